Context: an optimization exercise on an open-source flow, tuned for a short achievable clock period and few clock cycles. The choices shown serve that exercise and are no tape-out recipe.
Function was checked by simulation only, so behaviour that the tests miss may differ from the original.
Order is by start time. A run may have started before the one above it ended, and the first run may already hold edits.
Some runs may be left out. An edit can pass the tests and still lose a function that they never use.
No activity file was given, so power comes from the tool's default toggle rates.

## design.v

```verilog
module vm16_core (
  input  wire         clk,
  input  wire         rst,         
  input  wire         start,       
  output wire         done,        
  output reg  [2:0]   err,         
  output wire [191:0] regs,        
  output reg          mem_req,
  output reg          mem_we,
  output reg  [15:0]  mem_addr,
  output reg  [15:0]  mem_wdata,
  input  wire         mem_ready,
  input  wire [15:0]  mem_rdata
);
  localparam [2:0] E_OK    = 3'd0;
  localparam [2:0] E_MEM   = 3'd3;    
  localparam [2:0] E_OPC   = 3'd4;    
  localparam [2:0] E_SOVF  = 3'd5;    
  localparam [2:0] E_SUNF  = 3'd6;    
  localparam [3:0] IP  = 4'd0;
  localparam [3:0] ACC = 4'd1;
  localparam [3:0] SP  = 4'd10;
  localparam [3:0] FP  = 4'd11;
  localparam [7:0] OP_MOVLR  = 8'h10;
  localparam [7:0] OP_MOVRR  = 8'h11;
  localparam [7:0] OP_MOVRM  = 8'h12;
  localparam [7:0] OP_MOVMR  = 8'h13;
  localparam [7:0] OP_ADD    = 8'h14;
  localparam [7:0] OP_JNE    = 8'h15;
  localparam [7:0] OP_PUSHL  = 8'h16;
  localparam [7:0] OP_PUSHR  = 8'h17;
  localparam [7:0] OP_POP    = 8'h18;
  localparam [7:0] OP_CALLL  = 8'h19;
  localparam [7:0] OP_CALLR  = 8'h1A;
  localparam [7:0] OP_RET    = 8'h1B;
  localparam [3:0] S_IDLE = 4'd0;
  localparam [3:0] S_OPC  = 4'd1;    
  localparam [3:0] S_OPND = 4'd2;    
  localparam [3:0] S_EXEC = 4'd3;    
  localparam [3:0] S_DWR  = 4'd4;    
  localparam [3:0] S_DRD  = 4'd5;    
  localparam [3:0] S_PUSH = 4'd6;    
  localparam [3:0] S_POP  = 4'd7;    
  localparam [3:0] S_FIN  = 4'd8;    
  localparam [3:0] S_DONE = 4'd9;
  reg [3:0]   state;
  reg [191:0] rf;           
  reg [15:0]  fbc;          
  reg [7:0]   op;
  reg [1:0]   idx;          
  reg [3:0]   ra, rb;       
  reg [15:0]  imm1, imm2;   
  reg [15:0]  val;          
  reg [15:0]  fsize;        
  reg [15:0]  nargs;        
  reg [3:0]   k;            
  assign regs = rf;
  assign done = (state == S_DONE);
  function automatic [15:0] rd(input [3:0] i);
    rd = rf[i*16 +: 16];
  endfunction
  function automatic [3:0] mod12(input [7:0] b);
    reg [7:0] m;
    m = b % 8'd12;
    mod12 = m[3:0];
  endfunction
  function automatic [1:0] n_opnds(input [7:0] o);
    case (o)
      OP_RET:                              n_opnds = 2'd0;
      OP_PUSHL, OP_PUSHR, OP_POP,
      OP_CALLL, OP_CALLR:                  n_opnds = 2'd1;
      default:                             n_opnds = 2'd2;
    endcase
  endfunction
  function automatic opnd16(input [7:0] o, input [1:0] i);
    case (o)
      OP_MOVLR, OP_MOVMR: opnd16 = (i == 2'd0);
      OP_MOVRM:           opnd16 = (i == 2'd1);
      OP_JNE, OP_PUSHL,
      OP_CALLL:           opnd16 = 1'b1;
      default:            opnd16 = 1'b0;
    endcase
  endfunction
  wire [15:0] pc = rd(IP);
  wire [15:0] sp = rd(SP);
  wire [15:0] fp = rd(FP);
  wire        is16 = opnd16(op, idx);
  wire        is_call = (op == OP_CALLL) || (op == OP_CALLR);
  wire [7:0]  rbyte = mem_rdata[15:8];
  reg [15:0] push_data;
  always @(*) begin
    if (is_call) begin
      if (k < 4'd8)       push_data = rd(4'd2 + k);    
      else if (k == 4'd8) push_data = pc;              
      else                push_data = fbc + 16'd2;     
    end else begin
      push_data = val;
    end
  end
  always @(*) begin
    mem_req   = 1'b0;
    mem_we    = 1'b0;
    mem_addr  = pc;
    mem_wdata = push_data;
    case (state)
      S_OPC:  mem_req = (pc != 16'hFFFF);
      S_OPND: mem_req = is16 ? (pc < 16'hFFFE) : (pc != 16'hFFFF);
      S_DWR: begin
        mem_req   = 1'b1;
        mem_we    = 1'b1;
        mem_addr  = imm1;
        mem_wdata = val;
      end
      S_DRD: begin
        mem_req  = 1'b1;
        mem_addr = imm1;
      end
      S_PUSH: begin
        mem_req  = (sp >= 16'd2) && (sp != 16'hFFFF);
        mem_we   = 1'b1;
        mem_addr = sp;
      end
      S_POP: begin
        mem_req  = (sp < 16'hFFFD);
        mem_addr = sp + 16'd2;
      end
      default: ;
    endcase
  end
  wire xfer = mem_req && mem_ready;
  always @(posedge clk) begin
    if (rst) begin
      state <= S_IDLE;
      err   <= E_OK;
      fbc   <= 16'd0;
      rf    <= {16'hFFFE, 16'hFFFE, 160'd0};    
    end else begin
      case (state)
        S_IDLE, S_DONE: begin
          if (start) begin
            err   <= E_OK;
            state <= S_OPC;
          end else begin
            state <= S_IDLE;
          end
        end
        S_OPC: begin
          if (pc == 16'hFFFF) begin
            err   <= E_MEM;
            state <= S_DONE;
          end else if (xfer) begin
            if (rbyte < OP_MOVLR || rbyte > OP_RET) begin
              err   <= E_OPC;
              state <= S_DONE;
            end else begin
              op <= rbyte;
              idx <= 2'd0;
              rf[IP*16 +: 16] <= pc + 16'd1;
              state <= (n_opnds(rbyte) == 2'd0) ? S_EXEC : S_OPND;
            end
          end
        end
        S_OPND: begin
          if (!mem_req) begin
            err   <= E_MEM;
            state <= S_DONE;
          end else if (xfer) begin
            if (is16) begin
              if (op == OP_JNE && idx == 2'd1) imm2 <= mem_rdata;
              else                             imm1 <= mem_rdata;
              rf[IP*16 +: 16] <= pc + 16'd2;
            end else begin
              if ((op == OP_MOVRR || op == OP_ADD) && idx == 2'd1) rb <= mod12(rbyte);
              else                                                  ra <= mod12(rbyte);
              if (op == OP_MOVRM)
                val <= (mod12(rbyte) == IP) ? pc + 16'd1 : rd(mod12(rbyte));
              rf[IP*16 +: 16] <= pc + 16'd1;
            end
            idx <= idx + 2'd1;
            if (idx + 2'd1 == n_opnds(op)) state <= S_EXEC;
          end
        end
        S_EXEC: begin
          state <= S_DONE;
          case (op)
            OP_MOVLR: rf[ra*16 +: 16] <= imm1;
            OP_MOVRR: rf[rb*16 +: 16] <= rd(ra);
            OP_MOVRM: begin
              if (imm1 == 16'hFFFF) err <= E_MEM;
              else                  state <= S_DWR;
            end
            OP_MOVMR: begin
              if (imm1 == 16'hFFFF) err <= E_MEM;
              else                  state <= S_DRD;
            end
            OP_ADD:   rf[ACC*16 +: 16] <= rd(ra) + rd(rb);
            OP_JNE:   if (rd(ACC) != imm1) rf[IP*16 +: 16] <= imm2;
            OP_PUSHL: begin
              val   <= imm1;
              state <= S_PUSH;
            end
            OP_PUSHR: begin
              val   <= rd(ra);
              state <= S_PUSH;
            end
            OP_POP:   state <= S_POP;
            OP_CALLL: begin
              val   <= imm1;
              k     <= 4'd0;
              state <= S_PUSH;
            end
            OP_CALLR: begin
              val   <= rd(ra);
              k     <= 4'd0;
              state <= S_PUSH;
            end
            OP_RET: begin
              rf[SP*16 +: 16] <= fp;
              k     <= 4'd0;
              state <= S_POP;
            end
            default: ;
          endcase
        end
        S_DWR: begin
          if (xfer) state <= S_DONE;
        end
        S_DRD: begin
          if (xfer) begin
            rf[ra*16 +: 16] <= mem_rdata;
            state <= S_DONE;
          end
        end
        S_PUSH: begin
          if (sp < 16'd2) begin
            err   <= E_SOVF;
            state <= S_DONE;
          end else if (sp == 16'hFFFF) begin
            err   <= E_MEM;
            state <= S_DONE;
          end else if (xfer) begin
            rf[SP*16 +: 16] <= sp - 16'd2;
            fbc <= fbc + 16'd2;
            if (!is_call) begin
              state <= S_DONE;
            end else if (k == 4'd9) begin
              rf[FP*16 +: 16] <= sp - 16'd2;
              fbc <= 16'd0;
              rf[IP*16 +: 16] <= val;
              state <= S_DONE;
            end else begin
              k <= k + 4'd1;
            end
          end
        end
        S_POP: begin
          if (sp >= 16'hFFFD) begin
            err   <= E_SUNF;
            state <= S_DONE;
          end else if (xfer) begin
            rf[SP*16 +: 16] <= sp + 16'd2;
            fbc <= fbc - 16'd2;
            if (op == OP_POP) begin
              rf[ra*16 +: 16] <= mem_rdata;       
              state <= S_DONE;
            end else begin
              case (k)
                4'd0: begin
                  fsize <= mem_rdata;
                  fbc   <= mem_rdata - 16'd2;
                  k     <= k + 4'd1;
                end
                4'd1: begin
                  rf[IP*16 +: 16] <= mem_rdata;
                  k <= k + 4'd1;
                end
                4'd10: begin
                  nargs <= mem_rdata;
                  if (mem_rdata == 16'd0) state <= S_FIN;
                  else                    k <= 4'd11;
                end
                4'd11: begin
                  nargs <= nargs - 16'd1;
                  if (nargs == 16'd1) state <= S_FIN;
                end
                default: begin
                  rf[(4'd11 - k)*16 +: 16] <= mem_rdata;    
                  k <= k + 4'd1;
                end
              endcase
            end
          end
        end
        S_FIN: begin
          if ({1'b0, fp} + {1'b0, fsize} > 17'h0FFFF) err <= E_MEM;
          else rf[FP*16 +: 16] <= fp + fsize;
          state <= S_DONE;
        end
        default: state <= S_IDLE;
      endcase
    end
  end
endmodule
```

## run.sh

```bash
#!/bin/bash
# synth_recipe.tcl (not shown) runs the flow's synth.tcl, then flattens the netlist and writes it again
# the make line also repeats each setting of config.mk as NAME=value (left out here)
make -C /OpenROAD-flow-scripts/flow DESIGN_CONFIG=/design/flow/config.mk WORK_HOME=/design/flow/orfs CLKGATE_MAP_FILE= SYNTH_SCRIPT=/design/flow/synth_recipe.tcl finish
```

## config.mk

```make
export PLATFORM = sky130hd
export DESIGN_NAME = vm16_core
export DESIGN_NICKNAME = vm16_core
export VERILOG_FILES = /design/flow/design.v
export SDC_FILE = /design/flow/constraint.sdc
export NUM_CORES = 4
export LEC_CHECK = 0
export CAP_MARGIN = 20
export CORE_MARGIN = 2
export CORE_UTILIZATION = 30
export PLACE_DENSITY = 0.5
export SLEW_MARGIN = 20
```

## constraint.sdc

```tcl
create_clock -name core_clock -period 8.0 [get_ports {clk}]
set_input_delay 1.6000 -clock core_clock [delete_from_list [all_inputs] [get_ports {clk}]]
set_output_delay 1.6000 -clock core_clock [all_outputs]
set_load 0.01 [all_outputs]
```

==> summary.txt, run 1 <==
* Clk buf depth at 3
* Skew final at 0.0379 ns
* Worst Hold Class: flip-flop to flip-flop
* VDD IR-drop max at 0.189 mV
* Status: no timing/DRC/antenna violations
* Crit Path Max Fanout at 35
* Worst slew margin at 0.208
* Synth area leader: dfxtp_1
* FF-to-FF Start: k[3]$_DFFE_PP_
* RR Endpoint: rf[84]$_SDFFE_PP0P_
* Synthesized flop and latch total at 317
* RSZ-0062 raised after global routing: no
* Clk root buf: clkbuf_16
* Compound-Gate Fraction of Synth Area at 0.277
* H-tree depth at 2
* Largest net degree at the start of global routing at 81
* Worst Setup End Kind: primary output
* Post-CTS sizing at 0
* WL final at 218000 um
* Num rows at 124
* CTS sink count at 317
* Worst path slowest cell: nand2_1
* Final GP Congestion at 1.06
* # IOs at 250
* Vias in the first global route at 36500
* Post-DRT Antenna Nets at 0
* Netlist Area Pre-Place at 0.0345 sq mm
* Fmax at 0.161 GHz
* Hold Buf Count CTS at 0
* Die W at 343 um
* Tot Pwr at 8770 uW
* Max stage delay on crit path at 0.74 ns
* Tmin final at 6.23 ns
* Ranking of synthesized cells by area: dfxtp_1, mux4_2, edfxtp_1, mux2i_1, nor2_1
* Met3 GRT Util at 0.110
* DRC at 0
* Post-Syn Nets at 4444
* Fin crit share at 0.779
* Post-synth top flop: dfxtp_1
* PwrDens at 219 mW/mm^2
* Met1 Usage GRT at 0.466
* Data required time of the worst path at 6.40 ns
* Overflow after GRT at 0
* Worst slew pin tran at 1.19 ns
* Setup slack, reg-to-reg at 2.40 ns
* CTS clk-pin slew, worst paths at 0.07 ns
* Fraction of layout cells with a size suffix above 1 at 0.133
* EDFF count, synth at 102
* Distinct cells, synth at 92
* XOR/XNOR share of the synthesized area at 0.0368
* Adder-cell share of the synthesized area at 0.0246
* DR vias/cell at 6.99
* WL/cell at 37.0 um
* Worst-case reg-to-reg path depth at 10
* M2 GR Usage at 0.502
* Post-Syn Instances at 4358
* Setup TNS at 0 ns
* Most used routing layer: met2
* Setup Buffers After CTS at 0
* 1st-pass router iterations at 8
* Leak Pwr at 0.0139 uW
* Total CTS buffers at 44
* Layout area overhead at 16.4%
* Final setup fails at 0
* Worst Setup Path Type: flip-flop to primary output
* Hold depth at 2
* Vias after detailed routing at 41200
* Final core occ at 0.351
* Die Footprint at 0.118 sq mm
* Total GRT Usage at 0.353
* Hpwl dp at 147000 um
* Simple-gate area share of the yosys netlist at 0.181
* Final hold vios at 0
* Critical Path Start Type: flip-flop
* Async S/R FF share, synth at 0
* Post-Syn Area per Cell at 7.91 sq um
* Seq/Total Area, Yosys at 0.214
* Core Box Area at 0.114 sq mm
* Mux share of post-synthesis cell area at 0.200
* Hold Path Origin: err[1]$_SDFFE_PP0P_
* Largest family of logic cells by synthesized area: compound AO/OA/AOI/OAI gates
* Die Y at 343 um
* PortBufs at 249
* Initial detailed-routing violation count at 7609
* # nets final at 4417
* Post-synth top area share at 0.125
* Global-route wire length before repair at 297000 um
* Min Hold Slack at 0.467 ns
* Antenna violations before repair at 13
* CP cell instances: buf_4 > inv_1 > ha_1 > nand2_1 > mux2_2 > a222oi_1 > a21oi_1 > clkdlybuf4s50_1
* Clock Latency Late Sink at 0.64 ns
* Warnings from Yosys at 1
* CTS tree: built
* Hold endpoint: err[1]$_SDFFE_PP0P_
* WP data arrival at 4.63 ns
* Final max-slew violation count at 0
* Max cap viols at 0
* Starting Density at 0.302
power by group:
group	leakage, uW	internal [uW]	switching, uW
clock	0.000755	1320	913
sequential	0.00267	1840	577
combinational	0.0105	1570	2560
flip-flops by register name (all words and copies together) (netlist names), 3 cells and up:
register and flops:
val 16, k 4, nargs 16, fbc 16, op 8, rf 192
fsize 16, state 4, imm2 16, err 3, ra 4, imm1 16
rb 4
how the worst max path moves through the flow:
stage | startpoint | end | slack, ns | cells after the start
2_1_floorplan | rb[1]$_DFFE_PP_ | rf[28]$_SDFFE_PP0P_ | 2.90 | 17
3_3_place_gp | k[0]$_DFFE_PP_ | mem_wdata[2] | 2.75 | 8
3_5_place_dp | k[0]$_DFFE_PP_ | mem_wdata[2] | 2.66 | 8
4_1_cts | k[0]$_DFFE_PP_ | mem_wdata[2] | 1.98 | 8
5_1_grt | k[0]$_DFFE_PP_ | mem_wdata[2] | 1.67 | 8
6_report | k[0]$_DFFE_PP_ | mem_wdata[2] | 1.77 | 8
cells in the final DEF (no fill, tap or decap), types with 21 or more instances in the layout:
| cell | count |
|---|---|
| nor4_1 | 34 |
| ha_1 | 63 |
| a211oi_1 | 40 |
| a22oi_1 | 219 |
| o21ai_0 | 247 |
| a31oi_1 | 24 |
| nand2b_1 | 26 |
| a221oi_1 | 31 |
| o221ai_1 | 81 |
| buf_4 | 206 |
| a22o_1 | 38 |
| clkbuf_16 | 49 |
| clkdlybuf4s50_1 | 233 |
| edfxtp_1 | 102 |
| nand2_1 | 338 |
| nor2_1 | 432 |
| and2_1 | 23 |
| xnor2_1 | 65 |
| o22ai_1 | 174 |
| and3_1 | 25 |
| dfxtp_1 | 215 |
| mux2_2 | 26 |
| mux4_2 | 176 |
| o211ai_1 | 33 |
| xor2_1 | 80 |
| a222oi_1 | 47 |
| inv_1 | 62 |
| a21oi_1 | 305 |
| nand3_1 | 64 |
| nor3_1 | 238 |
| nand4_1 | 31 |
| mux2i_1 | 263 |
| a221o_1 | 21 |
through the flow:
stage | setup WS (ns) | area, sq um | cells
after floorplan | 2.90 | 34500 | 4358
after CTS | 1.98 | 40100 | 5874
after global routing | 1.67 | 40100 | 5876
final | 1.77 | 40100 | 5886
after global placement | 2.75 | 38500 | 5795
after detailed placement | 2.66 | 38500 | 5795
critical path, delay by kind of cell, from the launching register on:
| family | cells | cell delay [ns] |
|---|---|---|
| buf+inv | 3 | 1.35 |
| compound gates | 2 | 0.76 |
| simple gates | 1 | 0.74 |
| mux | 1 | 0.42 |
| fa+ha+maj | 1 | 0.35 |
| flops | 1 | 0.34 |
final cells by class:
class / instances / area (sq um)
clock inverters: 14 / 213
flip-flops and latches: 317 / 7370
repair buffers: 456 / 3990
fillers: 12100 / 74100
multi-input cells: 3444 / 25100
inverters: 68 / 255
clock buffers: 65 / 1340
diodes: 10 / 25.0
well taps: 1512 / 1890
layer usage:
layer,part of all wire,up-vias
met5,0.00024,-
met4,0.076,10
met3,0.14,788
met1,0.38,20100
met2,0.40,3557
li1,-,16700
cell usage after synthesis (all sizes together), types with 42 or more instances:
library cell,instances
a211oi,42
a21oi,308
a222oi,47
a22oi,219
buf,116
clkbuf,413
dfxtp,215
edfxtp,102
ha,63
inv,64
mux2i,263
mux4,176
nand2,341
nand3,66
nor2,441
nor3,241
nor4,43
o21ai,272
o221ai,81
o22ai,174
xnor2,65
xor2,80
cells by family (layout without fill, tap and decap cells):
group / after synthesis / count (layout)
adders and majority gates: 66 / 66
DFF: 317 / 317
muxes: 465 / 465
and+or+nand+nor: 1343 / 1343
xor gates and xnor gates: 145 / 145
buffers and inverters: 597 / 603
AOI/OAI and AO/OA: 1425 / 1425
other: 0 / 10
Testbench counts, summed over its fixed seeds: cycles 112,000.
==> run 2, diff against run 1 <==
==> design.v (replaced) <==
module vm16_core (
  input  wire         clk,
  input  wire         rst,         
  input  wire         start,       
  output wire         done,        
  output reg  [2:0]   err,         
  output wire [191:0] regs,        
  output reg          mem_req,
  output reg          mem_we,
  output reg  [15:0]  mem_addr,
  output reg  [15:0]  mem_wdata,
  input  wire         mem_ready,
  input  wire [15:0]  mem_rdata
);
  localparam [2:0] E_OK    = 3'd0;
  localparam [2:0] E_MEM   = 3'd3;    
  localparam [2:0] E_OPC   = 3'd4;    
  localparam [2:0] E_SOVF  = 3'd5;    
  localparam [2:0] E_SUNF  = 3'd6;    
  localparam [1:0] P_EX   = 2'd0;     
  localparam [1:0] P_X1   = 2'd1;     
  localparam [1:0] P_STK  = 2'd2;     
  localparam [1:0] P_FIN  = 2'd3;     
  localparam [1:0] X_ST   = 2'd0;     
  localparam [1:0] X_LD   = 2'd1;     
  localparam [1:0] X_PUSH = 2'd2;
  localparam [1:0] X_POP  = 2'd3;
  localparam integer QN = 8;          
  reg [191:0]    rf;                  
  reg [15:0]     fbc;                 
  reg [1:0]      ph;
  reg [1:0]      xk;                  
  reg            scall;               
  reg            busy;                
  reg            done_r;
  reg [3:0]      k;                   
  reg [3:0]      dreg;                
  reg [15:0]     val;                 
  reg [15:0]     fsz;                 
  reg [15:0]     nargs;               
  reg            pv;                  
  reg [8*QN-1:0] q;                   
  reg [4*QN-1:0] qm;                  
  reg [3:0]      qn;                  
  reg [15:0]     fa;                  
  assign regs = rf;
  assign done = done_r;
  function automatic [3:0] mod12(input [7:0] b);
    reg [7:0] m;
    begin
      m = b % 8'd12;
      mod12 = m[3:0];
    end
  endfunction
  wire [15:0] pc  = rf[15:0];
  wire [15:0] acc = rf[31:16];
  wire [15:0] sp  = rf[175:160];
  wire [15:0] fp  = rf[191:176];
  wire [7:0] op = q[7:0];
  wire [7:0] b1 = q[15:8];
  wire [7:0] b2 = q[23:16];
  wire [7:0] b3 = q[31:24];
  wire [7:0] b4 = q[39:32];
  wire [3:0] m1 = qm[7:4];
  wire [3:0] m2 = qm[11:8];
  wire [3:0] m3 = qm[15:12];
  wire o_movlr = (op == 8'h10);
  wire o_movrr = (op == 8'h11);
  wire o_movrm = (op == 8'h12);
  wire o_movmr = (op == 8'h13);
  wire o_add   = (op == 8'h14);
  wire o_jne   = (op == 8'h15);
  wire o_pushl = (op == 8'h16);
  wire o_pushr = (op == 8'h17);
  wire o_pop   = (op == 8'h18);
  wire o_calll = (op == 8'h19);
  wire o_callr = (op == 8'h1A);
  wire o_ret   = (op == 8'h1B);
  wire o_valid = (op[7:4] == 4'h1) && (op[3:0] <= 4'hB);
  reg [2:0] ilen;
  always @(*) begin
    case (op[3:0])
      4'h0, 4'h2, 4'h3: ilen = 3'd4;
      4'h1, 4'h4, 4'h6, 4'h9: ilen = 3'd3;
      4'h5: ilen = 3'd5;
      4'h7, 4'h8, 4'hA: ilen = 3'd2;
      default: ilen = 3'd1;
    endcase
  end
  wire [2:0] e0 = (o_movlr || o_movmr || o_jne || o_pushl || o_calll) ? 3'd3 : 3'd2;
  wire [15:0] pc1 = pc + 16'd1;
  wire [15:0] pc2 = pc + 16'd2;
  wire [15:0] pc3 = pc + 16'd3;
  wire [15:0] pc4 = pc + 16'd4;
  wire [15:0] pc5 = pc + 16'd5;
  wire [15:0] ipv = (o_movrr || o_add) ? pc3 : pc2;
  reg [15:0] pcl;
  always @(*) begin
    case (ilen)
      3'd1: pcl = pc1;
      3'd2: pcl = pc2;
      3'd3: pcl = pc3;
      3'd4: pcl = pc4;
      default: pcl = pc5;
    endcase
  end
  function automatic [15:0] rdx(input [3:0] i, input [191:0] r, input [15:0] ip);
    begin
      case (i)
        4'd0:  rdx = ip;
        4'd1:  rdx = r[31:16];
        4'd2:  rdx = r[47:32];
        4'd3:  rdx = r[63:48];
        4'd4:  rdx = r[79:64];
        4'd5:  rdx = r[95:80];
        4'd6:  rdx = r[111:96];
        4'd7:  rdx = r[127:112];
        4'd8:  rdx = r[143:128];
        4'd9:  rdx = r[159:144];
        4'd10: rdx = r[175:160];
        default: rdx = r[191:176];
      endcase
    end
  endfunction
  wire [15:0] rd1 = rdx(m1, rf, ipv);
  wire [15:0] rd2 = rdx(m2, rf, ipv);
  wire [15:0] lit = {b1, b2};
  wire [15:0] imm2 = {b3, b4};
  wire [15:0] addr_rm = {b2, b3};
  wire pc_ffff = (pc == 16'hFFFF);
  wire fa_end  = (fa == 16'hFFFF);
  wire have    = (qn >= {1'b0, ilen});
  wire ex_rdy  = pc_ffff || ((qn != 4'd0) && (!o_valid || have || fa_end));
  wire jne_tk  = (acc != lit);
  wire sp_lt2  = (sp < 16'd2);
  wire sp_lt4  = (sp < 16'd4);
  wire sp_ffff = (sp == 16'hFFFF);
  wire [15:0] sp_p2 = sp + 16'd2;
  wire [15:0] sp_p4 = sp + 16'd4;
  wire [15:0] sp_m2 = sp - 16'd2;
  wire sp_hi   = (sp >= 16'hFFFD);
  wire sp2_hi  = (sp >= 16'hFFFB);    
  wire fp_hi   = (fp >= 16'hFFFD);
  wire act = busy || start;
  localparam integer FD = 4;
  reg [FD-1:0]     fc_v;
  reg [16*FD-1:0]  fc_t;              
  reg [160*FD-1:0] fc_d;
  wire [15:0]  fc_w0 = fc_d[15:0];
  wire         fc_hit = fc_v[0] && (fc_t[15:0] == fp);
  wire [15:0]  fp20 = fp + 16'd20;
  wire [15:0]  fp22 = fp + 16'd22;
  wire         fp20_hi = (fp20 >= 16'hFFFD);
  wire xfer    = pv && mem_ready;                  
  wire fetched = !pv && mem_req && mem_ready;      
  wire [15:0] wd = mem_addr - pc;
  wire w_hit = (wd < 16'd8) || (wd == 16'hFFFF);
  function automatic [15:0] pushv(input [3:0] j, input [191:0] r, input [15:0] f);
    begin
      case (j)
        4'd0: pushv = r[47:32];
        4'd1: pushv = r[63:48];
        4'd2: pushv = r[79:64];
        4'd3: pushv = r[95:80];
        4'd4: pushv = r[111:96];
        4'd5: pushv = r[127:112];
        4'd6: pushv = r[143:128];
        4'd7: pushv = r[159:144];
        4'd8: pushv = r[15:0];
        default: pushv = f + 16'd2;
      endcase
    end
  endfunction
  reg [191:0]    rf_n;
  reg [15:0]     fbc_n, val_n, fsz_n, nargs_n;
  reg [1:0]      ph_n, xk_n;
  reg            scall_n;
  reg [2:0]      err_n;
  reg [3:0]      k_n, dreg_n;
  reg            pv_n, pwe_n;         
  reg [15:0]     pa_n, pd_n;
  reg            commit;              
  reg            flush;               
  reg            fin;                 
  reg            fc_push, fc_pop;
  wire [15:0] sp_room = sp_hi ? 16'd0 : ((16'hFFFE - sp) >> 1);
  wire        n_fits  = (nargs <= sp_room);
  wire [15:0] n_pop   = n_fits ? nargs : sp_room;
  wire [16:0] fp_sum  = {1'b0, fp} + {1'b0, fsz};
  integer i;
  always @(*) begin
    rf_n    = rf;
    fbc_n   = fbc;
    val_n   = val;
    fsz_n   = fsz;
    nargs_n = nargs;
    ph_n    = ph;
    xk_n    = xk;
    scall_n = scall;
    k_n     = k;
    dreg_n  = dreg;
    err_n   = err;
    pv_n    = pv;
    pwe_n   = mem_we;
    pa_n    = mem_addr;
    pd_n    = mem_wdata;
    commit  = 1'b0;
    flush   = 1'b0;
    fin     = 1'b0;
    fc_push = 1'b0;
    fc_pop  = 1'b0;
    if (act) begin
      case (ph)
        P_EX: if (ex_rdy) begin
          if (pc_ffff) begin
            err_n = E_MEM; fin = 1'b1; flush = 1'b1;
          end else if (!o_valid) begin
            err_n = E_OPC; fin = 1'b1;
          end else if (!have) begin
            rf_n[15:0] = pc + ((qn >= {1'b0, e0}) ? {13'd0, e0} : 16'd1);
            err_n = E_MEM; fin = 1'b1; flush = 1'b1;
          end else begin
            err_n = E_OK;
            commit = 1'b1;
            rf_n[15:0] = pcl;
            case (1'b1)
              o_movlr: begin
                for (i = 0; i < 12; i = i + 1) if (m3 == i) rf_n[16*i +: 16] = lit;
                fin = 1'b1;
                if (m3 == 4'd0) flush = 1'b1;
              end
              o_movrr: begin
                for (i = 0; i < 12; i = i + 1) if (m2 == i) rf_n[16*i +: 16] = rd1;
                fin = 1'b1;
                if (m2 == 4'd0) flush = 1'b1;
              end
              o_movrm: begin
                if (addr_rm == 16'hFFFF) begin
                  err_n = E_MEM; fin = 1'b1; flush = 1'b1;
                end else begin
                  pv_n = 1'b1; pwe_n = 1'b1; pa_n = addr_rm; pd_n = rd1;
                  xk_n = X_ST; ph_n = P_X1;
                end
              end
              o_movmr: begin
                if (lit == 16'hFFFF) begin
                  err_n = E_MEM; fin = 1'b1; flush = 1'b1;
                end else begin
                  pv_n = 1'b1; pwe_n = 1'b0; pa_n = lit;
                  dreg_n = m3; xk_n = X_LD; ph_n = P_X1;
                end
              end
              o_add: begin
                rf_n[31:16] = rd1 + rd2;
                fin = 1'b1;
              end
              o_jne: begin
                if (jne_tk) begin
                  rf_n[15:0] = imm2; flush = 1'b1;
                end
                fin = 1'b1;
              end
              o_pushl, o_pushr, o_calll, o_callr: begin
                if (sp_lt2) begin
                  err_n = E_SOVF; fin = 1'b1; flush = 1'b1;
                end else if (sp_ffff) begin
                  err_n = E_MEM; fin = 1'b1; flush = 1'b1;
                end else begin
                  pv_n = 1'b1; pwe_n = 1'b1; pa_n = sp;
                  pd_n = o_pushl ? lit : o_pushr ? rd1 : rf[47:32];
                  val_n = o_calll ? lit : rd1;
                  xk_n = X_PUSH;
                  k_n = 4'd0;
                  scall_n = 1'b1;
                  ph_n = (o_calll || o_callr) ? P_STK : P_X1;
                end
              end
              o_pop: begin
                if (sp_hi) begin
                  err_n = E_SUNF; fin = 1'b1; flush = 1'b1;
                end else begin
                  pv_n = 1'b1; pwe_n = 1'b0; pa_n = sp_p2;
                  dreg_n = m1; xk_n = X_POP; ph_n = P_X1;
                end
              end
              default: begin    
                scall_n = 1'b0;
                fc_pop = 1'b1;
                if (fc_hit) begin
                  rf_n[15:0] = fc_d[31:16];
                  for (i = 1; i <= 8; i = i + 1) rf_n[16*(i+1) +: 16] = fc_d[16*(10-i) +: 16];
                  fsz_n = fc_w0;
                  rf_n[175:160] = fp20;
                  fbc_n = fc_w0 - 16'd20;
                  flush = 1'b1;
                  if (fp20_hi) begin
                    err_n = E_SUNF; fin = 1'b1;
                  end else begin
                    pv_n = 1'b1; pwe_n = 1'b0; pa_n = fp22;
                    k_n = 4'd10; ph_n = P_STK;
                  end
                end else begin
                  rf_n[175:160] = fp;
                  if (fp_hi) begin
                    err_n = E_SUNF; fin = 1'b1; flush = 1'b1;
                  end else begin
                    pv_n = 1'b1; pwe_n = 1'b0; pa_n = fp + 16'd2;
                    k_n = 4'd0; ph_n = P_STK;
                  end
                end
              end
            endcase
          end
        end
        P_X1: if (mem_ready) begin
          pv_n = 1'b0;
          fin = 1'b1;
          case (xk)
            X_ST: if (w_hit) flush = 1'b1;
            X_LD: begin
              for (i = 0; i < 12; i = i + 1) if (dreg == i) rf_n[16*i +: 16] = mem_rdata;
              if (dreg == 4'd0) flush = 1'b1;
            end
            X_PUSH: begin
              rf_n[175:160] = sp_m2;
              fbc_n = fbc + 16'd2;
              if (w_hit) flush = 1'b1;
            end
            default: begin    
              rf_n[175:160] = sp_p2;
              fbc_n = fbc - 16'd2;
              for (i = 0; i < 12; i = i + 1) if (dreg == i) rf_n[16*i +: 16] = mem_rdata;
              if (dreg == 4'd0) flush = 1'b1;
            end
          endcase
        end
        P_STK: if (mem_ready) begin
          if (scall) begin
            rf_n[175:160] = sp_m2;
            fbc_n = fbc + 16'd2;
            k_n = k + 4'd1;
            if (w_hit) flush = 1'b1;
            if (k == 4'd9) begin
              rf_n[191:176] = sp_m2;
              fbc_n = 16'd0;
              rf_n[15:0] = val;
              pv_n = 1'b0;
              fin = 1'b1; flush = 1'b1; fc_push = 1'b1;
            end else if (sp_lt4) begin
              pv_n = 1'b0;
              err_n = E_SOVF; fin = 1'b1;
            end else begin
              pa_n = sp_m2;
              pd_n = pushv(k + 4'd1, rf, fbc + 16'd2);
            end
          end else begin
            rf_n[175:160] = sp_p2;
            fbc_n = fbc - 16'd2;
            k_n = k + 4'd1;
            pa_n = sp_p4;
            case (k)
              4'd0: begin fsz_n = mem_rdata; fbc_n = mem_rdata - 16'd2; end
              4'd1: begin rf_n[15:0] = mem_rdata; flush = 1'b1; end
              4'd2: rf_n[159:144] = mem_rdata;    
              4'd3: rf_n[143:128] = mem_rdata;
              4'd4: rf_n[127:112] = mem_rdata;
              4'd5: rf_n[111:96]  = mem_rdata;
              4'd6: rf_n[95:80]   = mem_rdata;
              4'd7: rf_n[79:64]   = mem_rdata;
              4'd8: rf_n[63:48]   = mem_rdata;
              4'd9: rf_n[47:32]   = mem_rdata;    
              default: begin nargs_n = mem_rdata; ph_n = P_FIN; pv_n = 1'b0; end
            endcase
            if (k != 4'd10 && sp2_hi) begin
              pv_n = 1'b0;
              err_n = E_SUNF; fin = 1'b1;
            end
          end
        end
        default: begin    
          rf_n[175:160] = sp + {n_pop[14:0], 1'b0};
          fbc_n = fbc - {n_pop[14:0], 1'b0};
          fin = 1'b1;
          if (!n_fits)              err_n = E_SUNF;
          else if (fp_sum[16])      err_n = E_MEM;
          else                      rf_n[191:176] = fp_sum[15:0];
        end
      endcase
    end
  end
  reg [8*QN-1:0] q_n;
  reg [4*QN-1:0] qm_n;
  reg [3:0]      qn_n;
  reg [15:0]     fa_n;
  reg [3:0]      qb;
  wire [3:0] fm_hi = mod12(mem_rdata[15:8]);
  wire [3:0] fm_lo = mod12(mem_rdata[7:0]);
  wire       f_one = (fa == 16'hFFFE);    
  always @(*) begin
    q_n  = q;
    qm_n = qm;
    qb   = qn;
    if (commit) begin
      q_n  = q  >> (8 * ilen);
      qm_n = qm >> (4 * ilen);
      qb   = qn - {1'b0, ilen};
    end
    qn_n = qb;
    fa_n = fa;
    if (flush) begin
      qn_n = 4'd0;
      fa_n = rf_n[15:0];
    end else if (fetched) begin
      for (i = 0; i < QN; i = i + 1) begin
        if (i == qb)          begin q_n[8*i +: 8] = mem_rdata[15:8]; qm_n[4*i +: 4] = fm_hi; end
        if (i == qb + 4'd1)   begin q_n[8*i +: 8] = mem_rdata[7:0];  qm_n[4*i +: 4] = fm_lo; end
      end
      qn_n = qb + (f_one ? 4'd1 : 4'd2);
      fa_n = fa + (f_one ? 16'd1 : 16'd2);
    end
  end
  wire f_ok_n = (fa_n != 16'hFFFF) && (qn_n <= QN - 2);
  wire pv_nn  = pv_n && !fin;
  wire             wr_now = pv && mem_we && mem_ready;
  reg [FD-1:0]     fc_v_n, fc_vk;
  reg [16*FD-1:0]  fc_t_n;
  reg [160*FD-1:0] fc_d_n;
  reg [159:0]      fc_new;
  reg [15:0]       fde;
  always @(*) begin
    for (i = 0; i < FD; i = i + 1) begin
      fde = mem_addr - fc_t[16*i +: 16];
      fc_vk[i] = fc_v[i] && !(wr_now && fde >= 16'd1 && fde <= 16'd21);
    end
    fc_new[15:0]  = mem_wdata;                  
    fc_new[31:16] = pc;
    for (i = 1; i <= 8; i = i + 1) fc_new[16*(10-i) +: 16] = rf[16*(i+1) +: 16];
    fc_v_n = fc_vk;
    fc_t_n = fc_t;
    fc_d_n = fc_d;
    if (fc_push) begin
      fc_v_n = {fc_vk[FD-2:0], 1'b1};
      fc_t_n = {fc_t[16*FD-17:0], sp_m2};
      fc_d_n = {fc_d[160*FD-161:0], fc_new};
    end else if (fc_pop) begin
      fc_v_n = {1'b0, fc_vk[FD-1:1]};
      fc_t_n = {16'd0, fc_t[16*FD-1:16]};
      fc_d_n = {160'd0, fc_d[160*FD-1:160]};
    end
  end
  always @(posedge clk) begin
    fc_t <= fc_t_n;
    fc_d <= fc_d_n;
    if (rst) fc_v <= {FD{1'b0}};
    else     fc_v <= fc_v_n;
  end
  always @(posedge clk) begin
    if (rst) begin
      rf        <= {16'hFFFE, 16'hFFFE, 160'd0};    
      fbc       <= 16'd0;
      ph        <= P_EX;
      busy      <= 1'b0;
      done_r    <= 1'b0;
      err       <= E_OK;
      k         <= 4'd0;
      qn        <= 4'd0;
      fa        <= 16'd0;
      pv        <= 1'b0;
      mem_req   <= 1'b1;
      mem_we    <= 1'b0;
      mem_addr  <= 16'd0;
    end else begin
      rf        <= rf_n;
      fbc       <= fbc_n;
      ph        <= fin ? P_EX : ph_n;
      busy      <= act && !fin;
      done_r    <= act && fin;
      err       <= err_n;
      k         <= k_n;
      qn        <= qn_n;
      fa        <= fa_n;
      pv        <= pv_nn;
      mem_req   <= pv_nn || f_ok_n;
      mem_we    <= pv_nn && pwe_n;
      mem_addr  <= pv_nn ? pa_n : fa_n;
    end
    mem_wdata <= pd_n;
    xk    <= xk_n;
    scall <= scall_n;
    dreg  <= dreg_n;
    val   <= val_n;
    fsz   <= fsz_n;
    nargs <= nargs_n;
    q     <= q_n;
    qm    <= qm_n;
  end
endmodule
--- a/config.mk
+++ b/config.mk
@@ -7,2 +7,3 @@
 export LEC_CHECK = 0
+export ABC_CLOCK_PERIOD_IN_PS = 4000
 export CAP_MARGIN = 20
@@ -11,2 +12,3 @@
 export PLACE_DENSITY = 0.5
+export SETUP_SLACK_MARGIN = 4.0
 export SLEW_MARGIN = 20
==> run 2 against run 1 <==
Effect of this change:
- still clean
- critical path depth rose by 24
- fmax up 8.6%
- wire length up 110%
- design area up 140%
- clock skew rose by 0.019 ns
- die area rose by 110%
- via count up 93%
- flip-flop and latch count grew 815
- synthesized area rose by 110%
- global-route usage fell by 0.16 points
==> summary.txt, run 2 <==
* Hold endpoint: q[56]$_DFF_P_
* Post-route setup slack at 2.26 ns
* H-tree depth at 4
* Most common cell on crit path: o21a_1
* Synthesized flop and latch total at 1132
* Cell internal pwr at 12300 uW
* Top reg by flops: fc_d
* WL/cell at 36.7 um
* Worst path slowest cell: dfxtp_4
* RR Endpoint: rf[173]$_SDFFE_PP1P_
* Commonest non-fill, non-tap cell in the layout: nand2_1
* Hold Buf Count CTS at 0
* Vias in the first global route at 72900
* Final hold vios at 0
* Post-synth top area share at 0.314
* Largest regs: fc_d: 640 flops, rf: 192 flops
* Seq/Total Area, Yosys at 0.411
* Ranking of synthesized cells by area: edfxtp_1, nand2_1, dfxtp_1, a21oi_1, ha_1
* Async S/R FF share, synth at 0
* Final GP Congestion at 1.05
* FF-to-FF Start: rf[162]$_SDFFE_PP1P_
* Max reg flops at 640
* Seq pwr share at 0.347
* Global-route wire length before repair at 618000 um
* Setup WS pre-CTS at 1.16 ns
* Worst slew margin at 0.158
* Fin crit share at 0.717
* Post-synth top flop: edfxtp_1
* Data required time of the worst path at 8.68 ns
* Clock power frac at 0.341
* Leak Pwr at 0.0368 uW
* Warnings from Yosys at 1
* 1st-pass router iterations at 9
* DR vias/cell at 6.27
* CTS clk-pin slew, worst paths at 0.06 ns
* Starting Density at 0.301
* VDD IR-drop max at 0.235 mV
* Fraction of layout cells with a size suffix above 1 at 0.212
* Critical Path Start Type: flip-flop
* Die Y at 501 um
* Num rows at 182
* Crit Path Max Fanout at 6
* Worst Hold Class: flip-flop to flip-flop
* # IOs at 250
* Total GRT Usage at 0.352
* Distinct cells, synth at 120
* Layout area overhead at 29.5%
* CTS sink count at 1132
* Sw Share at 0.366
* Worst Setup Path Type: flip-flop to flip-flop
* PortBufs at 249
* Initial detailed-routing violation count at 11500
* # nets final at 9577
* Core Box Area at 0.246 sq mm
* Overflow after GRT at 0
* Setup slack, reg-to-reg at 2.26 ns
* CTS tree: built
* Post-Syn Nets at 9012
* Skew final at 0.0567 ns
* Post-Syn Area per Cell at 8.44 sq um
* Max stage delay on crit path at 0.42 ns
* Setup TNS at 0 ns
* Post-Syn Instances at 8775
* Die Footprint at 0.251 sq mm
* Status: no timing/DRC/antenna violations
* Worst slew pin tran at 1.25 ns
* Final max-slew violation count at 0
* Tmin final at 5.74 ns
* DRC at 0
* Cell with the most instances after synthesis: nand2_1
* Post-DRT Antenna Nets at 0
* Synth area leader: edfxtp_1
* PwrDens at 203 mW/mm^2
* Clock Latency Late Sink at 0.86 ns
* Hold depth at 1
* Hold Path Origin: q[56]$_DFF_P_
* Top post-synthesis cells by count: nand2_1, edfxtp_1, a21oi_1
* P_sw at 7110 uW
* Max cap viols at 0
* Die W at 501 um
* Hpwl dp at 318000 um
* Worst Setup End Kind: flip-flop
* Clk buf depth at 3
* EDFF count, synth at 775
* WP data arrival at 6.42 ns
* Antenna violations before repair at 42
* RSZ-0062 raised after global routing: yes
* Commonest non-fill, non-tap cells in the layout: nand2_1, edfxtp_1, buf_4
* Clk root buf: clkbuf_16
* Vias after detailed routing at 79600
* Tot Pwr at 19400 uW
* Worst-case reg-to-reg path depth at 32
* Total CTS buffers at 141
* Fmax at 0.174 GHz
* Min Hold Slack at 0.489 ns
* Netlist Area Pre-Place at 0.0740 sq mm
* Final setup fails at 0
* Comb pwr share at 0.312
* Largest net degree at the start of global routing at 179
* WL final at 466000 um
* Crit path from: rf[162]$_SDFFE_PP1P_
-- run 2: changes by cell type after synthesis, sizes merged, moves of 116 or more --
cell    previous run  this run
a21oi            308       598
and2              28       209
clkbuf           413       529
dfxtp            215       357
edfxtp           102       775
ha                63       203
inv               64       209
mux2i            263       121
mux4             176        14
nand2            341      2023
nor2             441       588
o21ai            272       498
xnor2             65       187
-- run 2: area by class of cell --
class	instances	area, sq um
Fill cell	24900	150000
Multi-Input combinational cell	6768	44800
Sequential cell	1132	30500
Timing Repair Buffer	1079	10800
Tap cell	3220	4030
Clock buffer	199	3960
Inverter	216	922
Clock inverter	64	732
Antenna cell	20	50.0
Timing Repair inverter	2	15.0
-- run 2: cells by family after synthesis --
kind of cell               synth area share
AOI/OAI and AO/OA                     0.215
xor gates and xnor gates             0.0375
adders and majority gates            0.0381
buffers and inverters                0.0474
DFF                                   0.411
muxes                                0.0311
and+or+nand+nor                       0.220
-- run 2: worst max path at each step --
stage | end | depth (start not counted)
after floorplan | fc_d[0]$_DFFE_PP_ | 8
after global placement | rf[175]$_SDFFE_PP1P_ | 24
after detailed placement | rf[175]$_SDFFE_PP1P_ | 24
after CTS | rf[175]$_SDFFE_PP1P_ | 29
after global routing | rf[173]$_SDFFE_PP1P_ | 32
final | rf[173]$_SDFFE_PP1P_ | 32
-- run 2: power groups by stage --
stage	combinational, uW	sequential [uW]	clock, uW
floorplan	2600	6700	0
global placement	4510	6840	0
detailed placement	4500	6840	0
CTS	5360	6710	6730
global route	6090	6750	6950
finish	6050	6740	6630
-- run 2: what timing repair did --
action | CTS | global route
setup buffers | 288 | 123
endpoints found under the setup margin | 1787 | 519
pin swaps | 214 | 246
gates cloned | 28 | 20
gates resized for setup | 732 | 458
-- run 2: per-stage QoR --
stage | cell area, sq um | cells | util
floorplan | 74600 | 8775 | -
global placement | 81600 | 12000 | 0.332
detailed placement | 81600 | 12000 | 0.332
CTS | 92500 | 12500 | 0.376
global route | 95800 | 12700 | 0.390
finish | 95900 | 12700 | 0.390
-- run 2: layer usage --
metal  part of all wire  track usage
met4              0.085        0.233
met2               0.40        0.502
met5            0.00022            0
met1               0.39        0.450
met3               0.12        0.115
-- run 2: critical path: cells and delay by family (launching register included) --
kind,cells,cell delay [ns]
adder cells (fa/ha/maj),4,0.87
AO/OA/AOI/OAI,16,2.65
multiplexers,1,0.34
buffers and inverters,5,0.62
flip-flops,1,0.42
AND/OR/NAND/NOR,5,0.58
XOR/XNOR,1,0.06
Testbench counts for the RTL of run 2, summed over its fixed seeds: cycles 51,598.
==> run 3, diff against run 2 <==
--- a/design.v
+++ b/design.v
@@ -41,4 +41,7 @@
   reg            pv;                  
+  reg            pr;                  
+  reg            pj;                  
   reg [8*QN-1:0] q;                   
   reg [4*QN-1:0] qm;                  
+  reg [3*QN-1:0] qi;                  
   reg [3:0]      qn;                  
@@ -79,19 +82,16 @@
   wire o_valid = (op[7:4] == 4'h1) && (op[3:0] <= 4'hB);
-  reg [2:0] ilen;
-  always @(*) begin
-    case (op[3:0])
-      4'h0, 4'h2, 4'h3: ilen = 3'd4;
-      4'h1, 4'h4, 4'h6, 4'h9: ilen = 3'd3;
-      4'h5: ilen = 3'd5;
-      4'h7, 4'h8, 4'hA: ilen = 3'd2;
-      default: ilen = 3'd1;
-    endcase
-  end
+  function automatic [2:0] oplen(input [7:0] b);
+    begin
+      case (b[3:0])
+        4'h0, 4'h2, 4'h3: oplen = 3'd4;
+        4'h1, 4'h4, 4'h6, 4'h9: oplen = 3'd3;
+        4'h5: oplen = 3'd5;
+        4'h7, 4'h8, 4'hA: oplen = 3'd2;
+        default: oplen = 3'd1;
+      endcase
+    end
+  endfunction
+  wire [2:0] ilen = qi[2:0];
   wire [2:0] e0 = (o_movlr || o_movmr || o_jne || o_pushl || o_calll) ? 3'd3 : 3'd2;
-  wire [15:0] pc1 = pc + 16'd1;
-  wire [15:0] pc2 = pc + 16'd2;
-  wire [15:0] pc3 = pc + 16'd3;
-  wire [15:0] pc4 = pc + 16'd4;
-  wire [15:0] pc5 = pc + 16'd5;
-  wire [15:0] ipv = (o_movrr || o_add) ? pc3 : pc2;
+  reg  [15:0] pc1, pc2, pc3, pc4, pc5;
   reg [15:0] pcl;
@@ -124,4 +124,5 @@
   endfunction
-  wire [15:0] rd1 = rdx(m1, rf, ipv);
-  wire [15:0] rd2 = rdx(m2, rf, ipv);
+  wire [15:0] rd1a = rdx(m1, rf, pc3);    
+  wire [15:0] rd2a = rdx(m2, rf, pc3);
+  wire [15:0] rd1b = rdx(m1, rf, pc2);    
   wire [15:0] lit = {b1, b2};
@@ -129,3 +130,3 @@
   wire [15:0] addr_rm = {b2, b3};
-  wire pc_ffff = (pc == 16'hFFFF);
+  reg  pc_ffff;                       
   wire fa_end  = (fa == 16'hFFFF);
@@ -154,5 +155,5 @@
   wire xfer    = pv && mem_ready;                  
-  wire fetched = !pv && mem_req && mem_ready;      
-  wire [15:0] wd = mem_addr - pc;
-  wire w_hit = (wd < 16'd8) || (wd == 16'hFFFF);
+  wire fetched = !pv && !pr && !pj && mem_req && mem_ready;    
+  reg  [12:0] wb_lo, wb_hi;
+  wire w_hit = (mem_addr[15:3] == wb_lo) || (mem_addr[15:3] == wb_hi);
   function automatic [15:0] pushv(input [3:0] j, input [191:0] r, input [15:0] f);
@@ -183,7 +184,12 @@
   reg            flush;               
+  reg            jflush;              
   reg            fin;                 
   reg            fc_push, fc_pop;
-  wire [15:0] sp_room = sp_hi ? 16'd0 : ((16'hFFFE - sp) >> 1);
-  wire        n_fits  = (nargs <= sp_room);
-  wire [15:0] n_pop   = n_fits ? nargs : sp_room;
+  reg [1:0]      sp_mv;               
+  reg            fp_mv;               
+  wire [17:0] sp_2n   = {2'b00, sp} + {1'b0, nargs, 1'b0};
+  wire        n_fits  = (sp_2n <= 18'h0FFFE);
+  wire [15:0] sp_stop = sp[0] ? 16'hFFFD : 16'hFFFE;
+  wire [15:0] fbc_stop = fbc + sp + (sp[0] ? 16'd3 : 16'd2);    
+  wire [15:0] fbc_2n  = fbc - {nargs[14:0], 1'b0};
   wire [16:0] fp_sum  = {1'b0, fp} + {1'b0, fsz};
@@ -208,2 +214,3 @@
     flush   = 1'b0;
+    jflush  = 1'b0;
     fin     = 1'b0;
@@ -211,2 +218,4 @@
     fc_pop  = 1'b0;
+    sp_mv   = 2'd0;
+    fp_mv   = 1'b0;
     if (act) begin
@@ -219,3 +228,3 @@
           end else if (!have) begin
-            rf_n[15:0] = pc + ((qn >= {1'b0, e0}) ? {13'd0, e0} : 16'd1);
+            rf_n[15:0] = (qn < {1'b0, e0}) ? pc1 : (e0 == 3'd3) ? pc3 : pc2;
             err_n = E_MEM; fin = 1'b1; flush = 1'b1;
@@ -227,3 +236,3 @@
               o_movlr: begin
-                for (i = 0; i < 12; i = i + 1) if (m3 == i) rf_n[16*i +: 16] = lit;
+                for (i = 0; i < 12; i = i + 1) if (m3 == i) rf_n[16*i +: 16] = lit; if (m3 == 4'd10) sp_mv = 2'd3; if (m3 == 4'd11) fp_mv = 1'b1;
                 fin = 1'b1;
@@ -232,3 +241,3 @@
               o_movrr: begin
-                for (i = 0; i < 12; i = i + 1) if (m2 == i) rf_n[16*i +: 16] = rd1;
+                for (i = 0; i < 12; i = i + 1) if (m2 == i) rf_n[16*i +: 16] = rd1a; if (m2 == 4'd10) sp_mv = 2'd3; if (m2 == 4'd11) fp_mv = 1'b1;
                 fin = 1'b1;
@@ -240,3 +249,3 @@
                 end else begin
-                  pv_n = 1'b1; pwe_n = 1'b1; pa_n = addr_rm; pd_n = rd1;
+                  pv_n = 1'b1; pwe_n = 1'b1; pa_n = addr_rm; pd_n = rd1b;
                   xk_n = X_ST; ph_n = P_X1;
@@ -247,2 +256,10 @@
                   err_n = E_MEM; fin = 1'b1; flush = 1'b1;
+                end else if (pr) begin
+                  if (mem_ready) begin
+                    for (i = 0; i < 12; i = i + 1) if (m3 == i) rf_n[16*i +: 16] = mem_rdata; if (m3 == 4'd10) sp_mv = 2'd3; if (m3 == 4'd11) fp_mv = 1'b1;
+                    fin = 1'b1;
+                    if (m3 == 4'd0) flush = 1'b1;
+                  end else begin
+                    commit = 1'b0; rf_n[15:0] = pc;
+                  end
                 end else begin
@@ -253,3 +270,3 @@
               o_add: begin
-                rf_n[31:16] = rd1 + rd2;
+                rf_n[31:16] = rd1a + rd2a;
                 fin = 1'b1;
@@ -258,3 +275,5 @@
                 if (jne_tk) begin
-                  rf_n[15:0] = imm2; flush = 1'b1;
+                  rf_n[15:0] = imm2;
+                  if (pj) jflush = 1'b1;
+                  else    flush = 1'b1;
                 end
@@ -269,4 +288,4 @@
                   pv_n = 1'b1; pwe_n = 1'b1; pa_n = sp;
-                  pd_n = o_pushl ? lit : o_pushr ? rd1 : rf[47:32];
-                  val_n = o_calll ? lit : rd1;
+                  pd_n = o_pushl ? lit : o_pushr ? rd1b : rf[47:32];
+                  val_n = o_calll ? lit : rd1b;
                   xk_n = X_PUSH;
@@ -280,2 +299,12 @@
                   err_n = E_SUNF; fin = 1'b1; flush = 1'b1;
+                end else if (pr) begin
+                  if (mem_ready) begin
+                    rf_n[175:160] = sp_p2; sp_mv = 2'd1;
+                    fbc_n = fbc - 16'd2;
+                    for (i = 0; i < 12; i = i + 1) if (m1 == i) rf_n[16*i +: 16] = mem_rdata; if (m1 == 4'd10) sp_mv = 2'd3; if (m1 == 4'd11) fp_mv = 1'b1;
+                    fin = 1'b1;
+                    if (m1 == 4'd0) flush = 1'b1;
+                  end else begin
+                    commit = 1'b0; rf_n[15:0] = pc;
+                  end
                 end else begin
@@ -292,3 +321,3 @@
                   fsz_n = fc_w0;
-                  rf_n[175:160] = fp20;
+                  rf_n[175:160] = fp20; sp_mv = 2'd3;
                   fbc_n = fc_w0 - 16'd20;
@@ -297,2 +326,12 @@
                     err_n = E_SUNF; fin = 1'b1;
+                  end else if (pr) begin
+                    if (mem_ready) begin
+                      rf_n[175:160] = fp22; sp_mv = 2'd3;
+                      fbc_n = fc_w0 - 16'd22;
+                      nargs_n = mem_rdata;
+                      ph_n = P_FIN;
+                    end else begin
+                      rf_n = rf; fbc_n = fbc; fsz_n = fsz; commit = 1'b0;
+                      flush = 1'b0; fc_pop = 1'b0;
+                    end
                   end else begin
@@ -302,3 +341,3 @@
                 end else begin
-                  rf_n[175:160] = fp;
+                  rf_n[175:160] = fp; sp_mv = 2'd3;
                   if (fp_hi) begin
@@ -320,3 +359,3 @@
             X_LD: begin
-              for (i = 0; i < 12; i = i + 1) if (dreg == i) rf_n[16*i +: 16] = mem_rdata;
+              for (i = 0; i < 12; i = i + 1) if (dreg == i) rf_n[16*i +: 16] = mem_rdata; if (dreg == 4'd10) sp_mv = 2'd3; if (dreg == 4'd11) fp_mv = 1'b1;
               if (dreg == 4'd0) flush = 1'b1;
@@ -324,3 +363,3 @@
             X_PUSH: begin
-              rf_n[175:160] = sp_m2;
+              rf_n[175:160] = sp_m2; sp_mv = 2'd2;
               fbc_n = fbc + 16'd2;
@@ -329,5 +368,5 @@
             default: begin    
-              rf_n[175:160] = sp_p2;
+              rf_n[175:160] = sp_p2; sp_mv = 2'd1;
               fbc_n = fbc - 16'd2;
-              for (i = 0; i < 12; i = i + 1) if (dreg == i) rf_n[16*i +: 16] = mem_rdata;
+              for (i = 0; i < 12; i = i + 1) if (dreg == i) rf_n[16*i +: 16] = mem_rdata; if (dreg == 4'd10) sp_mv = 2'd3; if (dreg == 4'd11) fp_mv = 1'b1;
               if (dreg == 4'd0) flush = 1'b1;
@@ -338,3 +377,3 @@
           if (scall) begin
-            rf_n[175:160] = sp_m2;
+            rf_n[175:160] = sp_m2; sp_mv = 2'd2;
             fbc_n = fbc + 16'd2;
@@ -343,3 +382,3 @@
             if (k == 4'd9) begin
-              rf_n[191:176] = sp_m2;
+              rf_n[191:176] = sp_m2; fp_mv = 1'b1;
               fbc_n = 16'd0;
@@ -356,3 +395,3 @@
           end else begin
-            rf_n[175:160] = sp_p2;
+            rf_n[175:160] = sp_p2; sp_mv = 2'd1;
             fbc_n = fbc - 16'd2;
@@ -380,4 +419,4 @@
         default: begin    
-          rf_n[175:160] = sp + {n_pop[14:0], 1'b0};
-          fbc_n = fbc - {n_pop[14:0], 1'b0};
+          rf_n[175:160] = n_fits ? sp_2n[15:0] : sp_stop; sp_mv = 2'd3;
+          fbc_n = n_fits ? fbc_2n : fbc_stop;
           fin = 1'b1;
@@ -385,3 +424,3 @@
           else if (fp_sum[16])      err_n = E_MEM;
-          else                      rf_n[191:176] = fp_sum[15:0];
+          else                      rf_n[191:176] = fp_sum[15:0]; fp_mv = 1'b1;
         end
@@ -392,2 +431,3 @@
   reg [4*QN-1:0] qm_n;
+  reg [3*QN-1:0] qi_n;
   reg [3:0]      qn_n;
@@ -397,2 +437,4 @@
   wire [3:0] fm_lo = mod12(mem_rdata[7:0]);
+  wire [2:0] fi_hi = oplen(mem_rdata[15:8]);
+  wire [2:0] fi_lo = oplen(mem_rdata[7:0]);
   wire       f_one = (fa == 16'hFFFE);    
@@ -401,2 +443,3 @@
     qm_n = qm;
+    qi_n = qi;
     qb   = qn;
@@ -405,7 +448,21 @@
       qm_n = qm >> (4 * ilen);
+      qi_n = qi >> (3 * ilen);
       qb   = qn - {1'b0, ilen};
     end
+    if (jflush) begin
+      q_n[15:0] = {mem_rdata[7:0], mem_rdata[15:8]};
+      qm_n[7:0] = {fm_lo, fm_hi};
+      qi_n[5:0] = {fi_lo, fi_hi};
+    end else begin
+      for (i = 0; i < QN; i = i + 1) begin
+        if (i == qb)        begin q_n[8*i +: 8] = mem_rdata[15:8]; qm_n[4*i +: 4] = fm_hi; qi_n[3*i +: 3] = fi_hi; end
+        if (i == qb + 4'd1) begin q_n[8*i +: 8] = mem_rdata[7:0];  qm_n[4*i +: 4] = fm_lo; qi_n[3*i +: 3] = fi_lo; end
+      end
+    end
     qn_n = qb;
     fa_n = fa;
-    if (flush) begin
+    if (jflush) begin
+      qn_n = !mem_ready ? 4'd0 : (imm2 == 16'hFFFF) ? 4'd0 : (imm2 == 16'hFFFE) ? 4'd1 : 4'd2;
+      fa_n = !mem_ready ? imm2 : (imm2 == 16'hFFFF) ? imm2 : (imm2 == 16'hFFFE) ? 16'hFFFF : imm2 + 16'd2;
+    end else if (flush) begin
       qn_n = 4'd0;
@@ -413,6 +470,2 @@
     end else if (fetched) begin
-      for (i = 0; i < QN; i = i + 1) begin
-        if (i == qb)          begin q_n[8*i +: 8] = mem_rdata[15:8]; qm_n[4*i +: 4] = fm_hi; end
-        if (i == qb + 4'd1)   begin q_n[8*i +: 8] = mem_rdata[7:0];  qm_n[4*i +: 4] = fm_lo; end
-      end
       qn_n = qb + (f_one ? 4'd1 : 4'd2);
@@ -421,4 +474,2 @@
   end
-  wire f_ok_n = (fa_n != 16'hFFFF) && (qn_n <= QN - 2);
-  wire pv_nn  = pv_n && !fin;
   wire             wr_now = pv && mem_we && mem_ready;
@@ -450,2 +501,21 @@
   end
+  wire f_ok_n = (fa_n != 16'hFFFF) && (qn_n <= QN - 2);
+  wire pv_nn  = pv_n && !fin;
+  wire [7:0]  nop   = q_n[7:0];
+  wire [15:0] nlit  = {q_n[15:8], q_n[23:16]};
+  wire [15:0] nimm2 = {q_n[31:24], q_n[39:32]};
+  wire [15:0] nsp   = rf_n[175:160];
+  wire [15:0] nfp   = rf_n[191:176];
+  wire [15:0] nfp20 = nfp + 16'd20;
+  wire        n_ex  = (fin || ph_n == P_EX) && !pv_nn;
+  wire        n_ld  = (nop == 8'h13) && (qn_n >= 4'd4) && (nlit != 16'hFFFF);
+  wire        nsp_ok = (sp_mv == 2'd0) || (sp_mv == 2'd1) || (sp_mv == 2'd2);
+  wire [15:0] nsp_p2 = (sp_mv == 2'd1) ? sp_p4 : (sp_mv == 2'd2) ? sp : sp_p2;
+  wire        nsp_hi = (sp_mv == 2'd1) ? sp2_hi : (sp_mv == 2'd2) ? (sp >= 16'hFFFF) : sp_hi;
+  wire        nx_pop = (nop == 8'h18) && (qn_n >= 4'd2) && nsp_ok && !nsp_hi;
+  wire        n_ret = (nop == 8'h1B) && (qn_n != 4'd0) && !fp_mv && fc_v_n[0] && (fc_t_n[15:0] == fp) && !fp20_hi;
+  wire        n_jne = (nop == 8'h15) && (qn_n >= 4'd5) && (nimm2 != 16'hFFFF);
+  wire        pr_n  = n_ex && (n_ld || nx_pop || n_ret);
+  wire        pj_n  = n_ex && n_jne;
+  wire [15:0] pra_n = n_ld ? nlit : nx_pop ? nsp_p2 : fp22;
   always @(posedge clk) begin
@@ -456,2 +526,4 @@
   end
+  wire [15:0] wb_lo_n = rf_n[15:0] - 16'd1;
+  wire [15:0] wb_hi_n = rf_n[15:0] + 16'd7;
   always @(posedge clk) begin
@@ -460,2 +532,10 @@
       fbc       <= 16'd0;
+      pc1       <= 16'd1;
+      pc2       <= 16'd2;
+      pc3       <= 16'd3;
+      pc4       <= 16'd4;
+      pc5       <= 16'd5;
+      pc_ffff   <= 1'b0;
+      wb_lo     <= 13'h1FFF;
+      wb_hi     <= 13'h0000;
       ph        <= P_EX;
@@ -468,2 +548,4 @@
       pv        <= 1'b0;
+      pr        <= 1'b0;
+      pj        <= 1'b0;
       mem_req   <= 1'b1;
@@ -473,2 +555,10 @@
       rf        <= rf_n;
+      pc1       <= rf_n[15:0] + 16'd1;
+      pc2       <= rf_n[15:0] + 16'd2;
+      pc3       <= rf_n[15:0] + 16'd3;
+      pc4       <= rf_n[15:0] + 16'd4;
+      pc5       <= rf_n[15:0] + 16'd5;
+      pc_ffff   <= (rf_n[15:0] == 16'hFFFF);
+      wb_lo     <= wb_lo_n[15:3];
+      wb_hi     <= wb_hi_n[15:3];
       fbc       <= fbc_n;
@@ -482,5 +572,7 @@
       pv        <= pv_nn;
-      mem_req   <= pv_nn || f_ok_n;
+      pr        <= pr_n;
+      pj        <= pj_n && !pr_n;
+      mem_req   <= pv_nn || pr_n || pj_n || f_ok_n;
       mem_we    <= pv_nn && pwe_n;
-      mem_addr  <= pv_nn ? pa_n : fa_n;
+      mem_addr  <= pv_nn ? pa_n : pr_n ? pra_n : pj_n ? nimm2 : fa_n;
     end
@@ -495,2 +587,3 @@
     qm    <= qm_n;
+    qi    <= qi_n;
   end
--- a/config.mk
+++ b/config.mk
@@ -12,3 +12,3 @@
 export PLACE_DENSITY = 0.5
-export SETUP_SLACK_MARGIN = 4.0
+export SETUP_SLACK_MARGIN = 3.5
 export SLEW_MARGIN = 20
==> run 3 against run 2 <==
Effect of this change:
- via count up 19%
- register-to-register slack better by 0.27 ns
- clock-buffer cell count up 20
- sequential power up 17%
- global-route usage up 3.4 points
- flip-flop and latch count up 124
- non-clock buffer count up 195
- synthesized area up 15%
- design area up 12%
- critical path type unchanged
==> summary.txt, run 3 <==
* Status: no timing/DRC/antenna violations
* Top reg by flops: fc_d
* Worst path slowest cell: or4b_4
* Final setup fails at 0
* Setup TNS at 0 ns
* WL/cell at 38.1 um
* Max cap viols at 0
* Post-Syn Instances at 10600
* Largest net degree at the start of global routing at 224
* Distinct cells, synth at 111
* Netlist Area Pre-Place at 0.0849 sq mm
* Synthesized flop and latch total at 1256
* Worst slew pin tran at 1.25 ns
* Commonest non-fill, non-tap cell in the layout: nand2_1
* Post-Syn Nets at 10900
* EDFF count, synth at 769
* Post-synth top area share at 0.272
* Buf/Inv on CP at 4
* DRC at 0
* Met1 Usage GRT at 0.489
* Total GRT Usage at 0.386
* Max reg flops at 640
* Vias in the first global route at 87600
* Hold Buf Count CTS at 0
* Fraction of layout cells with a size suffix above 1 at 0.182
* Total CTS buffers at 161
* Worst Hold Class: flip-flop to flip-flop
* Layout area overhead at 26.6%
* Largest regs: fc_d: 640 flops, rf: 192 flops
* Cell with the most instances after synthesis: nand2_1
* # IOs at 250
* Data required time of the worst path at 8.75 ns
* # nets final at 11500
* Hpwl dp at 423000 um
* WP data arrival at 6.22 ns
* Worst Setup End Kind: flip-flop
* Synth area leader: edfxtp_1
* M2 GR Usage at 0.558
* H-tree depth at 4
* Post-route setup slack at 2.53 ns
* Final max-slew violation count at 0
* Antenna violations before repair at 83
* Skew final at 0.0810 ns
* Die Footprint at 0.287 sq mm
* Worst slew margin at 0.161
* Clk buf depth at 4
* Commonest non-fill, non-tap cells in the layout: nand2_1, nor2_1, buf_4
* Final hold vios at 0
* CTS clk-pin slew, worst paths at 0.06 ns
* CP cell instances: nand4_4 > or4b_4 > or2_1 > o21ai_4 > nor4_4 > buf_4 > buf_4 > o211ai_1 > o31a_1 > a21oi_4 > buf_4 > o32ai_4 > nand4_1 > or4_4 > o21a_4 > o31ai_4 > and2_4 > buf_8 > nand3_1 > a221oi_1
* Die Y at 536 um
* Setup WS pre-CTS at 0.846 ns
* Vias after detailed routing at 94700
* Initial detailed-routing violation count at 13900
* PwrDens at 226 mW/mm^2
* Clock Latency Late Sink at 0.91 ns
* Overflow after GRT at 0
* Worst Setup Path Type: flip-flop to flip-flop
* Global-route wire length before repair at 767000 um
* Critical Path Start Type: flip-flop
* Post-Syn Area per Cell at 7.97 sq um
* Post-synth top flop: edfxtp_1
* VDD IR-drop max at 0.190 mV
* Seq/Total Area, Yosys at 0.387
* Top cell family by delay on the critical path: simple AND/OR/NAND/NOR gates
* Clk root buf: clkbuf_16
* RSZ-0062 raised after global routing: yes
* WL final at 578000 um
* CTS sink count at 1256
* Tmin final at 5.47 ns
* Die W at 536 um
* Async S/R FF share, synth at 0
* Starting Density at 0.301
* Fin crit share at 0.683
* Most used routing layer: met2
* Ranking of synthesized cells by area: edfxtp_1, dfxtp_1, nand2_1, o21ai_0, a21oi_1
* CTS tree: built
* Top post-synthesis cells by count: nand2_1, nor2_1, o21ai_0
* Post-DRT Antenna Nets at 0
* Final GP Congestion at 1.05
* 1st-pass router iterations at 10
* DR vias/cell at 6.26
* Met3 GRT Util at 0.101
* Crit Path Max Fanout at 7
* Max stage delay on crit path at 0.61 ns
* Most common cell on crit path: buf_4
* Fmax at 0.183 GHz
* PortBufs at 249
* Leak Pwr at 0.0415 uW
* Core Box Area at 0.282 sq mm
* Num rows at 195
* Warnings from Yosys at 1
* Tot Pwr at 24200 uW
## run 3: cell count changes in the layout (fill, tap and decap cells not counted), sizes merged, moves of 44 or more
cell / before / now
nand3: 171 / 220
xnor2: 187 / 280
o211a: 57 / 11
a31oi: 76 / 164
mux2i: 121 / 165
nand2: 2026 / 2225
inv: 201 / 268
nor2: 588 / 927
dfxtp: 357 / 487
a21oi: 599 / 804
buf: 813 / 1027
o21ai: 498 / 828
## run 3: worst paths after layout
kind | startpoint | slack, ns | cells after the start | end
max | rf[168]$_SDFFE_PP1P_ | 2.53 | 20 | mem_addr[1]$_SDFFE_PP0P_
min | fc_d[585]$_SDFFCE_PN0P_ | 0.48 | 2 | fc_d[425]$_DFFE_PP_
max reg2reg | rf[168]$_SDFFE_PP1P_ | 2.53 | 20 | mem_addr[1]$_SDFFE_PP0P_
min reg2reg | fc_d[585]$_SDFFCE_PN0P_ | 0.48 | 2 | fc_d[425]$_DFFE_PP_
## run 3: final cells by class
cell class              count  area, sq um
diodes                     27         67.6
clock buffers             219         4410
clock inverters            77          847
fillers                 28800       174000
inverters                 277         1100
multi-input cells        8269        51800
flip-flops and latches   1256        33000
well taps                3743         4680
repair buffers           1274        11600
## run 3: power by group
part | internal, uW | total, uW | switching, uW
registers | 7240 | 7890 | 655
logic | 3050 | 8840 | 5800
clock network | 4280 | 7510 | 3230
## run 3: cells by family (layout without fill, tap and decap cells)
family                   after synthesis  after routing  synth area share
buffers and inverters               1126           1847            0.0508
AND/OR/NAND/NOR                     4269           4272             0.219
multiplexers                         236            236            0.0298
AO/OA/AOI/OAI                       3114           3114             0.235
XOR/XNOR                             423            423            0.0438
flip-flops                          1256           1256             0.387
other                                  0             27                 0
adder cells (fa/ha/maj)              224            224            0.0341
## run 3: layer usage
layer | vias up | wire, um
met1 | 46800 | 224000
met2 | 6449 | 237000
met5 | - | 345
li1 | 39600 | -
met4 | 46 | 53600
met3 | 1871 | 62200
## run 3: per-stage QoR
stage	hold WS [ns]	instances	utilization	area (sq um)
global route	0.483	15100	0.381	107000
detailed placement	0.499	14400	0.336	94600
global placement	0.470	14400	0.335	94500
CTS	0.472	15000	0.371	105000
finish	0.479	15100	0.381	107000
floorplan	0.454	10600	-	85500
## run 3: worst min-delay path: cells and delay by family (launching register included)
family / cells / cell delay, ns
and+or+nand+nor: 2 / 0.10
DFF: 1 / 0.32
## run 3: timing repair
item | CTS | global route
resized for setup | 626 | 349
pin swaps | 159 | 141
endpoints found under the setup margin | 1444 | 1086
setup buffers | 245 | 128
cloned | 11 | 6
Testbench counts for the RTL of run 3, summed over its fixed seeds: cycles 49,581.
==> run 4, diff against run 3 <==
--- a/design.v
+++ b/design.v
@@ -106,2 +106,20 @@
   end
+  function automatic [15:0] add16(input [15:0] a, input [15:0] b);
+    reg [15:0] g, p, g1, p1;
+    integer s, j;
+    begin
+      g = a & b;
+      p = a ^ b;
+      for (s = 1; s < 16; s = s * 2) begin
+        g1 = g; p1 = p;
+        for (j = 0; j < 16; j = j + 1)
+          if (j >= s) begin
+            g1[j] = g[j] | (p[j] & g[j-s]);
+            p1[j] = p[j] & p[j-s];
+          end
+        g = g1; p = p1;
+      end
+      add16 = (a ^ b) ^ {g[14:0], 1'b0};
+    end
+  endfunction
   function automatic [15:0] rdx(input [3:0] i, input [191:0] r, input [15:0] ip);
@@ -135,5 +153,4 @@
   wire jne_tk  = (acc != lit);
-  wire sp_lt2  = (sp < 16'd2);
-  wire sp_lt4  = (sp < 16'd4);
-  wire sp_ffff = (sp == 16'hFFFF);
+  wire [15:0] ptr = (qn < {1'b0, e0}) ? pc1 : (e0 == 3'd3) ? pc3 : pc2;
+  reg  sp_lt2, sp_lt4, sp_ffff, sp_hi, sp2_hi, fp_hi;
   wire [15:0] sp_p2 = sp + 16'd2;
@@ -141,5 +158,2 @@
   wire [15:0] sp_m2 = sp - 16'd2;
-  wire sp_hi   = (sp >= 16'hFFFD);
-  wire sp2_hi  = (sp >= 16'hFFFB);    
-  wire fp_hi   = (fp >= 16'hFFFD);
   wire act = busy || start;
@@ -150,6 +164,5 @@
   wire [15:0]  fc_w0 = fc_d[15:0];
-  wire         fc_hit = fc_v[0] && (fc_t[15:0] == fp);
-  wire [15:0]  fp20 = fp + 16'd20;
-  wire [15:0]  fp22 = fp + 16'd22;
-  wire         fp20_hi = (fp20 >= 16'hFFFD);
+  reg          fc_hit;                
+  reg  [15:0]  fp20, fp22;            
+  wire         fp20_hi = (fp >= 16'hFFE9);    
   wire xfer    = pv && mem_ready;                  
@@ -174,2 +187,38 @@
   endfunction
+  localparam integer BE = 16;
+  reg [BE-1:0]    bv;
+  reg [16*BE-1:0] bt;                 
+  reg [64*BE-1:0] bd;                 
+  reg [32*BE-1:0] bm;                 
+  reg [24*BE-1:0] bi;                 
+  reg [13*BE-1:0] bl, bh;             
+  wire [15:0] bt_T = (ph == P_STK) ? val : o_ret ? fc_d[31:16] : imm2;
+  wire [3:0]  bt_ix = bt_T[3:0] ^ bt_T[7:4] ^ bt_T[11:8] ^ bt_T[15:12];
+  reg  [3:0]  bt_ixr;                 
+  reg  [BE-1:0] b_inv;
+  reg  [15:0] bt_te;
+  reg  [63:0] bt_de;
+  reg  [31:0] bt_me;
+  reg  [23:0] bt_ie;
+  reg         bt_ve;
+  always @(*) begin
+    for (i = 0; i < BE; i = i + 1)
+      b_inv[i] = pv && mem_we && mem_ready && bv[i] &&
+                 ((mem_addr[15:3] == bl[13*i +: 13]) || (mem_addr[15:3] == bh[13*i +: 13]));
+    bt_ve = 1'b0;
+    bt_te = 16'd0;
+    bt_de = 64'd0;
+    bt_me = 32'd0;
+    bt_ie = 24'd0;
+    for (i = 0; i < BE; i = i + 1)
+      if (bt_ixr == i) begin
+        bt_ve = bv[i] && !b_inv[i];
+        bt_te = bt[16*i +: 16];
+        bt_de = bd[64*i +: 64];
+        bt_me = bm[32*i +: 32];
+        bt_ie = bi[24*i +: 24];
+      end
+  end
+  wire bt_hit  = bt_ve && (bt_te == bt_T);
+  wire [15:0] bt_T8 = bt_T + 16'd8;
   reg [191:0]    rf_n;
@@ -185,4 +234,6 @@
   reg            jflush;              
+  reg            bt_try;              
   reg            fin;                 
   reg            fc_push, fc_pop;
+  reg [3:0]      pcsel;               
   reg [1:0]      sp_mv;               
@@ -215,2 +266,3 @@
     jflush  = 1'b0;
+    bt_try  = 1'b0;
     fin     = 1'b0;
@@ -219,2 +271,3 @@
     sp_mv   = 2'd0;
+    pcsel   = 4'd0;
     fp_mv   = 1'b0;
@@ -228,3 +281,3 @@
           end else if (!have) begin
-            rf_n[15:0] = (qn < {1'b0, e0}) ? pc1 : (e0 == 3'd3) ? pc3 : pc2;
+            rf_n[15:0] = ptr; pcsel = 4'd1;
             err_n = E_MEM; fin = 1'b1; flush = 1'b1;
@@ -233,6 +286,6 @@
             commit = 1'b1;
-            rf_n[15:0] = pcl;
+            rf_n[15:0] = pcl; pcsel = 4'd2;
             case (1'b1)
               o_movlr: begin
-                for (i = 0; i < 12; i = i + 1) if (m3 == i) rf_n[16*i +: 16] = lit; if (m3 == 4'd10) sp_mv = 2'd3; if (m3 == 4'd11) fp_mv = 1'b1;
+                for (i = 0; i < 12; i = i + 1) if (m3 == i) rf_n[16*i +: 16] = lit; if (m3 == 4'd0) pcsel = 4'd3; if (m3 == 4'd10) sp_mv = 2'd3; if (m3 == 4'd11) fp_mv = 1'b1;
                 fin = 1'b1;
@@ -241,3 +294,3 @@
               o_movrr: begin
-                for (i = 0; i < 12; i = i + 1) if (m2 == i) rf_n[16*i +: 16] = rd1a; if (m2 == 4'd10) sp_mv = 2'd3; if (m2 == 4'd11) fp_mv = 1'b1;
+                for (i = 0; i < 12; i = i + 1) if (m2 == i) rf_n[16*i +: 16] = rd1a; if (m2 == 4'd0) pcsel = 4'd4; if (m2 == 4'd10) sp_mv = 2'd3; if (m2 == 4'd11) fp_mv = 1'b1;
                 fin = 1'b1;
@@ -258,3 +311,3 @@
                   if (mem_ready) begin
-                    for (i = 0; i < 12; i = i + 1) if (m3 == i) rf_n[16*i +: 16] = mem_rdata; if (m3 == 4'd10) sp_mv = 2'd3; if (m3 == 4'd11) fp_mv = 1'b1;
+                    for (i = 0; i < 12; i = i + 1) if (m3 == i) rf_n[16*i +: 16] = mem_rdata; if (m3 == 4'd0) pcsel = 4'd5; if (m3 == 4'd10) sp_mv = 2'd3; if (m3 == 4'd11) fp_mv = 1'b1;
                     fin = 1'b1;
@@ -262,3 +315,3 @@
                   end else begin
-                    commit = 1'b0; rf_n[15:0] = pc;
+                    commit = 1'b0; rf_n[15:0] = pc; pcsel = 4'd0;
                   end
@@ -270,3 +323,3 @@
               o_add: begin
-                rf_n[31:16] = rd1a + rd2a;
+                rf_n[31:16] = add16(rd1a, rd2a);
                 fin = 1'b1;
@@ -275,3 +328,4 @@
                 if (jne_tk) begin
-                  rf_n[15:0] = imm2;
+                  rf_n[15:0] = imm2; pcsel = 4'd6;
+                  bt_try = 1'b1;
                   if (pj) jflush = 1'b1;
@@ -303,3 +357,3 @@
                     fbc_n = fbc - 16'd2;
-                    for (i = 0; i < 12; i = i + 1) if (m1 == i) rf_n[16*i +: 16] = mem_rdata; if (m1 == 4'd10) sp_mv = 2'd3; if (m1 == 4'd11) fp_mv = 1'b1;
+                    for (i = 0; i < 12; i = i + 1) if (m1 == i) rf_n[16*i +: 16] = mem_rdata; if (m1 == 4'd0) pcsel = 4'd5; if (m1 == 4'd10) sp_mv = 2'd3; if (m1 == 4'd11) fp_mv = 1'b1;
                     fin = 1'b1;
@@ -307,3 +361,3 @@
                   end else begin
-                    commit = 1'b0; rf_n[15:0] = pc;
+                    commit = 1'b0; rf_n[15:0] = pc; pcsel = 4'd0;
                   end
@@ -318,3 +372,3 @@
                 if (fc_hit) begin
-                  rf_n[15:0] = fc_d[31:16];
+                  rf_n[15:0] = fc_d[31:16]; pcsel = 4'd7;
                   for (i = 1; i <= 8; i = i + 1) rf_n[16*(i+1) +: 16] = fc_d[16*(10-i) +: 16];
@@ -332,4 +386,5 @@
                       ph_n = P_FIN;
+                      bt_try = 1'b1;
                     end else begin
-                      rf_n = rf; fbc_n = fbc; fsz_n = fsz; commit = 1'b0;
+                      rf_n = rf; pcsel = 4'd0; fbc_n = fbc; fsz_n = fsz; commit = 1'b0;
                       flush = 1'b0; fc_pop = 1'b0;
@@ -339,2 +394,3 @@
                     k_n = 4'd10; ph_n = P_STK;
+                    bt_try = 1'b1;
                   end
@@ -359,3 +415,3 @@
             X_LD: begin
-              for (i = 0; i < 12; i = i + 1) if (dreg == i) rf_n[16*i +: 16] = mem_rdata; if (dreg == 4'd10) sp_mv = 2'd3; if (dreg == 4'd11) fp_mv = 1'b1;
+              for (i = 0; i < 12; i = i + 1) if (dreg == i) rf_n[16*i +: 16] = mem_rdata; if (dreg == 4'd0) pcsel = 4'd5; if (dreg == 4'd10) sp_mv = 2'd3; if (dreg == 4'd11) fp_mv = 1'b1;
               if (dreg == 4'd0) flush = 1'b1;
@@ -370,3 +426,3 @@
               fbc_n = fbc - 16'd2;
-              for (i = 0; i < 12; i = i + 1) if (dreg == i) rf_n[16*i +: 16] = mem_rdata; if (dreg == 4'd10) sp_mv = 2'd3; if (dreg == 4'd11) fp_mv = 1'b1;
+              for (i = 0; i < 12; i = i + 1) if (dreg == i) rf_n[16*i +: 16] = mem_rdata; if (dreg == 4'd0) pcsel = 4'd5; if (dreg == 4'd10) sp_mv = 2'd3; if (dreg == 4'd11) fp_mv = 1'b1;
               if (dreg == 4'd0) flush = 1'b1;
@@ -384,5 +440,5 @@
               fbc_n = 16'd0;
-              rf_n[15:0] = val;
+              rf_n[15:0] = val; pcsel = 4'd8;
               pv_n = 1'b0;
-              fin = 1'b1; flush = 1'b1; fc_push = 1'b1;
+              fin = 1'b1; flush = 1'b1; fc_push = 1'b1; bt_try = 1'b1;
             end else if (sp_lt4) begin
@@ -401,3 +457,3 @@
               4'd0: begin fsz_n = mem_rdata; fbc_n = mem_rdata - 16'd2; end
-              4'd1: begin rf_n[15:0] = mem_rdata; flush = 1'b1; end
+              4'd1: begin rf_n[15:0] = mem_rdata; pcsel = 4'd5; flush = 1'b1; end
               4'd2: rf_n[159:144] = mem_rdata;    
@@ -429,3 +485,3 @@
   end
-  reg [8*QN-1:0] q_n;
+  reg [8*QN-1:0] q_n, qsh;
   reg [4*QN-1:0] qm_n;
@@ -433,3 +489,6 @@
   reg [3:0]      qn_n;
+  reg [15:0]     qt;                  
+  wire [15:0]    qtc = commit ? (qt >> ilen) : qt;    
   reg [15:0]     fa_n;
+  wire           bt_load = bt_try && bt_hit;
   reg [3:0]      qb;
@@ -457,4 +516,4 @@
       for (i = 0; i < QN; i = i + 1) begin
-        if (i == qb)        begin q_n[8*i +: 8] = mem_rdata[15:8]; qm_n[4*i +: 4] = fm_hi; qi_n[3*i +: 3] = fi_hi; end
-        if (i == qb + 4'd1) begin q_n[8*i +: 8] = mem_rdata[7:0];  qm_n[4*i +: 4] = fm_lo; qi_n[3*i +: 3] = fi_lo; end
+        if (qtc[i] && !qtc[i+1]) begin q_n[8*i +: 8] = mem_rdata[15:8]; qm_n[4*i +: 4] = fm_hi; qi_n[3*i +: 3] = fi_hi; end
+        if (i >= 1 && qtc[i-1] && !qtc[i]) begin q_n[8*i +: 8] = mem_rdata[7:0];  qm_n[4*i +: 4] = fm_lo; qi_n[3*i +: 3] = fi_lo; end
       end
@@ -473,2 +532,66 @@
     end
+    qsh = q_n;
+    if (bt_load) begin
+      q_n  = bt_de;
+      qm_n = bt_me;
+      qi_n = bt_ie;
+      qn_n = 4'd8;
+      fa_n = bt_T8;
+    end
+  end
+  reg        fil_on;
+  reg [15:0] fil_t;
+  reg [1:0]  fil_w;                   
+  reg [47:0] fil_d;
+  reg [23:0] fil_m;
+  reg [17:0] fil_i;
+  reg [3:0]  fil_ix;
+  wire [15:0] fil_tm1 = fil_t - 16'd1;
+  wire [15:0] fil_tp7 = fil_t + 16'd7;
+  wire [15:0] f_word  = {mem_rdata[7:0], mem_rdata[15:8]};
+  wire [7:0]  f_mw    = {fm_lo, fm_hi};
+  wire [5:0]  f_iw    = {fi_lo, fi_hi};
+  wire fil_done = fil_on && fetched && (fil_w == 2'd3);
+  always @(posedge clk) begin
+    if (fil_done)
+      for (i = 0; i < BE; i = i + 1)
+        if (fil_ix == i) begin
+          bt[16*i +: 16] <= fil_t;
+          bd[64*i +: 64] <= {f_word, fil_d};
+          bm[32*i +: 32] <= {f_mw, fil_m};
+          bi[24*i +: 24] <= {f_iw, fil_i};
+          bl[13*i +: 13] <= fil_tm1[15:3];
+          bh[13*i +: 13] <= fil_tp7[15:3];
+        end
+  end
+  always @(posedge clk) begin
+    if (rst) begin
+      bv     <= {BE{1'b0}};
+      fil_on <= 1'b0;
+    end else begin
+      bv <= bv & ~b_inv;
+      if (fil_done)
+        for (i = 0; i < BE; i = i + 1)
+          if (fil_ix == i) bv[i] <= 1'b1;
+      if (bt_try && !bt_hit && act) begin
+        fil_on <= (bt_T[15:4] != 12'hFFF);
+        fil_t  <= bt_T;
+        fil_ix <= bt_ix;
+        fil_w  <= (jflush && mem_ready) ? 2'd1 : 2'd0;
+        fil_d[15:0] <= f_word;
+        fil_m[7:0]  <= f_mw;
+        fil_i[5:0]  <= f_iw;
+      end else if (flush || jflush || bt_load || (pv && mem_we && mem_ready &&
+                   ((mem_addr[15:3] == fil_tm1[15:3]) || (mem_addr[15:3] == fil_tp7[15:3])))) begin
+        fil_on <= 1'b0;
+      end else if (fil_on && fetched) begin
+        fil_w <= fil_w + 2'd1;
+        case (fil_w)
+          2'd0: begin fil_d[15:0]  <= f_word; fil_m[7:0]   <= f_mw; fil_i[5:0]   <= f_iw; end
+          2'd1: begin fil_d[31:16] <= f_word; fil_m[15:8]  <= f_mw; fil_i[11:6]  <= f_iw; end
+          2'd2: begin fil_d[47:32] <= f_word; fil_m[23:16] <= f_mw; fil_i[17:12] <= f_iw; end
+          default: fil_on <= 1'b0;
+        endcase
+      end
+    end
   end
@@ -503,5 +626,6 @@
   wire pv_nn  = pv_n && !fin;
-  wire [7:0]  nop   = q_n[7:0];
-  wire [15:0] nlit  = {q_n[15:8], q_n[23:16]};
-  wire [15:0] nimm2 = {q_n[31:24], q_n[39:32]};
+  wire [15:0] qge = qtc | (fetched ? (f_one ? {qtc[14:0], 1'b1} : {qtc[13:0], 2'b11}) : 16'd0);
+  wire [7:0]  nop   = qsh[7:0];
+  wire [15:0] nlit  = {qsh[15:8], qsh[23:16]};
+  wire [15:0] nimm2 = {qsh[31:24], qsh[39:32]};
   wire [15:0] nsp   = rf_n[175:160];
@@ -509,4 +633,4 @@
   wire [15:0] nfp20 = nfp + 16'd20;
-  wire        n_ex  = (fin || ph_n == P_EX) && !pv_nn;
-  wire        n_ld  = (nop == 8'h13) && (qn_n >= 4'd4) && (nlit != 16'hFFFF);
+  wire        n_ex  = (fin || ph_n == P_EX) && !pv_nn && !flush && !jflush;
+  wire        n_ld  = (nop == 8'h13) && qge[4] && (nlit != 16'hFFFF);
   wire        nsp_ok = (sp_mv == 2'd0) || (sp_mv == 2'd1) || (sp_mv == 2'd2);
@@ -514,5 +638,5 @@
   wire        nsp_hi = (sp_mv == 2'd1) ? sp2_hi : (sp_mv == 2'd2) ? (sp >= 16'hFFFF) : sp_hi;
-  wire        nx_pop = (nop == 8'h18) && (qn_n >= 4'd2) && nsp_ok && !nsp_hi;
-  wire        n_ret = (nop == 8'h1B) && (qn_n != 4'd0) && !fp_mv && fc_v_n[0] && (fc_t_n[15:0] == fp) && !fp20_hi;
-  wire        n_jne = (nop == 8'h15) && (qn_n >= 4'd5) && (nimm2 != 16'hFFFF);
+  wire        nx_pop = (nop == 8'h18) && qge[2] && nsp_ok && !nsp_hi;
+  wire        n_ret = (nop == 8'h1B) && qge[1] && !fp_mv && fc_v_n[0] && (fc_t_n[15:0] == fp) && !fp20_hi;
+  wire        n_jne = (nop == 8'h15) && qge[5] && (nimm2 != 16'hFFFF);
   wire        pr_n  = n_ex && (n_ld || nx_pop || n_ret);
@@ -526,4 +650,24 @@
   end
-  wire [15:0] wb_lo_n = rf_n[15:0] - 16'd1;
-  wire [15:0] wb_hi_n = rf_n[15:0] + 16'd7;
+  function automatic [15:0] pcplus(input [15:0] kk);
+    begin
+      case (pcsel)
+        4'd1: pcplus = ptr + kk;
+        4'd2: pcplus = pcl + kk;
+        4'd3: pcplus = lit + kk;
+        4'd4: pcplus = rd1a + kk;
+        4'd5: pcplus = mem_rdata + kk;
+        4'd6: pcplus = imm2 + kk;
+        4'd7: pcplus = fc_d[31:16] + kk;
+        4'd8: pcplus = val + kk;
+        default: pcplus = pc + kk;
+      endcase
+    end
+  endfunction
+  wire [15:0] pcn1 = pcplus(16'd1);
+  wire [15:0] pcn2 = pcplus(16'd2);
+  wire [15:0] pcn3 = pcplus(16'd3);
+  wire [15:0] pcn4 = pcplus(16'd4);
+  wire [15:0] pcn5 = pcplus(16'd5);
+  wire [15:0] pcnm1 = pcplus(16'hFFFF);
+  wire [15:0] pcn7 = pcplus(16'd7);
   always @(posedge clk) begin
@@ -546,2 +690,3 @@
       qn        <= 4'd0;
+      qt        <= 16'h0001;
       fa        <= 16'd0;
@@ -555,10 +700,10 @@
       rf        <= rf_n;
-      pc1       <= rf_n[15:0] + 16'd1;
-      pc2       <= rf_n[15:0] + 16'd2;
-      pc3       <= rf_n[15:0] + 16'd3;
-      pc4       <= rf_n[15:0] + 16'd4;
-      pc5       <= rf_n[15:0] + 16'd5;
-      pc_ffff   <= (rf_n[15:0] == 16'hFFFF);
-      wb_lo     <= wb_lo_n[15:3];
-      wb_hi     <= wb_hi_n[15:3];
+      pc1       <= pcn1;
+      pc2       <= pcn2;
+      pc3       <= pcn3;
+      pc4       <= pcn4;
+      pc5       <= pcn5;
+      pc_ffff   <= (pcn1 == 16'd0);
+      wb_lo     <= pcnm1[15:3];
+      wb_hi     <= pcn7[15:3];
       fbc       <= fbc_n;
@@ -570,2 +715,3 @@
       qn        <= qn_n;
+      for (i = 0; i < 16; i = i + 1) qt[i] <= (qn_n >= i);
       fa        <= fa_n;
@@ -589,2 +735,38 @@
   end
+  always @(posedge clk) begin
+    if (rst) begin
+      fc_hit <= 1'b0;
+      fp20   <= 16'h0012;
+      fp22   <= 16'h0014;
+    end else begin
+      fc_hit <= fc_v_n[0] && (fc_t_n[15:0] == rf_n[191:176]);
+      fp20   <= rf_n[191:176] + 16'd20;
+      fp22   <= rf_n[191:176] + 16'd22;
+    end
+  end
+  wire [15:0] sp_nx = rf_n[175:160];
+  wire [15:0] fp_nx = rf_n[191:176];
+  always @(posedge clk) begin
+    if (rst) begin
+      sp_lt2  <= 1'b0;
+      sp_lt4  <= 1'b0;
+      sp_ffff <= 1'b0;
+      sp_hi   <= 1'b1;                   
+      sp2_hi  <= 1'b1;
+      fp_hi   <= 1'b1;
+    end else begin
+      sp_lt2  <= (sp_nx < 16'd2);
+      sp_lt4  <= (sp_nx < 16'd4);
+      sp_ffff <= (sp_nx == 16'hFFFF);
+      sp_hi   <= (sp_nx >= 16'hFFFD);
+      sp2_hi  <= (sp_nx >= 16'hFFFB);    
+      fp_hi   <= (fp_nx >= 16'hFFFD);
+    end
+  end
+  wire [15:0] nfcpc = fc_d_n[31:16];
+  wire [3:0]  ix_val = val_n[3:0] ^ val_n[7:4] ^ val_n[11:8] ^ val_n[15:12];
+  wire [3:0]  ix_ret = nfcpc[3:0] ^ nfcpc[7:4] ^ nfcpc[11:8] ^ nfcpc[15:12];
+  wire [3:0]  ix_jne = nimm2[3:0] ^ nimm2[7:4] ^ nimm2[11:8] ^ nimm2[15:12];
+  always @(posedge clk)
+    bt_ixr <= (!fin && ph_n == P_STK && scall_n) ? ix_val : (nop == 8'h1B) ? ix_ret : ix_jne;
 endmodule
==> run 4 against run 3 <==
Effect of this change:
- first-iteration DRC count increased by 69%
- critical path depth decreased by 1
- total power increased to 2.6 times the previous value
- sequential power increased to 2.9 times the previous value
- register-to-register slack improved by 0.08 ns
- synthesized area increased by 120%
- fmax increased by 1.5%
- design area increased by 120%
==> summary.txt, run 4 <==
* Status: no timing/DRC/antenna violations
* Largest net degree at the start of global routing at 155
* Final GP Congestion at 1.07
* Fraction of layout cells with a size suffix above 1 at 0.208
* VDD IR-drop max at 0.244 mV
* Largest regs: bd: 1024 flops, fc_d: 640 flops, bi: 384 flops
* Clock power frac at 0.296
* Skew final at 0.137 ns
* Worst-case reg-to-reg path depth at 19
* Comb pwr share at 0.351
* RSZ-0062 raised after global routing: yes
* Crit path from: rf[186]$_SDFF_PP1_
* DRC at 0
* Worst path slowest cell: a31oi_1
* Top reg by flops: bd
* Tot Pwr at 63700 uW
* EDFF count, synth at 3138
* Setup WS pre-CTS at 0.599 ns
* Seq/Total Area, Yosys at 0.567
* Worst Setup End Kind: flip-flop
* H-tree depth at 5
* Final max-slew violation count at 0
* Crit path to: mem_addr[14]$_SDFFE_PP0P_
* CP cell instances: buf_4 > and3_1 > nand4_1 > buf_4 > o211ai_1 > buf_4 > o221a_4 > buf_4 > mux2i_2 > o211ai_1 > a31oi_1 > nand4_1 > o31ai_4 > buf_4 > buf_12 > mux2_4 > a221o_1 > a31oi_1 > nor3_1
* Max stage delay on crit path at 0.55 ns
* Cell internal pwr at 39000 uW
* Data required time of the worst path at 8.92 ns
* CTS tree: built
* Dpl cells at 25800
* Die Y at 794 um
* Final setup fails at 0
* FF-to-FF Start: rf[186]$_SDFF_PP1_
* PortBufs at 249
* Num rows at 290
* WL final at 1040000 um
* Seq pwr share at 0.353
* Max cap viols at 0
* Overflow after GRT at 0
* RR Endpoint: mem_addr[14]$_SDFFE_PP0P_
* Global-route wire length before repair at 1380000 um
* Setup slack, reg-to-reg at 2.62 ns
* WP data arrival at 6.31 ns
* Layout area overhead at 25.3%
* Cell with the most instances after synthesis: edfxtp_1
* Fin crit share at 0.673
* Worst slew margin at 0.141
* Top cell family by delay on the critical path: compound AO/OA/AOI/OAI gates
* Total GRT Usage at 0.313
* Synthesized flop and latch total at 3731
* Setup TNS at 0 ns
* Core Box Area at 0.623 sq mm
* Worst Setup Path Type: flip-flop to flip-flop
* Async S/R FF share, synth at 0
* CTS clk-pin slew, worst paths at 0.06 ns
* Sw Share at 0.388
* # IOs at 250
* Hpwl dp at 696000 um
* Post-Syn Nets at 17800
* Ranking of synthesized cells by area: edfxtp_1, dfxtp_1, nand2_1, o21ai_0, a21oi_1
* Fmax at 0.186 GHz
* Crit Path Max Fanout at 13
* Most common cell on crit path: buf_4
* Buf/Inv on CP at 6
* Final core occ at 0.377
* Antenna violations before repair at 130
* Vias in the first global route at 154000
* Synth area leader: edfxtp_1
* # nets final at 18900
* Top post-synthesis cells by count: edfxtp_1, nand2_1, nor2_1
* Hold Buf Count CTS at 0
* Warnings from Yosys at 2
* Clk root buf: clkbuf_16
* Post-Syn Area per Cell at 10.7 sq um
* 1st-pass router iterations at 10
* DR vias/cell at 6.08
* Commonest non-fill, non-tap cells in the layout: edfxtp_1, nand2_1, nor2_1
* Total CTS buffers at 411
* Clock Latency Late Sink at 1.12 ns
* Post-Layout Cell Count at 27400
* Initial detailed-routing violation count at 23500
* Clk buf depth at 4
* Post-Syn Instances at 17500
* WL/cell at 37.8 um
* P_sw at 24700 uW
* Vias after detailed routing at 167000
* Tmin final at 5.38 ns
* Worst slew pin tran at 1.29 ns
* Leak Pwr at 0.0822 uW
* Starting Density at 0.301
* Critical Path Start Type: flip-flop
* Die W at 794 um
* Distinct cells, synth at 121
* Die Footprint at 0.630 sq mm
* Fillers at 61400
* CTS sink count at 3731
* Post-DRT Antenna Nets at 0
* Netlist Area Pre-Place at 0.187 sq mm
* Commonest non-fill, non-tap cell in the layout: edfxtp_1
* Max reg flops at 1024
* Post-synth top flop: edfxtp_1
* PwrDens at 272 mW/mm^2
* Worst Hold Class: flip-flop to flip-flop
* Post-synth top area share at 0.504
* Post-route setup slack at 2.62 ns
* Critical path depth at 19
* Final hold vios at 0
run 4: cell count changes after synthesis, moves of 136 or more:
cell | previous run | this run
nor2_1 | 923 | 1491
a311oi_1 | 20 | 157
and2_1 | 213 | 70
a22oi_1 | 152 | 292
clkbuf_1 | 726 | 1114
edfxtp_1 | 769 | 3138
o21ai_0 | 810 | 1415
and3_1 | 39 | 256
a221oi_1 | 99 | 239
mux2i_1 | 165 | 332
nand3_1 | 220 | 356
a21oi_1 | 801 | 1324
xor2_1 | 142 | 406
xnor2_1 | 280 | 519
run 4: through the flow:
stage	hold WS, ns	cell area, sq um
final	0.458	234000
after global routing	0.489	234000
after CTS	0.458	229000
after detailed placement	0.450	204000
after global placement	0.445	204000
after floorplan	0.432	187000
run 4: metal layers:
metal / vias to the layer above / global-route usage / share of wire
met5: - / 0 / 0.00040
met2: 10800 / 0.467 / 0.43
met4: 56 / 0.203 / 0.081
met3: 2972 / 0.0844 / 0.11
li1: 68300 / - / -
met1: 84500 / 0.399 / 0.39
run 4: final cells by class:
class	instances	area [sq um]	share of cell area
tap	8322	10400	0.0444
timing repair buffer	2091	20900	0.0893
clock buffer	540	11000	0.0470
multi-input combinational	12100	82500	0.352
clock inverter	214	1880	0.00801
inverter	301	1280	0.00546
sequential	3731	106000	0.453
antenna	79	198	0.000843
run 4: cells by family (layout without fill, tap and decap cells):
group / Yosys count / after routing / share of synthesized area
simple gates: 5428 / 5432 / 0.131
compound gates: 5016 / 5017 / 0.172
flops: 3731 / 3731 / 0.567
buf+inv: 1667 / 3146 / 0.0339
xor+xnor: 926 / 926 / 0.0434
mux: 550 / 550 / 0.0376
fa+ha+maj: 219 / 219 / 0.0151
other cells: 0 / 79 / 0
run 4: worst min-delay path by stage:
stage	from	end	slack [ns]	cells past startpoint
6_report	bv[5]$_SDFF_PP0_	bv[5]$_SDFF_PP0_	0.46	2
5_1_grt	bi[379]$_DFFE_PP_	qi[19]$_DFF_P_	0.49	2
3_5_place_dp	bv[5]$_SDFF_PP0_	bv[5]$_SDFF_PP0_	0.45	2
3_3_place_gp	bv[5]$_SDFF_PP0_	bv[5]$_SDFF_PP0_	0.45	2
4_1_cts	bv[5]$_SDFF_PP0_	bv[5]$_SDFF_PP0_	0.46	2
2_1_floorplan	bv[5]$_SDFF_PP0_	bv[5]$_SDFF_PP0_	0.43	2
run 4: worst min-delay path, cell delays in order (launching register included):
cell and delay, ns:
dfxtp_1 0.31, nand2_1 0.05, a21oi_1 0.05
run 4: timing repair:
| action | CTS | global route |
|---|---|---|
| cloned | 46 | 13 |
| resized for setup | 1299 | 721 |
| setup buffers | 519 | 232 |
| pin swaps | 266 | 347 |
| endpoints found under the setup margin | 1744 | 869 |
run 4: power by group through the flow:
| stage | clock network, uW | registers (uW) | logic, uW |
|---|---|---|---|
| finish | 18800 | 22500 | 22400 |
| detailed placement | 0 | 23000 | 19000 |
| floorplan | 0 | 22100 | 9930 |
| CTS | 19000 | 22400 | 20700 |
| global route | 19800 | 22400 | 22800 |
| global placement | 0 | 23000 | 19100 |
Testbench counts for the RTL of run 4, summed over its fixed seeds: cycles 45,688.

## afterwards: timing with drivers on the ports
Ports are ideal in the flow. The routed layouts listed here were re-timed in OpenROAD. Step 1 sets driving cells, clkbuf_16 on the clock port and buf_2 on the other inputs (assumed; they add their load-dependent delay and slew). Step 2, shift: input delay + t, output delay - t, t = (earliest + latest rising clock arrival at the registers) / 2. This alone moves slack from input paths to output paths. Slacks: ideal / step 1 / step 2; pairs: ideal / step 1.
run | t, ns | setup slack, ns | hold slack, ns | latest minus earliest clock arrival (ns) | pins driven straight from the clock port
run 1 | 0.697 | 1.770 / 1.696 / 2.393 | 0.467 / 0.467 / 0.467 | 0.038 / 0.039 | 1
run 2 | 0.928 | 2.261 / 2.261 / 2.261 | 0.489 / 0.489 / 0.489 | 0.058 / 0.058 | 1
run 3 | 0.980 | 2.535 / 2.535 / 1.619 | 0.479 / 0.479 / 0.479 | 0.081 / 0.081 | 1
run 4 | 1.194 | 2.618 / 2.618 / 1.456 | 0.458 / 0.458 / 0.458 | 0.139 / 0.138 | 1
After both steps every run listed still meets setup and hold. For run 4, which loses most, drivers alone change the setup slack by 0.000 ns; drivers and shift together by -1.162 ns.
